This is an optimization exercise on Yosys and OpenROAD, whose aim is small area, not a production implementation. Where RTL was checked, it was by simulation tests only, not by an equivalence proof against the original. Runs are listed by start time; runs that overlapped did not see each other's results, and the first one shown may already differ from the original design. The series may have gaps, and a smaller design here may also do less where the tests do not look. The RTL of run 1 was laid out without a check of its function. No activity file was given, so power comes from the tool's default toggle rates.

==> design/flow/design.v <==
module uavtalk_txn #(
    parameter DEPTH = 16,
    parameter IDX_W = 4
) (
    input  wire        clk,
    input  wire        rst,           
    input  wire        cmd_valid,
    input  wire [2:0]  cmd_op,
    input  wire [31:0] cmd_obj,
    input  wire [15:0] cmd_inst,
    output reg         rsp_valid,
    output reg         rsp_hit,
    output reg         rsp_full,
    output reg         note_valid,
    output reg         note_fail,
    output reg  [31:0] note_obj,
    output reg  [15:0] note_inst
);
    localparam [2:0] OP_OPEN_OBJ = 3'd0,    
                     OP_OPEN_ACK = 3'd1,    
                     OP_RX_OBJ   = 3'd2,
                     OP_RX_ACK   = 3'd3,
                     OP_RX_NACK  = 3'd4,
                     OP_CANCEL   = 3'd5;
    localparam RESP_OBJ = 1'b0,
               RESP_ACK = 1'b1;
    localparam [15:0] ALL_INST = 16'hFFFF;
    reg             t_valid [0:DEPTH-1];
    reg [31:0]      t_obj   [0:DEPTH-1];
    reg [15:0]      t_inst  [0:DEPTH-1];
    reg             t_resp  [0:DEPTH-1];
    reg             exact_hit, wild_hit, free_found, find_hit;
    reg [IDX_W-1:0] exact_idx, wild_idx, free_idx, find_idx;
    integer         e;
    always @* begin
        exact_hit  = 1'b0;
        wild_hit   = 1'b0;
        free_found = 1'b0;
        exact_idx  = {IDX_W{1'b0}};
        wild_idx   = {IDX_W{1'b0}};
        free_idx   = {IDX_W{1'b0}};
        for (e = DEPTH - 1; e >= 0; e = e - 1) begin
            if (t_valid[e] && t_obj[e] == cmd_obj && t_inst[e] == cmd_inst) begin
                exact_hit = 1'b1;
                exact_idx = e[IDX_W-1:0];
            end
            if (t_valid[e] && t_obj[e] == cmd_obj && t_inst[e] == ALL_INST) begin
                wild_hit = 1'b1;
                wild_idx = e[IDX_W-1:0];
            end
            if (!t_valid[e]) begin
                free_found = 1'b1;
                free_idx   = e[IDX_W-1:0];
            end
        end
        find_hit = exact_hit | wild_hit;
        find_idx = exact_hit ? exact_idx : wild_idx;
    end
    reg             do_open, do_close, close_ok, n_fail;
    reg             want_resp;
    reg [IDX_W-1:0] open_idx;
    always @* begin
        do_open   = 1'b0;
        do_close  = 1'b0;
        close_ok  = 1'b0;
        n_fail    = 1'b0;
        want_resp = RESP_OBJ;
        open_idx  = exact_hit ? exact_idx : free_idx;
        case (cmd_op)
            OP_OPEN_OBJ, OP_OPEN_ACK: begin
                do_open = exact_hit | free_found;
            end
            OP_RX_OBJ, OP_RX_ACK: begin
                want_resp = (cmd_op == OP_RX_ACK) ? RESP_ACK : RESP_OBJ;
                if (cmd_inst != ALL_INST && find_hit &&
                    t_resp[find_idx] == want_resp &&
                    (t_inst[find_idx] != ALL_INST || cmd_inst == 16'h0000))
                    close_ok = 1'b1;
                do_close = close_ok;
            end
            OP_RX_NACK: begin
                do_close = find_hit;
            end
            OP_CANCEL: begin
                do_close = find_hit;
                n_fail   = 1'b1;
            end
            default: ;
        endcase
    end
    always @(posedge clk) begin
        if (!rst && cmd_valid && do_open) begin
            t_obj[open_idx]  <= cmd_obj;
            t_inst[open_idx] <= cmd_inst;
            t_resp[open_idx] <= (cmd_op == OP_OPEN_ACK) ? RESP_ACK : RESP_OBJ;
        end
    end
    integer k;
    always @(posedge clk) begin
        if (rst) begin
            for (k = 0; k < DEPTH; k = k + 1)
                t_valid[k] <= 1'b0;
            rsp_valid  <= 1'b0;
            rsp_hit    <= 1'b0;
            rsp_full   <= 1'b0;
            note_valid <= 1'b0;
            note_fail  <= 1'b0;
            note_obj   <= 32'h0;
            note_inst  <= 16'h0;
        end else begin
            rsp_valid  <= cmd_valid;
            note_valid <= 1'b0;
            if (cmd_valid) begin
                rsp_hit  <= do_open | do_close;
                rsp_full <= (cmd_op == OP_OPEN_OBJ || cmd_op == OP_OPEN_ACK) && !do_open;
                if (do_open)
                    t_valid[open_idx] <= 1'b1;
                if (do_close) begin
                    t_valid[find_idx] <= 1'b0;
                    note_valid        <= 1'b1;
                    note_fail         <= n_fail;
                    note_obj          <= t_obj[find_idx];
                    note_inst         <= t_inst[find_idx];
                end
            end
        end
    end
endmodule
==> design/flow/run.sh <==
#!/bin/bash
# synth_recipe.tcl (not shown) runs the flow's synth.tcl, then flattens the netlist and writes it again
# the make line also repeats each setting of config.mk as NAME=value (left out here)
make -C /OpenROAD-flow-scripts/flow DESIGN_CONFIG=/design/flow/config.mk WORK_HOME=/design/flow/orfs CLKGATE_MAP_FILE= SYNTH_SCRIPT=/design/flow/synth_recipe.tcl finish
==> design/flow/config.mk <==
export PLATFORM = sky130hd
export DESIGN_NAME = uavtalk_txn
export DESIGN_NICKNAME = uavtalk_txn
export VERILOG_FILES = /design/flow/design.v
export SDC_FILE = /design/flow/constraint.sdc
export NUM_CORES = 4
export LEC_CHECK = 0
export CAP_MARGIN = 20
export CORE_MARGIN = 2
export CORE_UTILIZATION = 40
export SLEW_MARGIN = 20
==> design/flow/constraint.sdc <==
create_clock -name core_clock -period 10.0 [get_ports {clk}]
set_input_delay 2.0000 -clock core_clock [delete_from_list [all_inputs] [get_ports {clk}]]
set_output_delay 2.0000 -clock core_clock [all_outputs]
set_load 0.01 [all_outputs]
==> results by group, run 1 <==
Run status
  – Outcome: no timing/DRC/antenna violations

Critical path
  – Crit-path slowest cell: nor2_1
  – Crit path DAT: approximately 9000 ps
  – Family with the most delay on the worst path: simple AND/OR/NAND/NOR gates
  – RR Startpoint: t_obj[15][11]$_DFFE_PP_
  – WP data required: ~10000 ps
  – Reg2reg path depth: 17
  – CP max FO: 34
  – Critical Path Start Type: primary input
  – Worst setup EP type: flop
  – Buf/Inv on CP: 3
  – Worst path cell trace: buf_2 > xor2_1 > nor4_1 > nand3_1 > o21ai_0 > nor3_2 > a221oi_4 > nor2_4 > buf_12 > nor2_1 > a32oi_1 > a21oi_1 > and4b_1 > nand4_1 > buf_4 > a21boi_1 > a311o_1
  – Worst R2R End: t_valid[1]$_SDFFCE_PN0P_
  – Reg-to-reg setup timing slack: ~2800 ps
  – CP Class: in2reg
  – WP depth: 17
  – CP peak stage delay: about 900 ps

Global route
  – Total grt overflow: 0
  – Pin count of the biggest net entering global routing: between 150 and 200
  – Initial antenna violation count: 7
  – Vias in the first global route: 35700
  – Gr usage total: between 30 and 40%
  – First-pass GRT wire length: about 290 mm

Layout
  – Most frequent cells in the layout: 800 x edfxtp_1, 561 x xnor2_1, 497 x nand2_1, 335 x nand4_1, 209 x nand3_1
  – Layout area overhead: 13.1%
  – Sequential Area: about 0.025 mm^2
  – Final Non-Filler Cells: around 6100
  – Post-Layout Inst Area: 0.0541 mm^2
  – Most common cell after layout, fill and taps aside: edfxtp_1
  – Layout cell share with drive strength beyond 1: between 10% and 20%
  – Multi-input logic area: 0.0212 mm^2
  – Final Util: 45.7%
  – Nets@finish: roughly 4500
  – # fillers: ~11000

STA
  – Min Tclk post-route: approximately 8700 ps
  – Setup Skew: about 45 ps
  – Fmax: around 120 MHz
  – Fin Setup TNS: 0 ps
  – Worst Tran Pin Value: between 1000 and 1500 ps
  – Final setup viols: 0
  – Relative slew slack: 16.2%
  – RSZ-0062 raised after global routing: no
  – Tcrit/Tclk final: 86.9%
  – Final hold slack: 457 ps
  – Fin. max-slew vios: 0
  – Worst Slack Setup Final: roughly 1300 ps
  – Final Hold Viols: 0

Die
  – Die ar.: around 0.12 mm^2
  – Die width: roughly 350 um
  – Core ar.: between 0.1 and 0.15 mm^2
  – Initial Utilization: between 40% and 50%
  – Die Y: around 350 um
  – Top Ports: 107
  – Row Count: between 100 and 150

Pwr
  – PwrDens: around 150 mW/mm^2
  – Total power: 8.04 mW
  – Pleak: 18.5 nW
  – VDD IR-drop max: about 130 uV

Logic synthesis
  – Largest area contributor in the netlist: edfxtp_1
  – Yosys reg bits: between 800 and 900
  – Multiplexer share of the synthesized area: ~4.6%
  – Post-synth ARST share: 0%
  – Largest family of logic cells by synthesized area: simple AND/OR/NAND/NOR gates
  – EDFF count, synth: 800
  – Adder-cell share of the synthesized area: less than 1%
  – XOR/XNOR Fraction of Synth Area: between 10% and 20%
  – Synth warnings: 1
  – Commonest register cell after synthesis: edfxtp_1
  – Distinct cells, synth: 112
  – Syn nets: 4321
  – Area fraction in compound gates after synthesis: 7.20%
  – Post-Syn Area: 0.0479 mm^2
  – Top cells by area, synth: edfxtp_1 50%, xnor2_1 10%, nand4_1 4.4%, nand2_1 3.9%, mux2i_1 3.8%
  – Simple-Gate Fraction of Synth Area: between 10% and 20%
  – Syn Inst Count: roughly 4300
  – Syn Area/Cell: 11.2 um^2
  – Area share of the largest cell type after synthesis: between 50% and 60%
  – Seq/Total Area, Yosys: 52.4%

Detailed routing
  – DR vias/cell: between 6 and 7
  – DR pass1 iterations: 5
  – Mean routed wirelength per cell: 34.7 um
  – DR iter-0 viols: 5977
  – Vias after detailed routing: approximately 39000
  – Number of remaining DRC errors: 0
  – Post-route ant nets: 0
  – Routed wire length: around 210 mm

Clock network
  – Clk Latency, worst-skew pair: 720 ps
  – CTS tree: done
  – Reg clk slew, reported paths: 60 ps
  – Clk root buf: clkbuf_16
  – Clk sinks: 853
  – CTS H-tree depth: 3
  – Post_cts resized: 0
  – Setup bufs post-CTS: 0
  – Num CTS Buffers: 97
  – # hold bufs at CTS: 0
  – Clock buffer depth: 3

Min path
  – Hold/Removal Path Class: reg2reg
  – Hold path cells: 2
  – Start point of the worst hold path: rsp_full$_SDFFE_PP0P_
  – Worst hold path endpoint: rsp_full$_SDFFE_PP0P_

Place
  – # port buffers: ~110
  – Area after DPL: between 0.05 and 0.06 mm^2
  – GP Congestion: between 1 and 1.5
  – Placed cells: ~5900
  – Placement Setup Slack: slightly above 1000 ps
  – Final HPWL DP: 156 mm

Run
  – Max Cap Viol: 0
## Yosys cell counts, drive strengths merged, types with 7 or more instances
cell and n:
or3 19, nor2b 25, xor2 180, nor4 119, inv 45, a21o 7
nor3 48, a22oi 8, clkbuf 88, mux2 19, nand4b 10, nand3b 7
nand4 335, a211oi 77, a21boi 12, o2111ai 10, and4 17, nand2 499
edfxtp 800, o211ai 15, dfxtp 53, a211o 39, mux4 8, nand3 211
o21a 13, and3 44, nor4b 12, a41oi 8, a2111oi 13, o21ai 109
mux2i 180, a32oi 9, a21oi 89, buf 158, nor2 142, xnor2 561
a31oi 11, or4 18, or2 10, and2 51, nand2b 91
## state kept, by name, summed over array words and instances, names as in the netlist, 16 cells and up
register and flops:
t_resp 16, t_inst 256, note_inst 16, note_obj 32
t_valid 16, t_obj 512
## worst max-delay path by stage
stage / from / to / slack (ps)
after floorplan: cmd_obj[21] / t_valid[2]$_SDFFCE_PN0P_ / 1400
after global placement: cmd_obj[10] / t_valid[2]$_SDFFCE_PN0P_ / 920
after detailed placement: cmd_obj[11] / t_valid[1]$_SDFFCE_PN0P_ / 1040
after CTS: cmd_obj[11] / t_valid[0]$_SDFFCE_PN0P_ / 1760
after global routing: cmd_obj[19] / t_valid[4]$_SDFFCE_PN0P_ / 1340
final: cmd_obj[10] / t_valid[1]$_SDFFCE_PN0P_ / 1310
## report_power, final
part	total (mW)	internal [mW]	switching, mW
logic	0.520	0.154	0.365
registers	3.92	3.91	0.0135
clock network	3.60	2.03	1.56
## logic make-up after synthesis
| family | Yosys count |
|---|---|
| simple gates | 1681 |
| compound gates | 486 |
| mux | 207 |
| fa+ha+maj | 3 |
| flops | 853 |
| xor+xnor | 741 |
| buf+inv | 293 |
## layer usage
metal	vias to the layer above	global-route usage [%]	share of wire [%]
met2	2476	49.8	43
met4	2	12.8	4.3
met1	19600	49.2	42
met3	357	6.80	11
met5	-	0	0.0052
li1	16300	-	-
## area by class of cell
| type | count | share of cell area [%] |
|---|---|---|
| clock inverters | 42 | 0.679 |
| clock buffers | 137 | 5.11 |
| multi-input cells | 3118 | 39.2 |
| inverters | 45 | 0.326 |
| well taps | 1600 | 3.70 |
| diodes | 2 | 0.00924 |
| repair buffers | 310 | 4.69 |
| flip-flops and latches | 853 | 46.3 |
## worst register-to-register path, cell delays in order, from the launching register on
cell	delay (ps)
edfxtp_1	400
xnor2_1	430
nand4_1	420
nor4_1	850
and4_1	360
o221ai_1	170
a211oi_1	530
o2111a_1	420
nor2_4	170
buf_12	220
nor2_1	900
a32oi_1	330
a21oi_1	560
and4b_1	280
nand4_1	190
buf_4	250
a21boi_1	110
a311o_1	340
==> inputs of run 2 (changes only) <==
==> design/flow/design.v (replaced) <==
module uavtalk_txn #(
    parameter DEPTH = 16
) (
    input  wire        clk,
    input  wire        rst,           
    input  wire        cmd_valid,
    input  wire [2:0]  cmd_op,
    input  wire [31:0] cmd_obj,
    input  wire [15:0] cmd_inst,
    output reg         rsp_valid,
    output reg         rsp_hit,
    output reg         rsp_full,
    output reg         note_valid,
    output reg         note_fail,
    output reg  [31:0] note_obj,
    output reg  [15:0] note_inst
);
    localparam [2:0] OP_OPEN_OBJ = 3'd0,    
                     OP_OPEN_ACK = 3'd1,    
                     OP_RX_OBJ   = 3'd2,
                     OP_RX_ACK   = 3'd3,
                     OP_RX_NACK  = 3'd4,
                     OP_CANCEL   = 3'd5;
    localparam [15:0] ALL_INST = 16'hFFFF;
    reg [DEPTH-1:0] t_valid;
    reg [31:0]      t_obj   [0:DEPTH-1];
    reg [15:0]      t_inst  [0:DEPTH-1];
    reg [DEPTH-1:0] t_resp;               
    reg [DEPTH-1:0] exact_v, wild_v;
    integer e;
    always @* begin
        for (e = 0; e < DEPTH; e = e + 1) begin
            exact_v[e] = t_valid[e] && t_obj[e] == cmd_obj && t_inst[e] == cmd_inst;
            wild_v[e]  = t_valid[e] && t_obj[e] == cmd_obj && t_inst[e] == ALL_INST;
        end
    end
    wire exact_hit = |exact_v;
    wire wild_hit  = |wild_v;
    wire find_hit  = exact_hit | wild_hit;
    wire [DEPTH-1:0] find_v = exact_hit ? exact_v : wild_v;
    wire find_resp = |(find_v & t_resp);
    reg [DEPTH-1:0] free_v;
    reg             seen;
    integer f;
    always @* begin
        seen = 1'b0;
        for (f = 0; f < DEPTH; f = f + 1) begin
            free_v[f] = !t_valid[f] && !seen;
            seen      = seen | !t_valid[f];
        end
    end
    wire free_found = ~&t_valid;
    wire is_open   = (cmd_op == OP_OPEN_OBJ) || (cmd_op == OP_OPEN_ACK);
    wire is_rx     = (cmd_op == OP_RX_OBJ) || (cmd_op == OP_RX_ACK);
    wire want_ack  = cmd_op[0];
    wire inst_all  = cmd_inst == ALL_INST;
    wire inst_zero = cmd_inst == 16'h0000;
    wire do_open  = is_open && (exact_hit || free_found);
    wire rx_ok    = !inst_all && find_hit && (find_resp == want_ack) &&
                    (exact_hit || inst_zero);
    wire do_close = (is_rx && rx_ok) ||
                    (cmd_op == OP_RX_NACK && find_hit) ||
                    (cmd_op == OP_CANCEL  && find_hit);
    wire act       = cmd_valid && !rst;
    wire [DEPTH-1:0] set_v = (act && is_open && !exact_hit) ? free_v : {DEPTH{1'b0}};
    wire [DEPTH-1:0] clr_v = (act && do_close) ? find_v : {DEPTH{1'b0}};
    wire [DEPTH-1:0] resp_we = ~t_valid | ((act && is_open) ? exact_v : {DEPTH{1'b0}});
    integer w;
    always @(posedge clk) begin
        for (w = 0; w < DEPTH; w = w + 1) begin
            if (!t_valid[w]) begin
                t_obj[w]  <= cmd_obj;
                t_inst[w] <= cmd_inst;
            end
            if (resp_we[w])
                t_resp[w] <= want_ack;
        end
    end
    always @(posedge clk) begin
        if (rst)
            t_valid <= {DEPTH{1'b0}};
        else
            t_valid <= (t_valid | set_v) & ~clr_v;
    end
    always @(posedge clk) begin
        if (rst) begin
            rsp_valid  <= 1'b0;
            note_valid <= 1'b0;
        end else begin
            rsp_valid  <= cmd_valid;
            note_valid <= cmd_valid && do_close;
        end
        rsp_hit   <= do_open | do_close;
        rsp_full  <= is_open && !do_open;
        note_fail <= cmd_op == OP_CANCEL;
        note_obj  <= cmd_obj;
        note_inst <= exact_hit ? cmd_inst : ALL_INST;
    end
endmodule
==> results by group, run 2 <==
STA
  – RSZ-0062 raised after global routing: no
  – Final Hold Viols: 0 (unchanged)
  – Fin. max-slew vios: 0 (unchanged)
  – Final setup viols: 0 (unchanged)
  – Fmax: 163 MHz (+42%)
  – Worst Tran Pin Value: 1190 ps (-64.0 ps)
  – Fin Setup TNS: 0 ps (unchanged)
  – Setup Skew: 25.3 ps (-19.6 ps)
  – Final hold slack: 589 ps (+132 ps)
  – Min Tclk post-route: 6120 ps (-2570 ps)
  – Relative slew slack: 19.7% (+3.5 points)
  – Tcrit/Tclk final: 61.2% (-26 points)

Clock network
  – Clock buffer depth: 3 (unchanged)
  – Setup bufs post-CTS: 0 (unchanged)
  – Post_cts resized: 0 (unchanged)
  – CTS H-tree depth: 3 (unchanged)
  – Clk root buf: clkbuf_16
  – Reg clk slew, reported paths: 70 ps (about the same)
  – Clk sinks: 853 (unchanged)
  – # hold bufs at CTS: 0 (unchanged)
  – Num CTS Buffers: 93 (-4.1%)
  – Clk Latency, worst-skew pair: 680 ps (-40 ps)
  – CTS tree: done

Layout
  – Largest Register: t_obj
  – Layout area overhead: 13.7%
  – Most frequent cells in the layout: 784 x edfxtp_1, 556 x xnor2_1, 328 x nand4_1, 146 x xor2_1, 114 x nor4_1
  – # fillers: 8314 (-24%)
  – Regs by FF count: t_obj: 512 flops, t_inst: 256 flops, note_obj: 32 flops
  – Layout cell share with drive strength beyond 1: 10.0% (-0.83 points)
  – Nets@finish: 2985 (-33%)
  – Largest register FFs: 512 (unchanged)
  – Most common cell after layout, fill and taps aside: edfxtp_1

Min path
  – Hold path cells: 1 (-1)
  – Hold/Removal Path Class: reg2reg

Logic synthesis
  – Commonest register cell after synthesis: edfxtp_1
  – Post-Syn Area: 0.0385 mm^2 (-20%)
  – Synth warnings: 3 (+2)
  – EDFF count, synth: 784 (-2.0%)
  – Syn Area/Cell: 13.9 um^2 (+24%)
  – Top-count cell post-synth: edfxtp_1
  – Distinct cells, synth: 72 (-36%)
  – Seq/Total Area, Yosys: 64.7% (+12 points)
  – Syn Inst Count: 2766 (-35%)
  – Yosys reg bits: 853 (unchanged)
  – Largest area contributor in the netlist: edfxtp_1
  – Top cells by area, synth: edfxtp_1 61%, xnor2_1 13%, nand4_1 5.3%, dfxtp_1 3.6%, xor2_1 3.3%
  – Syn nets: 2820 (-35%)
  – Post-synth ARST share: 0% (unchanged)
  – Most frequent cells after synthesis: 784 x edfxtp_1, 556 x xnor2_1, 328 x nand4_1, 146 x xor2_1, 116 x nor4_1
  – Area share of the largest cell type after synthesis: 61.1% (+11 points)

Critical path
  – Crit path DAT: 6630 ps (-2530 ps)
  – Reg2reg path depth: 10 (-7)
  – WP data required: 10510 ps (+40 ps)
  – CP max FO: 19 (-44%)
  – CP Class: in2reg
  – Critical Path Start Type: primary input
  – Worst setup EP type: flop

Detailed routing
  – Vias after detailed routing: 24800 (-36%)
  – Post-route ant nets: 0 (unchanged)
  – Routed wire length: 114 mm (-46%)
  – Mean routed wirelength per cell: 26.7 um (-23%)
  – Number of remaining DRC errors: 0 (unchanged)
  – DR iter-0 viols: 2801 (-53%)
  – DR vias/cell: 5.81 (-8.3%)
  – DR pass1 iterations: 6 (+1)

Place
  – Final HPWL DP: 71.9 mm (-54%)
  – GP Congestion: 1.00 (-3.4%)
  – # port buffers: 106 (unchanged)

Die
  – Top Ports: 107 (unchanged)
  – Row Count: 113 (-10%)
  – Initial Utilization: 40.5% (about the same)
  – Core ar.: 0.0952 mm^2 (-20%)
  – Die ar.: 0.0988 mm^2 (-19%)
  – Die width: 314 um (-10%)
  – Die Y: 314 um (-10%)

Run
  – Max Cap Viol: 0 (unchanged)

Global route
  – Initial antenna violation count: 6 (-1)
  – First-pass GRT wire length: 165 mm (-43%)
  – Vias in the first global route: 24200 (-32%)
  – Gr usage total: 22.7% (-11 points)
  – Pin count of the biggest net entering global routing: 52 (-69%)
  – Total grt overflow: 0 (unchanged)

Pwr
  – VDD IR-drop max: 146 uV (+15%)
  – Pleak: 14.3 nW (-23%)
  – PwrDens: 189 mW/mm^2 (+27%)
  – Total power: 8.26 mW (+2.7%)

Run status
  – Outcome: no timing/DRC/antenna violations
==> run 2: changes by cell type in the layout (fill, tap and decap cells not counted), moves of 40 or more <==
cell      change
nand2_1     -413
mux2i_1     -180
nand3_1     -143
buf_4       -118
a21oi_1      -77
a211oi_1     -75
o21ai_0      -73
nor2_1       -65
and2_1       -40
==> run 2: final cells by class <==
class / count / area (um^2) / area share [%]
flip-flops and latches: 853 / 24900 / 56.9
multi-input cells: 1761 / 12700 / 29.0
clock buffers: 125 / 2560 / 5.86
well taps: 1265 / 1580 / 3.62
repair buffers: 179 / 1390 / 3.17
clock inverters: 45 / 465 / 1.06
inverters: 43 / 170 / 0.389
diodes: 1 / 2.50 / 0.00572
==> run 2: critical path: stages <==
cell and delay [ps]:
buf_2 660, buf_4 460, xnor2_1 180, nand4_1 120
nor4b_1 920, nand4_1 420, o31a_1 230, nand4_2 120
nor2_2 180, a2111oi_4 380, xor2_2 700, a31oi_1 180
==> run 2: path summary, 6_finish.rpt <==
path	slack [ps]	startpoint	to
setup / recovery	3880	cmd_obj[2]	t_valid[12]$_SDFF_PP0_
hold / removal	590	t_valid[7]$_SDFF_PP0_	t_resp[7]$_DFFE_PP_
setup reg to reg	5730	t_inst[14][14]$_DFFE_PN_	t_valid[12]$_SDFF_PP0_
hold reg to reg	590	t_valid[7]$_SDFF_PP0_	t_resp[7]$_DFFE_PP_
==> run 2: power by group <==
group	switching [mW]	leakage, nW	internal (mW)
combinational	0.389	3.95	0.254
clock	1.45	1.48	1.97
sequential	0.112	8.87	4.08
==> run 2: layer usage <==
metal / global-route usage (%) / share of wire, %
met5: 0 / 0.0096
met1: 32.5 / 44
met2: 34.9 / 45
met3: 4.08 / 8.1
met4: 7.63 / 3.1
==> run 2: cell families (layout without fill, tap and decap cells) <==
family	Yosys count	count (layout)	synth area share, %
xor gates and xnor gates	709	709	16.3
DFF	853	853	64.7
other	0	1	0
AOI/OAI and AO/OA	140	140	2.73
and+or+nand+nor	912	912	13.9
buffers and inverters	152	392	2.40
==> run 2: stage by stage <==
step / utilization, % / std cells / setup slack (ps) / cell area, um^2
CTS: 46.0 / 4269 / 4020 / 43700
detailed placement: 42.8 / 4099 / 3310 / 40700
floorplan: - / 2766 / 5360 / 38500
global placement: 42.8 / 4099 / 3400 / 40700
global route: 46.0 / 4271 / 3740 / 43800
finish: 46.0 / 4272 / 3880 / 43800
==> inputs of run 3 (changes only) <==
==> design/flow/config.mk (replaced) <==
export PLATFORM = sky130hd
export DESIGN_NAME = uavtalk_txn
export DESIGN_NICKNAME = uavtalk_txn
export VERILOG_FILES = /design/flow/design.v
export SDC_FILE = /design/flow/constraint.sdc
export NUM_CORES = 4
export LEC_CHECK = 0
export CAP_MARGIN = 0
export CORE_MARGIN = 2
export CORE_UTILIZATION = 60
export CTS_BUF_LIST = sky130_fd_sc_hd__clkbuf_8
export CTS_CLUSTER_SIZE = 30
export SLEW_MARGIN = 0
==> results by group, run 3 <==
Logic synthesis
  – Largest area contributor in the netlist: edfxtp_1
  – Commonest register cell after synthesis: edfxtp_1
  – Post-Syn Area: 0.0385 mm^2 (unchanged)
  – Syn nets: 2820 (unchanged)
  – Most frequent cells after synthesis: 784 x edfxtp_1, 556 x xnor2_1, 328 x nand4_1, 146 x xor2_1, 116 x nor4_1
  – Syn Inst Count: 2766 (unchanged)
  – Seq/Total Area, Yosys: 64.7% (unchanged)
  – EDFF count, synth: 784 (unchanged)
  – Yosys reg bits: 853 (unchanged)
  – Top-count cell post-synth: edfxtp_1
  – Syn Area/Cell: 13.9 um^2 (unchanged)
  – Top cells by area, synth: edfxtp_1 61%, xnor2_1 13%, nand4_1 5.3%, dfxtp_1 3.6%, xor2_1 3.3%
  – Post-synth ARST share: 0% (unchanged)
  – Synth warnings: 3 (unchanged)
  – Distinct cells, synth: 72 (unchanged)
  – Area share of the largest cell type after synthesis: 61.1% (unchanged)

STA
  – Final setup viols: 0 (unchanged)
  – Fmax: 169 MHz (+3.2%)
  – Final hold slack: 554 ps (-35.4 ps)
  – Final Hold Viols: 0 (unchanged)
  – Min Tclk post-route: 5930 ps (-192 ps)
  – Fin Setup TNS: 0 ps (unchanged)
  – RSZ-0062 raised after global routing: no
  – Worst Tran Pin Value: 1220 ps (+23.7 ps)
  – Setup Skew: 38.8 ps (+13.5 ps)
  – Fin. max-slew vios: 0 (unchanged)
  – Tcrit/Tclk final: 59.3% (-1.9 points)
  – Relative slew slack: 18.1% (-1.6 points)

Run status
  – Outcome: no timing/DRC/antenna violations

Clock network
  – Clk Latency, worst-skew pair: 820 ps (+140 ps)
  – Clk root buf: clkbuf_8
  – Num CTS Buffers: 140 (+51%)
  – # hold bufs at CTS: 0 (unchanged)
  – CTS H-tree depth: 4 (+1)
  – Clock buffer depth: 3 (unchanged)
  – Reg clk slew, reported paths: 60 ps (about the same)
  – Post_cts resized: 0 (unchanged)
  – CTS tree: done
  – Setup bufs post-CTS: 0 (unchanged)
  – Clk sinks: 853 (unchanged)

Layout
  – Largest register FFs: 512 (unchanged)
  – Most common cell after layout, fill and taps aside: edfxtp_1
  – Nets@finish: 3026 (+1.4%)
  – Largest Register: t_obj
  – Final Non-Filler Cells: 3931 (-8.0%)
  – Layout area overhead: 11.6%
  – Most frequent cells in the layout: 784 x edfxtp_1, 556 x xnor2_1, 328 x nand4_1, 152 x clkbuf_8, 146 x xor2_1
  – Layout cell share with drive strength beyond 1: 11.4% (+1.3 points)
  – Regs by FF count: t_obj: 512 flops, t_inst: 256 flops, note_obj: 32 flops

Die
  – Top Ports: 107 (unchanged)
  – Die ar.: 0.0662 mm^2 (-33%)
  – Die width: 257 um (-18%)
  – Die Y: 257 um (-18%)
  – Row Count: 92 (-19%)
  – Initial Utilization: 60.8% (+20 points)
  – Core ar.: 0.0633 mm^2 (-33%)

Detailed routing
  – Routed wire length: 109 mm (-4.1%)
  – DR iter-0 viols: 3340 (+19%)
  – DR vias/cell: 6.41 (+10%)
  – Post-route ant nets: 0 (unchanged)
  – Number of remaining DRC errors: 0 (unchanged)
  – Vias after detailed routing: 25200 (+1.5%)
  – Mean routed wirelength per cell: 27.8 um (+4.2%)
  – DR pass1 iterations: 8 (+2)

Global route
  – Total grt overflow: 0 (unchanged)
  – First-pass GRT wire length: 160 mm (-3.0%)
  – Gr usage total: 33.0% (+10 points)
  – Pin count of the biggest net entering global routing: 52 (unchanged)
  – Vias in the first global route: 24400 (+0.92%)
  – Initial antenna violation count: 9 (+3)

Critical path
  – Most frequent CP cell: nand4_1
  – Worst path cell trace: buf_2 > buf_4 > xnor2_1 > nand4_1 > nor4_1 > nand4_1 > o31a_1 > nand4_2 > nor2_2 > a2111oi_4 > xor2_2 > a31oi_1
  – Worst setup EP type: flop
  – Critical Path Start Type: primary input
  – Crit path DAT: 6550 ps (-80 ps)
  – Family with the most delay on the worst path: simple AND/OR/NAND/NOR gates
  – CP peak stage delay: 940 ps (+20 ps)
  – CP Class: in2reg
  – WP data required: 10630 ps (+120 ps)
  – Crit-path slowest cell: nor4_1
  – CP max FO: 24 (+5)
  – Buf/Inv on CP: 2 (unchanged)

Run
  – Max Cap Viol: 0 (unchanged)

Pwr
  – PwrDens: 185 mW/mm^2 (-2.2%)
  – Pleak: 14.4 nW (+0.44%)
  – VDD IR-drop max: 165 uV (+13%)

Place
  – Final HPWL DP: 70.0 mm (-2.6%)
  – GP Congestion: 1.04 (+3.8%)
  – # port buffers: 106 (unchanged)
  – Placed cells: 3676 (-10%)

Min path
  – Hold/Removal Path Class: reg2reg
run 3: cell count changes in the layout (fill, tap and decap cells not counted), sizes merged:
cell    previous run  this run
inv               42        90
clkbuf           125       152
diode              1         3
buf              121       115
clkinv            36        41
bufinv             6         8
run 3: final timing paths:
path                                from  slack (ps)  cells past startpoint               endpoint
hold / removal     t_valid[6]$_SDFF_PP0_         550                      1    t_resp[6]$_DFFE_PP_
setup reg to reg  t_inst[9][2]$_DFFE_PN_        5660                     10  t_valid[4]$_SDFF_PP0_
hold reg to reg    t_valid[6]$_SDFF_PP0_         550                      1    t_resp[6]$_DFFE_PP_
setup / recovery             cmd_obj[12]        4070                     12  t_valid[4]$_SDFF_PP0_
run 3: kinds of logic after synthesis:
logic type | Yosys count | synth area share (%)
and+or+nand+nor | 912 | 13.9
DFF | 853 | 64.7
xor gates and xnor gates | 709 | 16.3
buffers and inverters | 152 | 2.40
AOI/OAI and AO/OA | 140 | 2.73
run 3: layer usage:
metal | share of wire, % | up-vias | track usage [%]
met5 | 0.023 | - | 0
met4 | 4.3 | 4 | 15.3
li1 | - | 10900 | -
met1 | 41 | 12500 | 45.7
met2 | 45 | 1447 | 50.1
met3 | 9.7 | 276 | 7.51
run 3: final cells by class:
type | count | area (um^2)
diodes | 3 | 7.51
fillers | 4487 | 20300
clock inverters | 100 | 752
flip-flops and latches | 853 | 24900
clock buffers | 152 | 2090
repair buffers | 173 | 1320
multi-input cells | 1761 | 12700
inverters | 43 | 161
well taps | 846 | 1060
run 3: worst reg2reg max path: cells and delay by family (launching register included):
family / cells / cell delay [ps]
flip-flops: 1 / 460
AO/OA/AOI/OAI: 3 / 830
XOR/XNOR: 2 / 1050
AND/OR/NAND/NOR: 5 / 1830
run 3: through the flow:
step                util (%)  setup WS, ps  area [um^2]  total power [mW]
CTS                     67.9          4250        43000              7.97
finish                  67.9          4070        43000              7.93
global route            67.9          3930        43000              8.19
global placement        63.4          3550        40100              4.88
floorplan                  -          5360        38500              4.66
detailed placement      63.4          3400        40100              4.90
run 3: power breakdown:
| part | internal, mW | switching [mW] |
|---|---|---|
| Clock | 1.64 | 1.46 |
| Combinational | 0.255 | 0.387 |
| Sequential | 4.08 | 0.114 |
==> inputs of run 4 (changes only) <==
--- a/design/flow/design.v
+++ b/design/flow/design.v
@@ -1,3 +1,28 @@
+module uavtalk_txn_entry (
+    input  wire        clk,
+    input  wire        valid,
+    input  wire [31:0] cmd_obj,
+    input  wire [15:0] cmd_inst,
+    input  wire        resp_we,
+    input  wire        resp_in,
+    output wire        exact,         
+    output wire        wild,          
+    output reg         resp           
+);
+    reg [31:0] obj;
+    reg [15:0] inst;
+    always @(posedge clk) begin
+        if (!valid) begin
+            obj  <= cmd_obj;
+            inst <= cmd_inst;
+        end
+        if (resp_we)
+            resp <= resp_in;
+    end
+    wire obj_eq = obj == cmd_obj;
+    assign exact = valid && obj_eq && inst == cmd_inst;
+    assign wild  = valid && obj_eq && &inst;
+endmodule
 module uavtalk_txn #(
     parameter DEPTH = 16
 ) (
@@ -22,18 +47,18 @@
                      OP_RX_NACK  = 3'd4,
                      OP_CANCEL   = 3'd5;
     localparam [15:0] ALL_INST = 16'hFFFF;
-    reg [DEPTH-1:0] t_valid;
-    reg [31:0]      t_obj   [0:DEPTH-1];
-    reg [15:0]      t_inst  [0:DEPTH-1];
-    reg [DEPTH-1:0] t_resp;               
-    reg [DEPTH-1:0] exact_v, wild_v;
-    integer e;
-    always @* begin
-        for (e = 0; e < DEPTH; e = e + 1) begin
-            exact_v[e] = t_valid[e] && t_obj[e] == cmd_obj && t_inst[e] == cmd_inst;
-            wild_v[e]  = t_valid[e] && t_obj[e] == cmd_obj && t_inst[e] == ALL_INST;
+    reg  [DEPTH-1:0] t_valid;
+    wire [DEPTH-1:0] exact_v, wild_v, t_resp, resp_we;
+    wire             want_ack = cmd_op[0];
+    genvar g;
+    generate
+        for (g = 0; g < DEPTH; g = g + 1) begin : ent
+            uavtalk_txn_entry u (
+                .clk(clk), .valid(t_valid[g]), .cmd_obj(cmd_obj), .cmd_inst(cmd_inst),
+                .resp_we(resp_we[g]), .resp_in(want_ack),
+                .exact(exact_v[g]), .wild(wild_v[g]), .resp(t_resp[g]));
         end
-    end
+    endgenerate
     wire exact_hit = |exact_v;
     wire wild_hit  = |wild_v;
     wire find_hit  = exact_hit | wild_hit;
@@ -52,7 +77,6 @@
     wire free_found = ~&t_valid;
     wire is_open   = (cmd_op == OP_OPEN_OBJ) || (cmd_op == OP_OPEN_ACK);
     wire is_rx     = (cmd_op == OP_RX_OBJ) || (cmd_op == OP_RX_ACK);
-    wire want_ack  = cmd_op[0];
     wire inst_all  = cmd_inst == ALL_INST;
     wire inst_zero = cmd_inst == 16'h0000;
     wire do_open  = is_open && (exact_hit || free_found);
@@ -61,21 +85,10 @@
     wire do_close = (is_rx && rx_ok) ||
                     (cmd_op == OP_RX_NACK && find_hit) ||
                     (cmd_op == OP_CANCEL  && find_hit);
-    wire act       = cmd_valid && !rst;
+    wire act = cmd_valid && !rst;
     wire [DEPTH-1:0] set_v = (act && is_open && !exact_hit) ? free_v : {DEPTH{1'b0}};
     wire [DEPTH-1:0] clr_v = (act && do_close) ? find_v : {DEPTH{1'b0}};
-    wire [DEPTH-1:0] resp_we = ~t_valid | ((act && is_open) ? exact_v : {DEPTH{1'b0}});
-    integer w;
-    always @(posedge clk) begin
-        for (w = 0; w < DEPTH; w = w + 1) begin
-            if (!t_valid[w]) begin
-                t_obj[w]  <= cmd_obj;
-                t_inst[w] <= cmd_inst;
-            end
-            if (resp_we[w])
-                t_resp[w] <= want_ack;
-        end
-    end
+    assign resp_we = ~t_valid | ((act && is_open) ? exact_v : {DEPTH{1'b0}});
     always @(posedge clk) begin
         if (rst)
             t_valid <= {DEPTH{1'b0}};
--- a/design/flow/config.mk
+++ b/design/flow/config.mk
@@ -7,7 +7,9 @@
 export LEC_CHECK = 0
 export CAP_MARGIN = 0
 export CORE_MARGIN = 2
-export CORE_UTILIZATION = 60
-export CTS_BUF_LIST = sky130_fd_sc_hd__clkbuf_8
+export CORE_UTILIZATION = 70
+export CTS_BUF_LIST = sky130_fd_sc_hd__clkbuf_16
+export CTS_CLUSTER_DIAMETER = 80
 export CTS_CLUSTER_SIZE = 30
 export SLEW_MARGIN = 0
+export SYNTH_HIERARCHICAL = 1
==> results by group, run 4 <==
Place
  – Area after DPL: 0.0372 mm^2 (-7.2%)
  – # port buffers: 106 (unchanged)
  – Placement Setup Slack: 2420 ps (-986 ps)
  – GP Congestion: 0.963 (-7.4%)
  – Placed cells: 3036 (-17%)
  – Final HPWL DP: 48.8 mm (-30%)

Pwr
  – Pleak: 13.9 nW (-3.0%)
  – VDD IR-drop max: 180 uV (+9.0%)
  – Total power: 6.45 mW (-19%)
  – PwrDens: 168 mW/mm^2 (-8.9%)

Layout
  – Multi-input logic area: 0.0102 mm^2 (-19%)
  – # fillers: 2953 (-34%)
  – Regs by FF count: ent.u.obj: 512 flops, ent.u.inst: 256 flops, note_obj: 32 flops
  – Final Util: 76.8% (+8.9 points)
  – Sequential Area: 0.0249 mm^2 (unchanged)
  – Layout area overhead: 8.81%
  – # diodes: 0 (-3)
  – Largest Register: ent.u.obj
  – Most common cell after layout, fill and taps aside: edfxtp_1
  – Layout cell share with drive strength beyond 1: 6.96% (-4.4 points)
  – Post-Layout Inst Area: 0.0384 mm^2 (-11%)
  – Largest register FFs: 512 (unchanged)
  – Nets@finish: 2457 (-19%)
  – Final Non-Filler Cells: 3101 (-21%)
  – Most frequent cells in the layout: 784 x edfxtp_1, 752 x xor2_1, 236 x nor4_1, 121 x nand4_1, 69 x dfxtp_1

Logic synthesis
  – Top-count cell post-synth: edfxtp_1
  – Most frequent cells after synthesis: 784 x edfxtp_1, 752 x xor2_1, 237 x nor4_1, 121 x nand4_1, 69 x dfxtp_1
  – Syn Inst Count: 2227 (-19%)
  – Area share of the largest cell type after synthesis: 66.7% (+5.6 points)
  – Top cells by area, synth: edfxtp_1 67%, xor2_1 19%, nor4_1 4.2%, dfxtp_1 3.9%, nand4_1 2.1%
  – Syn Area/Cell: 15.8 um^2 (+14%)
  – Synth warnings: 8 (+5)
  – EDFF count, synth: 784 (unchanged)
  – Distinct cells, synth: 38 (-47%)
  – Yosys reg bits: 853 (unchanged)
  – Largest area contributor in the netlist: edfxtp_1
  – Seq/Total Area, Yosys: 70.7% (+5.9 points)
  – Syn nets: 2281 (-19%)
  – Commonest register cell after synthesis: edfxtp_1
  – Post-synth ARST share: 0% (unchanged)
  – Post-Syn Area: 0.0353 mm^2 (-8.4%)

Detailed routing
  – Post-route ant nets: 0 (unchanged)
  – DR pass1 iterations: 6 (-2)
  – DR vias/cell: 6.26 (-2.3%)
  – Metal3 WL: 6.13 mm (-42%)
  – Number of remaining DRC errors: 0 (unchanged)
  – Highest routed metal layer: met5
  – DR iter-0 viols: 2266 (-32%)
  – Met2 routed WL: 36.9 mm (-26%)
  – Mean routed wirelength per cell: 25.4 um (-8.9%)
  – Routed wire length: 78.7 mm (-28%)
  – Vias after detailed routing: 19400 (-23%)
  – Post-Route M1 WL: 33.5 mm (-25%)

Clock network
  – CTS tree: done
  – Clock buffer depth: 3 (unchanged)
  – CTS H-tree depth: 2 (-2)
  – Reg clk slew, reported paths: 100 ps (+40 ps)
  – Clk sinks: 853 (unchanged)
  – Clk Latency, worst-skew pair: 600 ps (-220 ps)
  – # hold bufs at CTS: 0 (unchanged)
  – Num CTS Buffers: 37 (-74%)
  – Setup bufs post-CTS: 0 (unchanged)
  – Clk root buf: clkbuf_16
  – Post_cts resized: 0 (unchanged)

Critical path
  – Crit path DAT: 7380 ps (+830 ps)
  – Critical Path Start Type: primary input
  – Worst setup EP type: flop
  – CP max FO: 22 (-8.3%)
  – WP data required: 10410 ps (-220 ps)
  – CP Class: in2reg

STA
  – Setup Skew: 30.6 ps (-8.17 ps)
  – Relative slew slack: 16.3% (-1.8 points)
  – Worst Slack Setup Final: 3030 ps (-1040 ps)
  – RSZ-0062 raised after global routing: no
  – Fin. max-slew vios: 0 (unchanged)
  – Final hold slack: 545 ps (-9.43 ps)
  – Final setup viols: 0 (unchanged)
  – Final Hold Viols: 0 (unchanged)
  – Min Tclk post-route: 6970 ps (+1040 ps)
  – Fmax: 143 MHz (-15%)
  – Tcrit/Tclk final: 69.7% (+10 points)
  – Worst Tran Pin Value: 1250 ps (+36.4 ps)
  – Fin Setup TNS: 0 ps (unchanged)

Die
  – Die Y: 228 um (-11%)
  – Die width: 228 um (-11%)
  – Row Count: 82 (-11%)
  – Die ar.: 0.0522 mm^2 (-21%)
  – Initial Utilization: 70.6% (+9.8 points)
  – Core ar.: 0.0500 mm^2 (-21%)
  – Top Ports: 107 (unchanged)

Global route
  – Pin count of the biggest net entering global routing: 49 (-5.8%)
  – First-pass GRT wire length: 119 mm (-26%)
  – Total grt overflow: 0 (unchanged)
  – Gr usage total: 30.6% (-2.5 points)
  – Vias in the first global route: 19200 (-21%)
  – Initial antenna violation count: 1 (-8)

Run status
  – Outcome: no timing/DRC/antenna violations

Min path
  – Hold/Removal Path Class: reg2reg

Run
  – Max Cap Viol: 0 (unchanged)
run 4: cell count changes after synthesis, sizes merged, moves of 16 or more:
cell,before,now
inv,42,21
buf,99,3
nor2,71,12
nor3,35,19
xor2,147,752
nand4,329,121
nand2,84,68
xnor2,562,16
nand3,66,19
nor4,119,237
o21ai,24,1
nand2b,101,15
run 4: worst max-delay path, stage by stage:
cell and delay, ps:
clkdlybuf4s50_1 1110, buf_4 350, xor2_1 100, nor4_1 420, nand4_1 150, nor4_1 580
nor4_1 180, nand4_1 780, o21ai_0 210, a211o_2 390, a311oi_4 940, a211oi_1 150
run 4: modules after synthesis (local to each module, per instance):
module	times used	cells inside	flops+latches	area, um^2
uavtalk_txn_entry	16	123	49	2040
uavtalk_txn	1	259	69	2570
run 4: worst paths after layout:
kind | start | to | slack [ps] | cells past startpoint
hold / removal | t_valid[3]$_SDFF_PP0_ | ent[3].u.resp$_DFFE_PP_ | 540 | 1
hold reg to reg | t_valid[3]$_SDFF_PP0_ | ent[3].u.resp$_DFFE_PP_ | 540 | 1
setup reg to reg | ent[3].u.obj[8]$_DFFE_PN_ | t_valid[3]$_SDFF_PP0_ | 4750 | 10
setup / recovery | cmd_obj[3] | t_valid[3]$_SDFF_PP0_ | 3030 | 12
run 4: report_power, final:
part	leakage [nW]	switching, mW	internal (mW)
clock network	0.622	1.07	0.741
registers	8.86	0.0931	4.07
logic	4.44	0.296	0.177
total	13.9	1.46	4.99
run 4: area by class of cell:
type | count | share of cell area [%]
flip-flops and latches | 853 | 64.9
multi-input cells | 1342 | 26.7
repair buffers | 148 | 3.01
clock buffers | 39 | 2.54
well taps | 672 | 2.19
clock inverters | 26 | 0.463
inverters | 21 | 0.205
run 4: logic make-up after synthesis:
logic type / after synthesis / synth area share (%)
DFF: 853 / 70.7
AOI/OAI and AO/OA: 70 / 1.65
and+or+nand+nor: 504 / 8.26
xor gates and xnor gates: 768 / 19.1
buffers and inverters: 32 / 0.376
run 4: routing by layer:
metal,vias up,GRT usage [%]
met4,2,8.62
met5,-,0
met3,118,4.18
met2,773,48.1
met1,9804,45.7
li1,8726,-
==> inputs of run 5 (changes only) <==
==> design/flow/flow/run.sh (new file) <==
#!/bin/bash
# The standard layout (standard.sh: standard synthesis, floorplan, place,
# CTS, route, finish), with one change: the buffers that placement puts on
# every input and output port are the smallest buffer, buf_1, instead of the
# resizer's default choice; repair_design then sizes up any port buffer that
# needs more drive. The full output goes to standard.log in the work folder.
set -euo pipefail
export BUFFER_PORTS_ARGS="-buffer_cell sky130_fd_sc_hd__buf_1"
bash standard.sh > standard.log 2>&1
==> design/flow/standard.sh (new file) <==
#!/bin/bash
# synth_recipe.tcl (not shown) runs the flow's synth.tcl, then flattens the netlist and writes it again
# the make line also repeats each setting of config.mk as NAME=value (left out here)
make -C /OpenROAD-flow-scripts/flow DESIGN_CONFIG=/design/flow/config.mk WORK_HOME=/design/flow/orfs CLKGATE_MAP_FILE= SYNTH_SCRIPT=/design/flow/synth_recipe.tcl "${@:-finish}"
removed: design/flow/run.sh
==> results by group, run 5 <==
Critical path
  – Family with the most delay on the worst path: simple AND/OR/NAND/NOR gates
  – CP Class: in2reg
  – CP max FO: 33 (+50%)
  – RR Startpoint: ent[0].u.obj[21]$_DFFE_PN_
  – Buf/Inv on CP: 1 (-1)
  – Critical Path Start Type: primary input
  – Worst setup EP type: flop
  – Reg-to-reg setup timing slack: 4530 ps (-220 ps)
  – Crit-path slowest cell: a311oi_4
  – Worst R2R End: t_valid[4]$_SDFF_PP0_
  – Crit path DAT: 7550 ps (+170 ps)
  – Most frequent CP cell: nor4_1
  – Reg2reg path depth: 10 (unchanged)
  – WP data required: 10420 ps (about the same)
  – CP peak stage delay: 920 ps (-190 ps)
  – WP depth: 11 (-1)
  – Worst path cell trace: clkbuf_2 > xor2_1 > nor4_1 > nand4_1 > nor4_1 > nor4_1 > nand4_1 > o21ai_0 > a211o_2 > a311oi_4 > a211oi_1

Logic synthesis
  – Syn Area/Cell: 15.8 um^2 (unchanged)
  – Yosys reg bits: 853 (unchanged)
  – Top cells by area, synth: edfxtp_1 67%, xor2_1 19%, nor4_1 4.2%, dfxtp_1 3.9%, nand4_1 2.1%
  – Largest area contributor in the netlist: edfxtp_1
  – Distinct cells, synth: 38 (unchanged)
  – Seq/Total Area, Yosys: 70.7% (unchanged)
  – Syn Inst Count: 2227 (unchanged)
  – Syn nets: 2281 (unchanged)
  – EDFF count, synth: 784 (unchanged)
  – Post-Syn Area: 0.0353 mm^2 (unchanged)
  – Commonest register cell after synthesis: edfxtp_1
  – Area share of the largest cell type after synthesis: 66.7% (unchanged)
  – Synth warnings: 8 (unchanged)
  – Post-synth ARST share: 0% (unchanged)
  – Top-count cell post-synth: edfxtp_1
  – Most frequent cells after synthesis: 784 x edfxtp_1, 752 x xor2_1, 237 x nor4_1, 121 x nand4_1, 69 x dfxtp_1

Detailed routing
  – DR iter-0 viols: 2207 (-2.6%)
  – DR pass1 iterations: 6 (unchanged)
  – Number of remaining DRC errors: 0 (unchanged)
  – Routed wire length: 80.2 mm (+2.0%)
  – Post-route ant nets: 0 (unchanged)
  – Mean routed wirelength per cell: 25.8 um (+1.6%)
  – Vias after detailed routing: 19500 (+0.25%)
  – DR vias/cell: 6.25 (-0.14%)

Clock network
  – # hold bufs at CTS: 0 (unchanged)
  – Clk sinks: 853 (unchanged)
  – CTS tree: done
  – Setup bufs post-CTS: 0 (unchanged)
  – Clock buffer depth: 3 (unchanged)
  – Clk root buf: clkbuf_16
  – Reg clk slew, reported paths: 110 ps (about the same)
  – Num CTS Buffers: 37 (unchanged)
  – CTS H-tree depth: 2 (unchanged)
  – Post_cts resized: 0 (unchanged)
  – Clk Latency, worst-skew pair: 600 ps (about the same)

Layout
  – Layout area overhead: 8.18%
  – Nets@finish: 2469 (+0.49%)
  – Most frequent cells in the layout: 784 x edfxtp_1, 752 x xor2_1, 233 x nor4_1, 121 x nand4_1, 69 x dfxtp_1
  – Largest register FFs: 512 (unchanged)
  – Largest Register: ent.u.obj
  – Layout cell share with drive strength beyond 1: 7.66% (+0.70 points)
  – # diodes: 0 (unchanged)
  – Regs by FF count: ent.u.obj: 512 flops, ent.u.inst: 256 flops, note_obj: 32 flops
  – # fillers: 2966 (+0.44%)
  – Most common cell after layout, fill and taps aside: edfxtp_1

STA
  – Tcrit/Tclk final: 71.3% (+1.6 points)
  – Min Tclk post-route: 7130 ps (+157 ps)
  – Worst Slack Setup Final: 2870 ps (-157 ps)
  – Fin. max-slew vios: 0 (unchanged)
  – RSZ-0062 raised after global routing: no
  – Setup Skew: 37.8 ps (+7.21 ps)
  – Final setup viols: 0 (unchanged)
  – Relative slew slack: 13.9% (-2.4 points)
  – Final Hold Viols: 0 (unchanged)
  – Fin Setup TNS: 0 ps (unchanged)
  – Fmax: 140 MHz (-2.2%)
  – Worst Tran Pin Value: 1280 ps (+25.3 ps)

Global route
  – Vias in the first global route: 18900 (-1.5%)
  – Gr usage total: 30.7% (+0.17 points)
  – Initial antenna violation count: 1 (unchanged)
  – Pin count of the biggest net entering global routing: 49 (unchanged)
  – First-pass GRT wire length: 119 mm (+0.26%)
  – Total grt overflow: 0 (unchanged)

Die
  – Top Ports: 107 (unchanged)
  – Die ar.: 0.0522 mm^2 (unchanged)
  – Initial Utilization: 70.6% (unchanged)
  – Die Y: 228 um (unchanged)
  – Row Count: 82 (unchanged)
  – Die width: 228 um (unchanged)
  – Core ar.: 0.0500 mm^2 (unchanged)

Pwr
  – PwrDens: 170 mW/mm^2 (+1.5%)
  – Pleak: 13.8 nW (-0.61%)
  – VDD IR-drop max: 229 uV (+27%)

Min path
  – Hold/Removal Path Class: reg2reg
  – Hold path cells: 1 (unchanged)
  – Worst hold path endpoint: ent[14].u.resp$_DFFE_PP_
  – Start point of the worst hold path: t_valid[14]$_SDFF_PP0_

Place
  – Final HPWL DP: 50.3 mm (+3.1%)
  – # port buffers: 106 (unchanged)
  – GP Congestion: 1.00 (+4.2%)
  – Placement Setup Slack: 2360 ps (-52.7 ps)

Run status
  – Outcome: no timing/DRC/antenna violations

Run
  – Max Cap Viol: 0 (unchanged)
==> run 5: cell counts after synthesis <==
No cell type changed its count.
==> run 5: cells by family (layout without fill, tap and decap cells) <==
kind of cell,count (synthesis),in the layout,share of synthesized area (%)
AND/OR/NAND/NOR,504,504,8.26
XOR/XNOR,768,768,19.1
AO/OA/AOI/OAI,70,70,1.65
flip-flops,853,853,70.7
buffers and inverters,32,246,0.376
==> run 5: per-layer routing <==
layer  up-vias  track usage [%]  share of wire [%]
met3       114             4.59                8.0
met4         0             9.33                3.1
met5         -                0                  0
li1       8754                -                  -
met2       797             47.0                 46
met1      9806             46.6                 43
==> run 5: final cells by class <==
cell class / count / area, um^2 / area share (%)
clock buffers: 38 / 951 / 2.49
clock inverters: 27 / 253 / 0.662
inverters: 21 / 78.8 / 0.207
multi-input cells: 1342 / 10300 / 26.9
flip-flops and latches: 853 / 24900 / 65.3
well taps: 672 / 841 / 2.20
repair buffers: 160 / 863 / 2.26
==> run 5: power by group <==
group / leakage [nW] / switching [mW] / internal, mW
combinational: 4.35 / 0.298 / 0.165
clock: 0.633 / 1.08 / 0.801
sequential: 8.86 / 0.0945 / 4.07
total: 13.8 / 1.47 / 5.04
==> run 5: worst register-to-register path: cells and delay by family (launching register included) <==
kind | cells | cell delay, ps
AND/OR/NAND/NOR | 5 | 3040
AO/OA/AOI/OAI | 4 | 1720
flip-flops | 1 | 390
XOR/XNOR | 1 | 170
==> run 5: per-module statistics from Yosys, one instance, submodules excluded <==
module,flip-flops and latches,copies in the design,cells inside
uavtalk_txn,69,1,259
uavtalk_txn_entry,49,16,123
==> run 5: metrics by stage <==
step	std cells	utilization (%)	power, mW	hold slack, ps	cell area (um^2)
global placement	3048	74.0	4.68	524	37000
floorplan	2227	-	4.46	488	35300
detailed placement	3048	74.0	4.71	534	37000
CTS	3113	76.4	6.52	547	38200
finish	3113	76.4	6.51	554	38200
global route	3113	76.4	6.70	563	38200
==> run 5: worst max-delay path by stage <==
| stage | startpoint | endpoint | slack, ps |
|---|---|---|---|
| final | cmd_obj[21] | t_valid[4]$_SDFF_PP0_ | 2870 |
| after global routing | cmd_obj[4] | t_valid[14]$_SDFF_PP0_ | 2420 |
| after CTS | cmd_obj[4] | t_valid[14]$_SDFF_PP0_ | 3010 |
| after detailed placement | cmd_obj[4] | t_valid[3]$_SDFF_PP0_ | 2360 |
| after global placement | cmd_obj[21] | t_valid[15]$_SDFF_PP0_ | 2440 |
| after floorplan | cmd_obj[29] | t_valid[10]$_SDFF_PP0_ | 5350 |
==> inputs of run 6 (changes only) <==
==> design/flow/flow/run.sh (replaced) <==
#!/bin/bash
set -euo pipefail
export BUFFER_PORTS_ARGS="-buffer_cell sky130_fd_sc_hd__buf_1"
export CTS_ARGS="-sink_clustering_enable -repair_clock_nets -sink_clustering_size 30 -sink_clustering_max_diameter 80 -buf_list sky130_fd_sc_hd__clkbuf_16 -dont_use_dummy_load"
bash standard.sh > standard.log 2>&1
==> results by group, run 6 <==
Run status
  – Outcome: no timing/DRC/antenna violations

STA
  – Fin Setup TNS: 0 ps (unchanged)
  – Tcrit/Tclk final: 72.4% (+1.1 points)
  – Worst Tran Pin Value: 1270 ps (-13.4 ps)
  – Final hold slack: 533 ps (-20.1 ps)
  – Min Tclk post-route: 7240 ps (+110 ps)
  – Final Hold Viols: 0 (unchanged)
  – Final setup viols: 0 (unchanged)
  – RSZ-0062 raised after global routing: no
  – Relative slew slack: 14.9% (+0.90 points)
  – Fmax: 138 MHz (-1.5%)
  – Setup Skew: 61.6 ps (+23.9 ps)
  – Fin. max-slew vios: 0 (unchanged)

Place
  – GP Congestion: 1.00 (unchanged)
  – Final HPWL DP: 50.3 mm (unchanged)
  – Placed cells: 3048 (unchanged)
  – # port buffers: 106 (unchanged)

Clock network
  – Clk sinks: 853 (unchanged)
  – CTS H-tree depth: 2 (unchanged)
  – Clk root buf: clkbuf_16
  – Setup bufs post-CTS: 0 (unchanged)
  – Reg clk slew, reported paths: 80 ps (-30 ps)
  – Clk Latency, worst-skew pair: 600 ps (about the same)
  – Clock buffer depth: 3 (unchanged)
  – Num CTS Buffers: 37 (unchanged)
  – # hold bufs at CTS: 0 (unchanged)
  – CTS tree: done
  – Post_cts resized: 0 (unchanged)

Detailed routing
  – Routed wire length: 80.2 mm (about the same)
  – Number of remaining DRC errors: 0 (unchanged)
  – Mean routed wirelength per cell: 26.0 um (+0.87%)
  – Vias after detailed routing: 19600 (+0.42%)
  – DR vias/cell: 6.34 (+1.3%)
  – DR iter-0 viols: 2412 (+9.3%)
  – DR pass1 iterations: 6 (unchanged)
  – Post-route ant nets: 0 (unchanged)

Critical path
  – WP data required: 10400 ps (-20 ps)
  – Crit path DAT: 7630 ps (+80 ps)
  – CP Class: in2reg
  – Worst setup EP type: flop
  – Critical Path Start Type: primary input
  – CP max FO: 33 (unchanged)

Layout
  – Most frequent cells in the layout: 784 x edfxtp_1, 752 x xor2_1, 233 x nor4_1, 121 x nand4_1, 69 x dfxtp_1
  – Layout cell share with drive strength beyond 1: 7.17% (-0.49 points)
  – Layout area overhead: 7.39%
  – Most common cell after layout, fill and taps aside: edfxtp_1
  – Largest Register: ent.u.obj
  – Largest register FFs: 512 (unchanged)
  – Regs by FF count: ent.u.obj: 512 flops, ent.u.inst: 256 flops, note_obj: 32 flops
  – Nets@finish: 2469 (unchanged)
  – # diodes: 0 (unchanged)
  – # fillers: 3002 (+1.2%)
  – Final Non-Filler Cells: 3085 (-0.90%)

Run
  – Max Cap Viol: 0 (unchanged)

Logic synthesis
  – Distinct cells, synth: 38 (unchanged)
  – Syn nets: 2281 (unchanged)
  – Largest area contributor in the netlist: edfxtp_1
  – Syn Inst Count: 2227 (unchanged)
  – EDFF count, synth: 784 (unchanged)
  – Top-count cell post-synth: edfxtp_1
  – Syn Area/Cell: 15.8 um^2 (unchanged)
  – Post-synth ARST share: 0% (unchanged)
  – Seq/Total Area, Yosys: 70.7% (unchanged)
  – Synth warnings: 8 (unchanged)
  – Top cells by area, synth: edfxtp_1 67%, xor2_1 19%, nor4_1 4.2%, dfxtp_1 3.9%, nand4_1 2.1%
  – Area share of the largest cell type after synthesis: 66.7% (unchanged)
  – Yosys reg bits: 853 (unchanged)
  – Most frequent cells after synthesis: 784 x edfxtp_1, 752 x xor2_1, 237 x nor4_1, 121 x nand4_1, 69 x dfxtp_1
  – Commonest register cell after synthesis: edfxtp_1
  – Post-Syn Area: 0.0353 mm^2 (unchanged)

Die
  – Die ar.: 0.0522 mm^2 (unchanged)
  – Row Count: 82 (unchanged)
  – Core ar.: 0.0500 mm^2 (unchanged)
  – Initial Utilization: 70.6% (unchanged)
  – Die width: 228 um (unchanged)
  – Top Ports: 107 (unchanged)
  – Die Y: 228 um (unchanged)

Global route
  – Total grt overflow: 0 (unchanged)
  – Gr usage total: 30.7% (about the same)
  – Vias in the first global route: 18900 (-0.14%)
  – Pin count of the biggest net entering global routing: 49 (unchanged)
  – Initial antenna violation count: 1 (unchanged)
  – First-pass GRT wire length: 119 mm (about the same)

Pwr
  – VDD IR-drop max: 229 uV (-0.10%)
  – Pleak: 13.7 nW (-1.3%)
  – PwrDens: 166 mW/mm^2 (-2.5%)

Min path
  – Hold/Removal Path Class: reg2reg
run 6: changes by cell type in the layout (fill, tap and decap cells not counted):
cell	previous run	this run
bufinv_16	3	0
clkinvlp_4	2	0
inv_8	1	0
inv_16	2	0
clkbuf_16	38	37
inv_6	2	0
clkinv_4	3	0
inv_1	19	5
run 6: final timing paths:
check	from	cells past startpoint	to	slack [ps]
setup / recovery	cmd_obj[4]	11	t_valid[14]$_SDFF_PP0_	2760
hold / removal	t_valid[14]$_SDFF_PP0_	1	ent[14].u.resp$_DFFE_PP_	530
setup reg to reg	ent[0].u.obj[21]$_DFFE_PN_	10	t_valid[14]$_SDFF_PP0_	4430
hold reg to reg	t_valid[14]$_SDFF_PP0_	1	ent[14].u.resp$_DFFE_PP_	530
run 6: final cells by class:
cell class                      count  area (um^2)  share of cell area (%)
Tap cell                          672          841                    2.22
Multi-Input combinational cell   1342        10300                    27.1
Timing Repair Buffer              160          863                    2.28
Clock buffer                       37          926                    2.44
Inverter                           21         78.8                   0.208
Sequential cell                   853        24900                    65.8
run 6: power breakdown:
group          switching (mW)  internal (mW)  total (mW)  leakage (nW)
combinational           0.298          0.165       0.464          4.35
clock                   0.996          0.669        1.66         0.456
sequential             0.0946           4.07        4.17          8.86
run 6: routing by layer:
metal	track usage (%)	part of all wire [%]
met2	47.1	46
met5	0	0
met1	46.8	43
met3	4.23	8.4
met4	9.17	3.1
run 6: cell families (layout without fill, tap and decap cells):
family | count (synthesis) | count (layout) | share of synthesized area [%]
simple gates | 504 | 504 | 8.26
flops | 853 | 853 | 70.7
buf+inv | 32 | 218 | 0.376
compound gates | 70 | 70 | 1.65
xor+xnor | 768 | 768 | 19.1
run 6: modules after synthesis (local to each module, per instance):
module / copies in the design / cell area (um^2) / flops+latches / cells inside
uavtalk_txn: 1 / 2570 / 69 / 259
uavtalk_txn_entry: 16 / 2040 / 49 / 123
run 6: worst max-delay path, stage by stage:
cell	delay [ps]
clkbuf_2	460
xor2_1	330
nor4_1	850
nand4_1	470
nor4_1	820
nor4_1	190
nand4_1	740
o21ai_0	240
a211o_2	400
a311oi_4	920
a211oi_2	160
run 6: through the flow:
| stage | power (mW) | cell area [um^2] | setup WS [ps] | utilization, % |
|---|---|---|---|---|
| 5_1_grt | 6.49 | 37900 | 2390 | 75.8 |
| 2_1_floorplan | 4.46 | 35300 | 5350 | - |
| 4_1_cts | 6.31 | 37900 | 2940 | 75.8 |
| 6_report | 6.29 | 37900 | 2760 | 75.8 |
| 3_5_place_dp | 4.71 | 37000 | 2360 | 74.0 |
| 3_3_place_gp | 4.68 | 37000 | 2440 | 74.0 |
==> inputs of run 7 (changes only) <==
==> design/flow/flow/run.sh (replaced) <==
#!/bin/bash
set -euo pipefail
export BUFFER_PORTS_ARGS="-buffer_cell sky130_fd_sc_hd__buf_1"
export CTS_ARGS="-sink_clustering_enable -repair_clock_nets -sink_clustering_size 18 -sink_clustering_max_diameter 60 -buf_list sky130_fd_sc_hd__clkbuf_8 -dont_use_dummy_load"
bash standard.sh > standard.log 2>&1
--- a/design/flow/config.mk
+++ b/design/flow/config.mk
@@ -8,8 +8,8 @@
 export CAP_MARGIN = 0
 export CORE_MARGIN = 2
 export CORE_UTILIZATION = 70
-export CTS_BUF_LIST = sky130_fd_sc_hd__clkbuf_16
-export CTS_CLUSTER_DIAMETER = 80
-export CTS_CLUSTER_SIZE = 30
+export CTS_BUF_LIST = sky130_fd_sc_hd__clkbuf_8
+export CTS_CLUSTER_DIAMETER = 60
+export CTS_CLUSTER_SIZE = 18
 export SLEW_MARGIN = 0
 export SYNTH_HIERARCHICAL = 1
==> results by group, run 7 <==
Pwr
  – Flop pwr share: 68.0% (+1.8 points)
  – PwrDens: 162 mW/mm^2 (-2.3%)
  – Clk network pwr share: 24.5% (-1.9 points)
  – Logic pwr share: 7.5% (about the same)
  – Pleak: 13.6 nW (-0.39%)
  – Net load switching power: 1.39 mW (about the same)
  – Total power: 6.13 mW (-2.7%)
  – VDD IR-drop max: 179 uV (-22%)
  – Sw Ratio: 22.7% (+0.61 points)
  – Internal: 4.74 mW (-3.4%)

Clock network
  – Reg clk slew, reported paths: 110 ps (+30 ps)
  – CTS tree: done
  – # hold bufs at CTS: 0 (unchanged)
  – Clk Latency, worst-skew pair: 710 ps (+110 ps)
  – CTS H-tree depth: 2 (unchanged)
  – Clk root buf: clkbuf_8
  – Num CTS Buffers: 56 (+51%)
  – Clk sinks: 853 (unchanged)
  – Post_cts resized: 0 (unchanged)
  – Clock buffer depth: 3 (unchanged)
  – Setup bufs post-CTS: 0 (unchanged)

Logic synthesis
  – Syn Inst Count: 2227 (unchanged)
  – Syn nets: 2281 (unchanged)
  – EDFF count, synth: 784 (unchanged)
  – Yosys reg bits: 853 (unchanged)
  – Top-count cell post-synth: edfxtp_1
  – Top cells by area, synth: edfxtp_1 67%, xor2_1 19%, nor4_1 4.2%, dfxtp_1 3.9%, nand4_1 2.1%
  – Post-synth ARST share: 0% (unchanged)
  – Syn Area/Cell: 15.8 um^2 (unchanged)
  – Largest area contributor in the netlist: edfxtp_1
  – Most frequent cells after synthesis: 784 x edfxtp_1, 752 x xor2_1, 237 x nor4_1, 121 x nand4_1, 69 x dfxtp_1
  – Synth warnings: 8 (unchanged)
  – Distinct cells, synth: 38 (unchanged)
  – Commonest register cell after synthesis: edfxtp_1
  – Seq/Total Area, Yosys: 70.7% (unchanged)
  – Post-Syn Area: 0.0353 mm^2 (unchanged)
  – Area share of the largest cell type after synthesis: 66.7% (unchanged)

Min path
  – Start point of the worst hold path: t_valid[9]$_SDFF_PP0_
  – Worst hold path endpoint: ent[9].u.resp$_DFFE_PP_
  – Hold path cells: 1 (unchanged)
  – Hold/Removal Path Class: reg2reg

Layout
  – Most frequent cells in the layout: 784 x edfxtp_1, 752 x xor2_1, 233 x nor4_1, 121 x nand4_1, 69 x dfxtp_1
  – Largest register FFs: 512 (unchanged)
  – Final Non-Filler Cells: 3104 (+0.62%)
  – Nets@finish: 2488 (+0.77%)
  – Layout cell share with drive strength beyond 1: 7.89% (+0.73 points)
  – # diodes: 0 (unchanged)
  – Layout area overhead: 6.95%
  – Largest Register: ent.u.obj
  – Sequential Area: 0.0249 mm^2 (unchanged)
  – Multi-input logic area: 0.0103 mm^2 (unchanged)
  – # fillers: 3025 (+0.77%)
  – Most common cell after layout, fill and taps aside: edfxtp_1
  – Regs by FF count: ent.u.obj: 512 flops, ent.u.inst: 256 flops, note_obj: 32 flops
  – Post-Layout Inst Area: 0.0377 mm^2 (-0.41%)

STA
  – Relative slew slack: 15.2% (+0.31 points)
  – Tcrit/Tclk final: 70.5% (-1.9 points)
  – Final Hold Viols: 0 (unchanged)
  – Final setup viols: 0 (unchanged)
  – Min Tclk post-route: 7050 ps (-187 ps)
  – Final hold slack: 531 ps (-2.55 ps)
  – Fmax: 142 MHz (+2.6%)
  – Worst Tran Pin Value: 1260 ps (-4.56 ps)
  – Fin Setup TNS: 0 ps (unchanged)
  – Setup Skew: 58.0 ps (-3.64 ps)
  – Fin. max-slew vios: 0 (unchanged)
  – RSZ-0062 raised after global routing: no

Critical path
  – Crit path DAT: 7570 ps (-60 ps)
  – CP Class: in2reg
  – WP data required: 10520 ps (+120 ps)
  – Worst setup EP type: flop
  – Reg2reg path depth: 10 (unchanged)
  – RR Startpoint: ent[9].u.obj[21]$_DFFE_PN_
  – Reg-to-reg setup timing slack: 4510 ps (+80 ps)
  – CP max FO: 33 (unchanged)
  – Critical Path Start Type: primary input
  – Worst R2R End: t_valid[4]$_SDFF_PP0_

Die
  – Die width: 228 um (unchanged)
  – Row Count: 82 (unchanged)
  – Die Y: 228 um (unchanged)
  – Initial Utilization: 70.6% (unchanged)
  – Die ar.: 0.0522 mm^2 (unchanged)
  – Core ar.: 0.0500 mm^2 (unchanged)
  – Top Ports: 107 (unchanged)

Run status
  – Outcome: no timing/DRC/antenna violations

Global route
  – Pin count of the biggest net entering global routing: 49 (unchanged)
  – Gr usage total: 30.8% (+0.044 points)
  – Vias in the first global route: 19000 (+0.61%)
  – Total grt overflow: 0 (unchanged)
  – First-pass GRT wire length: 119 mm (+0.33%)
  – Initial antenna violation count: 0 (-1)

Place
  – # port buffers: 106 (unchanged)
  – GP Congestion: 1.00 (unchanged)
  – Area after DPL: 0.0370 mm^2 (unchanged)
  – Final HPWL DP: 50.3 mm (unchanged)
  – Placed cells: 3048 (unchanged)

Detailed routing
  – DR iter-0 viols: 2325 (-3.6%)
  – DR vias/cell: 6.30 (-0.59%)
  – Mean routed wirelength per cell: 25.8 um (-0.79%)
  – Number of remaining DRC errors: 0 (unchanged)
  – Vias after detailed routing: 19600 (+0.020%)
  – Post-route ant nets: 0 (unchanged)
  – DR pass1 iterations: 5 (-1)
  – Routed wire length: 80.1 mm (-0.18%)

Run
  – Max Cap Viol: 0 (unchanged)
-- run 7: changes by cell type in the layout (fill, tap and decap cells not counted) --
cell	change
clkbuf_8	+56
clkbuf_16	-37
-- run 7: logic make-up (layout without fill, tap and decap cells) --
logic type | after synthesis | after routing | synth area share (%)
flip-flops | 853 | 853 | 70.7
XOR/XNOR | 768 | 768 | 19.1
AND/OR/NAND/NOR | 504 | 504 | 8.26
AO/OA/AOI/OAI | 70 | 70 | 1.65
buffers and inverters | 32 | 237 | 0.376
-- run 7: layout make-up --
class,instances,area share (%)
Sequential cell,853,66.1
Multi-Input combinational cell,1342,27.2
Timing Repair Buffer,160,2.29
Tap cell,672,2.23
Clock buffer,56,2.04
Inverter,21,0.209
-- run 7: Yosys stat by module, one instance, submodules excluded --
module	times used	cells inside	flip-flops and latches	area [um^2]
uavtalk_txn	1	259	69	2570
uavtalk_txn_entry	16	123	49	2040
-- run 7: critical path, cell delays in order --
cell	delay [ps]
clkbuf_2	460
xor2_1	320
nor4_1	790
nand4_1	580
nor4_1	830
nor4_1	180
nand4_1	680
o21ai_0	220
a211o_2	390
a311oi_4	910
a211oi_1	150
-- run 7: metrics by stage --
stage / utilization (%) / worst slack (ps)
final: 75.5 / 2950
after global placement: 74.0 / 2440
after global routing: 75.5 / 2700
after CTS: 75.5 / 3110
after detailed placement: 74.0 / 2360
after floorplan: - / 5350
-- run 7: layer usage --
layer	vias to the layer above	GRT usage [%]	share of wire (%)
met4	0	9.89	3.3
met2	840	46.6	45
met5	-	0	0
met1	9825	46.9	43
met3	133	4.54	8.1
li1	8759	-	-
-- run 7: worst max path at each step --
| stage | from | endpoint | slack [ps] |
|---|---|---|---|
| after floorplan | cmd_obj[29] | t_valid[10]$_SDFF_PP0_ | 5350 |
| after global placement | cmd_obj[21] | t_valid[15]$_SDFF_PP0_ | 2440 |
| after detailed placement | cmd_obj[4] | t_valid[3]$_SDFF_PP0_ | 2360 |
| after CTS | cmd_obj[4] | t_valid[10]$_SDFF_PP0_ | 3110 |
| after global routing | cmd_obj[4] | t_valid[14]$_SDFF_PP0_ | 2700 |
| final | cmd_obj[4] | t_valid[4]$_SDFF_PP0_ | 2950 |
-- run 7: power by group through the flow --
stage               Combinational, mW  Clock [mW]  Sequential [mW]
floorplan                       0.234           0             4.23
global placement                0.443           0             4.24
detailed placement              0.460           0             4.25
CTS                             0.463        1.53             4.17
global route                    0.503        1.65             4.18
finish                          0.461        1.50             4.17
==> inputs of run 8 (changes only) <==
--- a/design/flow/config.mk
+++ b/design/flow/config.mk
@@ -7,7 +7,7 @@
 export LEC_CHECK = 0
 export CAP_MARGIN = 0
 export CORE_MARGIN = 2
-export CORE_UTILIZATION = 70
+export CORE_UTILIZATION = 85
 export CTS_BUF_LIST = sky130_fd_sc_hd__clkbuf_8
 export CTS_CLUSTER_DIAMETER = 60
 export CTS_CLUSTER_SIZE = 18
==> results by group, run 8 <==
Detailed routing
  – Post-Route M1 WL: 30.0 mm (-13%)
  – DR pass1 iterations: 6 (+1)
  – DR iter-0 viols: 3852 (+66%)
  – DR vias/cell: 7.35 (+17%)
  – Number of remaining DRC errors: 0 (unchanged)
  – Vias after detailed routing: 21700 (+11%)
  – Post-route ant nets: 0 (unchanged)
  – Routed wire length: 94.8 mm (+18%)
  – Metal3 WL: 13.6 mm (+110%)
  – Mean routed wirelength per cell: 32.2 um (+25%)
  – Met2 routed WL: 45.4 mm (+25%)
  – Highest routed metal layer: met5

STA
  – Setup Skew: 71.4 ps (+13.4 ps)
  – RSZ-0062 raised after global routing: no
  – Fin. max-slew vios: 0 (unchanged)
  – Tcrit/Tclk final: 73.9% (+3.3 points)
  – Fmax: 135 MHz (-4.5%)
  – Min Tclk post-route: 7390 ps (+335 ps)
  – Final Hold Viols: 0 (unchanged)
  – Worst Tran Pin Value: 1420 ps (+160 ps)
  – Fin Setup TNS: 0 ps (unchanged)
  – Final setup viols: 0 (unchanged)
  – Relative slew slack: 4.36% (-11 points)

Layout
  – Largest register FFs: 512 (unchanged)
  – Final Non-Filler Cells: 2947 (-5.1%)
  – Layout cell share with drive strength beyond 1: 7.08% (-0.81 points)
  – Regs by FF count: ent.u.obj: 512 flops, ent.u.inst: 256 flops, note_obj: 32 flops
  – # fillers: 1225 (-60%)
  – Most common cell after layout, fill and taps aside: edfxtp_1
  – Most frequent cells in the layout: 784 x edfxtp_1, 752 x xor2_1, 236 x nor4_1, 121 x nand4_1, 69 x dfxtp_1
  – Sequential Area: 0.0249 mm^2 (unchanged)
  – Post-Layout Inst Area: 0.0374 mm^2 (-0.88%)
  – Largest Register: ent.u.obj
  – Layout area overhead: 6.00%
  – Multi-input logic area: 0.0102 mm^2 (-0.18%)
  – Nets@finish: 2470 (-0.72%)

Pwr
  – Total power: 6.23 mW (+1.6%)
  – Flop pwr share: 67.3% (-0.7 points)
  – PwrDens: 166 mW/mm^2 (+2.5%)
  – Pleak: 13.5 nW (-0.65%)
  – VDD IR-drop max: 162 uV (-9.0%)
  – Net load switching power: 1.49 mW (+7.5%)
  – Internal: 4.73 mW (-0.13%)
  – Clk network pwr share: 24.4% (about the same)
  – Logic pwr share: 8.3% (+0.8 points)
  – Sw Ratio: 24.0% (+1.3 points)

Logic synthesis
  – Syn Area/Cell: 15.8 um^2 (unchanged)
  – Post-Syn Area: 0.0353 mm^2 (unchanged)
  – Synth warnings: 8 (unchanged)
  – Top cells by area, synth: edfxtp_1 67%, xor2_1 19%, nor4_1 4.2%, dfxtp_1 3.9%, nand4_1 2.1%
  – Distinct cells, synth: 38 (unchanged)
  – Post-synth ARST share: 0% (unchanged)
  – Syn Inst Count: 2227 (unchanged)
  – Area share of the largest cell type after synthesis: 66.7% (unchanged)
  – Syn nets: 2281 (unchanged)
  – Seq/Total Area, Yosys: 70.7% (unchanged)
  – Most frequent cells after synthesis: 784 x edfxtp_1, 752 x xor2_1, 237 x nor4_1, 121 x nand4_1, 69 x dfxtp_1
  – Commonest register cell after synthesis: edfxtp_1
  – EDFF count, synth: 784 (unchanged)
  – Top-count cell post-synth: edfxtp_1
  – Largest area contributor in the netlist: edfxtp_1
  – Yosys reg bits: 853 (unchanged)

Clock network
  – Clk Latency, worst-skew pair: 730 ps (+20 ps)
  – Post_cts resized: 0 (unchanged)
  – CTS H-tree depth: 2 (unchanged)
  – Setup bufs post-CTS: 0 (unchanged)
  – Clock buffer depth: 3 (unchanged)
  – CTS tree: done
  – Clk root buf: clkbuf_8
  – Reg clk slew, reported paths: 110 ps (about the same)
  – Clk sinks: 853 (unchanged)
  – Num CTS Buffers: 55 (-1.8%)
  – # hold bufs at CTS: 0 (unchanged)

Critical path
  – CP max FO: 33 (unchanged)
  – Worst R2R End: t_valid[15]$_SDFF_PP0_
  – Crit-path slowest cell: nor4_1
  – Critical Path Start Type: primary input
  – Reg-to-reg setup timing slack: 4210 ps (-300 ps)
  – Worst setup EP type: flop
  – Reg2reg path depth: 10 (unchanged)
  – WP data required: 10520 ps (about the same)
  – CP peak stage delay: 1100 ps (+190 ps)
  – Most frequent CP cell: nor4_1
  – CP Class: in2reg
  – Worst path cell trace: clkbuf_2 > xor2_1 > nor4_1 > nand4_1 > nor4_1 > nor4_1 > nand4_1 > o21ai_0 > a211o_2 > a311oi_4 > a211oi_1
  – RR Startpoint: ent[12].u.obj[21]$_DFFE_PN_
  – Crit path DAT: 7910 ps (+340 ps)

Die
  – Top Ports: 107 (unchanged)
  – Initial Utilization: 86.2% (+16 points)
  – Core ar.: 0.0409 mm^2 (-18%)
  – Die ar.: 0.0431 mm^2 (-17%)
  – Row Count: 74 (-9.8%)
  – Die Y: 208 um (-9.1%)
  – Die width: 208 um (-9.1%)

Min path
  – Hold/Removal Path Class: reg2reg
  – Hold path cells: 1 (unchanged)
  – Start point of the worst hold path: t_valid[14]$_SDFF_PP0_
  – Worst hold path endpoint: ent[14].u.resp$_DFFE_PP_

Global route
  – Vias in the first global route: 21600 (+14%)
  – Initial antenna violation count: 4 (+4)
  – Gr usage total: 44.4% (+14 points)
  – First-pass GRT wire length: 139 mm (+16%)
  – Total grt overflow: 0 (unchanged)
  – Pin count of the biggest net entering global routing: 49 (unchanged)

Place
  – Placed cells: 2891 (-5.2%)
  – # port buffers: 106 (unchanged)
  – Area after DPL: 0.0366 mm^2 (-0.87%)
  – GP Congestion: 0.998 (-0.53%)
  – Final HPWL DP: 55.0 mm (+9.4%)

Run status
  – Outcome: no timing/DRC/antenna violations

Run
  – Max Cap Viol: 0 (unchanged)
[run 8: cell counts after synthesis]
Identical to the previous run, type by type.
[run 8: kinds of logic after synthesis]
group | after synthesis | synth area share, %
simple gates | 504 | 8.26
compound gates | 70 | 1.65
buf+inv | 32 | 0.376
xor+xnor | 768 | 19.1
flops | 853 | 70.7
[run 8: worst max-delay path: cells and delay by family]
kind / cells / cell delay (ps)
compound gates: 4 / 1770
xor+xnor: 1 / 240
buf+inv: 1 / 620
simple gates: 5 / 3240
[run 8: worst max path at each step]
stage,start,end,slack [ps],depth (start not counted)
after floorplan,cmd_obj[29],t_valid[10]$_SDFF_PP0_,5350,11
after global placement,cmd_obj[21],t_valid[15]$_SDFF_PP0_,2660,11
after detailed placement,cmd_obj[21],t_valid[15]$_SDFF_PP0_,2240,11
after CTS,cmd_obj[21],t_valid[15]$_SDFF_PP0_,2880,11
after global routing,cmd_obj[21],t_valid[15]$_SDFF_PP0_,2440,11
final,cmd_obj[21],t_valid[15]$_SDFF_PP0_,2610,11
[run 8: area by class of cell]
| class | instances | share of cell area (%) |
|---|---|---|
| Inverter | 21 | 0.211 |
| Timing Repair Buffer | 143 | 1.97 |
| Clock buffer | 55 | 2.02 |
| Multi-Input combinational cell | 1342 | 27.4 |
| Antenna cell | 1 | 0.00669 |
| Sequential cell | 853 | 66.6 |
| Tap cell | 532 | 1.78 |
[run 8: metrics by stage]
step	setup slack (ps)	utilization, %	hold WS (ps)
3_3_place_gp	2660	89.5	526
2_1_floorplan	5350	-	488
4_1_cts	2880	91.4	559
6_report	2610	91.4	569
3_5_place_dp	2240	89.5	534
5_1_grt	2440	91.4	583
[run 8: routing by layer]
metal	vias to the layer above	track usage [%]
li1	8730	-
met1	10500	57.5
met2	2057	70.8
met3	406	12.5
met4	8	21.2
met5	-	0
[run 8: per-module statistics from Yosys, one instance, submodules excluded]
module	cell area, um^2	cells inside	copies in the design
uavtalk_txn_entry	2040	123	16
uavtalk_txn	2570	259	1
[run 8: power groups by stage]
stage / logic (mW) / registers, mW / clock network [mW]
finish: 0.516 / 4.19 / 1.52
global placement: 0.429 / 4.24 / 0
detailed placement: 0.475 / 4.26 / 0
floorplan: 0.234 / 4.23 / 0
CTS: 0.500 / 4.19 / 1.50
global route: 0.535 / 4.20 / 1.60
==> inputs of run 9 (changes only) <==
--- a/design/flow/config.mk
+++ b/design/flow/config.mk
@@ -7,7 +7,7 @@
 export LEC_CHECK = 0
 export CAP_MARGIN = 0
 export CORE_MARGIN = 2
-export CORE_UTILIZATION = 85
+export CORE_UTILIZATION = 78
 export CTS_BUF_LIST = sky130_fd_sc_hd__clkbuf_8
 export CTS_CLUSTER_DIAMETER = 60
 export CTS_CLUSTER_SIZE = 18
==> results by group, run 9 <==
Place
  – Final HPWL DP: 49.1 mm (-11%)
  – Placement Setup Slack: 2490 ps (+243 ps)
  – GP Congestion: 1.00 (+0.31%)
  – # port buffers: 106 (unchanged)

Critical path
  – Worst path cell trace: clkbuf_2 > xor2_1 > nor4_1 > nand4_1 > nor4_1 > nor4_1 > nand4_1 > o21ai_0 > a211o_2 > a311oi_4 > a211oi_1
  – Buf/Inv on CP: 1 (unchanged)
  – Worst setup EP type: flop
  – CP Class: in2reg
  – CP peak stage delay: 940 ps (-160 ps)
  – Critical Path Start Type: primary input
  – WP data required: 10500 ps (-20 ps)
  – Reg2reg path depth: 10 (unchanged)
  – Crit path DAT: 7530 ps (-380 ps)
  – CP max FO: 33 (unchanged)
  – Most frequent CP cell: nor4_1
  – Crit-path slowest cell: a311oi_4
  – WP depth: 11 (unchanged)
  – Family with the most delay on the worst path: simple AND/OR/NAND/NOR gates

Logic synthesis
  – Largest area contributor in the netlist: edfxtp_1
  – Synth warnings: 8 (unchanged)
  – Syn Inst Count: 2227 (unchanged)
  – Syn nets: 2281 (unchanged)
  – Syn Area/Cell: 15.8 um^2 (unchanged)
  – Commonest register cell after synthesis: edfxtp_1
  – Seq/Total Area, Yosys: 70.7% (unchanged)
  – Top cells by area, synth: edfxtp_1 67%, xor2_1 19%, nor4_1 4.2%, dfxtp_1 3.9%, nand4_1 2.1%
  – Area share of the largest cell type after synthesis: 66.7% (unchanged)
  – Distinct cells, synth: 38 (unchanged)
  – Post-Syn Area: 0.0353 mm^2 (unchanged)
  – Yosys reg bits: 853 (unchanged)
  – EDFF count, synth: 784 (unchanged)
  – Most frequent cells after synthesis: 784 x edfxtp_1, 752 x xor2_1, 237 x nor4_1, 121 x nand4_1, 69 x dfxtp_1
  – Top-count cell post-synth: edfxtp_1
  – Post-synth ARST share: 0% (unchanged)

Pwr
  – Pleak: 13.5 nW (about the same)
  – Clk network pwr share: 24.0% (-0.4 points)
  – PwrDens: 163 mW/mm^2 (-2.1%)
  – Flop pwr share: 68.3% (+1.0 points)
  – Internal: 4.73 mW (about the same)
  – Net load switching power: 1.37 mW (-8.0%)
  – Logic pwr share: 7.6% (-0.7 points)
  – Sw Ratio: 22.5% (-1.5 points)
  – VDD IR-drop max: 188 uV (+16%)

Global route
  – Initial antenna violation count: 1 (-3)
  – Total grt overflow: 0 (unchanged)
  – Vias in the first global route: 19800 (-8.3%)
  – First-pass GRT wire length: 120 mm (-14%)
  – Gr usage total: 34.8% (-9.6 points)
  – Pin count of the biggest net entering global routing: 49 (unchanged)

STA
  – Final setup viols: 0 (unchanged)
  – Fmax: 142 MHz (+5.1%)
  – Setup Skew: 58.7 ps (-12.7 ps)
  – Worst Slack Setup Final: 2970 ps (+360 ps)
  – Fin. max-slew vios: 0 (unchanged)
  – Min Tclk post-route: 7030 ps (-360 ps)
  – Worst Tran Pin Value: 1260 ps (-157 ps)
  – Final Hold Viols: 0 (unchanged)
  – Tcrit/Tclk final: 70.3% (-3.6 points)
  – RSZ-0062 raised after global routing: no
  – Fin Setup TNS: 0 ps (unchanged)
  – Relative slew slack: 14.9% (+11 points)
  – Final hold slack: 560 ps (-9.35 ps)

Clock network
  – Clk Latency, worst-skew pair: 690 ps (-40 ps)
  – Clk root buf: clkbuf_8
  – Num CTS Buffers: 55 (unchanged)
  – CTS tree: done
  – Post_cts resized: 0 (unchanged)
  – Clk sinks: 853 (unchanged)
  – Setup bufs post-CTS: 0 (unchanged)
  – Clock buffer depth: 3 (unchanged)
  – Reg clk slew, reported paths: 100 ps (about the same)
  – CTS H-tree depth: 2 (unchanged)
  – # hold bufs at CTS: 0 (unchanged)

Layout
  – # fillers: 2124 (+73%)
  – Most common cell after layout, fill and taps aside: edfxtp_1
  – Multi-input logic area: 0.0102 mm^2 (+0.12%)
  – Largest Register: ent.u.obj
  – Regs by FF count: ent.u.obj: 512 flops, ent.u.inst: 256 flops, note_obj: 32 flops
  – Largest register FFs: 512 (unchanged)
  – # diodes: 0 (-1)
  – Layout area overhead: 6.20%
  – Layout cell share with drive strength beyond 1: 7.09% (about the same)
  – Sequential Area: 0.0249 mm^2 (unchanged)
  – Nets@finish: 2468 (-0.081%)
  – Most frequent cells in the layout: 784 x edfxtp_1, 752 x xor2_1, 234 x nor4_1, 121 x nand4_1, 69 x dfxtp_1

Detailed routing
  – Routed wire length: 80.2 mm (-15%)
  – Mean routed wirelength per cell: 26.7 um (-17%)
  – DR vias/cell: 6.61 (-10%)
  – Number of remaining DRC errors: 0 (unchanged)
  – Post-route ant nets: 0 (unchanged)
  – DR pass1 iterations: 5 (-1)
  – DR iter-0 viols: 2459 (-36%)
  – Vias after detailed routing: 19800 (-8.3%)

Die
  – Initial Utilization: 79.4% (-6.8 points)
  – Row Count: 77 (+4.1%)
  – Die width: 217 um (+4.3%)
  – Die ar.: 0.0469 mm^2 (+8.8%)
  – Top Ports: 107 (unchanged)
  – Die Y: 217 um (+4.3%)
  – Core ar.: 0.0444 mm^2 (+8.5%)

Min path
  – Hold path cells: 1 (unchanged)
  – Hold/Removal Path Class: reg2reg

Run
  – Max Cap Viol: 0 (unchanged)

Run status
  – Outcome: no timing/DRC/antenna violations
==> run 9: power groups by stage <==
stage | clock, mW | sequential [mW] | combinational (mW)
after floorplan | 0 | 4.23 | 0.234
after global placement | 0 | 4.24 | 0.432
after detailed placement | 0 | 4.25 | 0.457
after CTS | 1.48 | 4.17 | 0.463
after global routing | 1.59 | 4.19 | 0.502
final | 1.47 | 4.17 | 0.465
==> run 9: metal layers <==
metal | vias to the layer above | routed length, um | global-route usage, %
met3 | 172 | 8410 | 8.07
met2 | 1076 | 37200 | 53.1
met5 | - | 13 | 0
met4 | 2 | 3270 | 13.9
met1 | 9888 | 31300 | 49.7
li1 | 8710 | - | -
==> run 9: worst paths after layout <==
check,startpoint,end,slack (ps)
worst max-delay path,cmd_obj[4],t_valid[0]$_SDFF_PP0_,2970
worst min-delay path,t_valid[12]$_SDFF_PP0_,ent[12].u.resp$_DFFE_PP_,560
worst max register to register,ent[1].u.obj[21]$_DFFE_PN_,t_valid[0]$_SDFF_PP0_,4540
worst min register to register,t_valid[12]$_SDFF_PP0_,ent[12].u.resp$_DFFE_PP_,560
==> run 9: kinds of logic (layout without fill, tap and decap cells) <==
family	count (synthesis)	in the layout	synth area share, %
xor+xnor	768	768	19.1
buf+inv	32	217	0.376
compound gates	70	70	1.65
flops	853	853	70.7
simple gates	504	504	8.26
==> run 9: per-stage QoR <==
stage                     util (%)  cells  power, mW  instance area (um^2)
after floorplan                  -   2227       4.46                 35300
after global placement        82.7   2949       4.67                 36700
after detailed placement      82.7   2949       4.71                 36700
after CTS                     84.4   3004       6.11                 37500
after global routing          84.4   3004       6.28                 37500
final                         84.4   3004       6.10                 37500
==> run 9: cell type report <==
cell class / count / area share, %
well taps: 592 / 1.98
repair buffers: 141 / 1.92
flip-flops and latches: 853 / 66.5
clock buffers: 55 / 2.02
multi-input cells: 1342 / 27.3
inverters: 21 / 0.210
==> run 9: per-module statistics from Yosys, one instance, submodules excluded <==
module / area (um^2) / cells / flip-flops and latches
uavtalk_txn_entry: 2040 / 123 / 49
uavtalk_txn: 2570 / 259 / 69

port drivers added, routing unchanged:
How much do the figures lean on ideal ports? The routed layouts below were timed once more, with nothing changed but the port constraints. Step 1 sets driving cells, clkbuf_16 on the clock port and buf_2 on the other inputs (assumed; they add their load-dependent delay and slew). Step 2 moves the port delays by t, midway between the first and last clock arrival at a register: inputs arrive t later, outputs are due t later. That takes back most of the time a late clock gives input paths. Slacks: ideal ports / drivers / drivers and shift; pairs: ideal ports / drivers.
| run | shift t [ns] | setup WS [ns] | worst setup path at the end |
|---|---|---|---|
| run 1 | 0.772 | 1.312 / 1.359 / 0.587 | input to register |
| run 2 | 0.741 | 3.880 / 3.919 / 3.178 | input to register |
| run 3 | 0.863 | 4.072 / 4.110 / 3.246 | input to register |
| run 4 | 0.651 | 3.029 / 3.062 / 2.412 | input to register |
| run 5 | 0.645 | 2.872 / 2.904 / 2.259 | input to register |
| run 6 | 0.629 | 2.761 / 2.800 / 2.171 | input to register |
| run 7 | 0.743 | 2.948 / 2.983 / 2.240 | input to register |
| run 8 | 0.751 | 2.614 / 2.645 / 1.894 | input to register |
| run 9 | 0.718 | 2.974 / 3.009 / 2.291 | input to register |
After both steps every run listed still meets setup and hold. The setup slack of run 3, which loses most, moves by +0.038 ns with the drivers and by -0.826 ns with both steps.
